Background: an optimization exercise with open tools, aiming at small area, a short achievable clock period and few clock cycles per item. Do not read the settings as production practice.
The RTL was checked by simulation tests, not by an equivalence proof against the original design.
Runs are listed by start time; runs that overlapped did not see each other's results, and the first one shown may already differ from the original design.
The series may have gaps, and a smaller design here may also do less where the tests do not look.

==> flow/design.v <==
module nbhd_sharpen (
    input  wire [7:0] n1, n3, n4, n5, n7,
    output reg  [7:0] pix
);
    wire signed [12:0] t = $signed({5'd0, n4}) * 13'sd6
                         - $signed({5'd0, n1}) - $signed({5'd0, n3})
                         - $signed({5'd0, n5}) - $signed({5'd0, n7});
    wire signed [12:0] t1 = t + 13'sd1;
    always @* begin
        if (t <= 13'sd0)        pix = 8'd0;
        else if (t >= 13'sd510) pix = 8'd255;
        else                    pix = t1[8:1];
    end
endmodule
module nbhd_absdiff (
    input  wire [9:0] a,
    input  wire [9:0] b,
    output wire [7:0] d,
    output wire       big
);
    wire [10:0] ab = {1'b0, a} - {1'b0, b};
    wire [10:0] ba = {1'b0, b} - {1'b0, a};
    wire [9:0]  m  = ab[10] ? ba[9:0] : ab[9:0];
    assign d   = m[7:0];
    assign big = (m > 10'd254);
endmodule
module nbhd_sqsteps #(
    parameter integer HI = 7,
    parameter integer LO = 5
) (
    input  wire [7:0]  root_i,
    input  wire [9:0]  rem_i,
    input  wire [15:0] m,
    output reg  [7:0]  root_o,
    output reg  [9:0]  rem_o
);
    reg [9:0] rin, trial, rem;
    reg [7:0] root;
    integer i;
    always @* begin
        root = root_i;
        rem  = rem_i;
        for (i = HI; i >= LO; i = i - 1) begin
            rin   = ((rem << 2) | ((m >> (2 * i)) & 10'd3)) & ((10'd1 << (10 - i)) - 10'd1);
            trial = (({2'd0, root} << 2) | 10'd1) & ((10'd1 << (9 - i)) - 10'd1);
            if (rin >= trial) begin
                rem  = (rin - trial) & ((10'd1 << (9 - i)) - 10'd1);
                root = ((root << 1) | 8'd1) & ((8'd1 << (8 - i)) - 8'd1);
            end else begin
                rem  = rin & ((10'd1 << (9 - i)) - 10'd1);
                root = (root << 1) & ((8'd1 << (8 - i)) - 8'd1);
            end
        end
        root_o = root;
        rem_o  = rem;
    end
endmodule
module nbhd_sort3 (
    input  wire [7:0] a, b, c,
    output wire [7:0] lo, mid, hi
);
    wire ab = a > b;
    wire ac = a > c;
    wire bc = b > c;
    assign hi  = ab ? (ac ? a : c) : (bc ? b : c);
    assign lo  = ab ? (bc ? c : b) : (ac ? c : a);
    assign mid = ab ? (bc ? b : (ac ? c : a)) : (ac ? a : (bc ? c : b));
endmodule
module nbhd_run (
    input  wire       clk,
    input  wire       rst,         
    input  wire       in_valid,
    output wire       in_ready,
    input  wire [7:0] in_pix,
    output wire       out_valid,
    output wire [7:0] out_pix
);
    localparam integer P = 5;             
    localparam integer Q = 2;             
    localparam integer L = 51 + P + Q;    
    localparam integer D = 260 - L;       
    reg       rst_r;
    reg       rdy_r;
    reg       iv;
    reg [7:0] ip;
    always @(posedge clk) begin
        rst_r <= rst;
        ip    <= in_pix;
        iv    <= in_valid & rdy_r & ~rst;
    end
    assign in_ready = rdy_r;
    reg [7:0] mem [0:D-1];
    reg [7:0] wp, rp;
    reg [8:0] cnt;       
    reg [7:0] icnt;      
    reg [7:0] hq;        
    reg [1:0] avail;     
    reg [6:0] pend;      
    wire last_in   = iv & (icnt == 8'd255);
    wire head_done = (avail != 2'd0) | last_in;
    wire nonempty  = (cnt != 9'd0);
    wire flushing  = (pend != 7'd0);
    reg take;
    always @* begin
        if (!nonempty)
            take = 1'b0;
        else if (hq >= L)
            take = head_done;
        else if (hq == 8'd0 && flushing)
            take = (cnt >= L) | (avail != 2'd0);
        else
            take = 1'b1;
    end
    wire dummy = ~take & (hq == 8'd0) & flushing;
    wire adv   = take | dummy;
    wire [8:0] cnt_nx = cnt + {8'd0, iv} - {8'd0, take};
    always @(posedge clk) begin
        if (iv) mem[wp] <= ip;
    end
    wire [7:0] head = mem[rp];
    always @(posedge clk) begin
        if (rst_r) begin
            wp    <= 8'd0;
            rp    <= 8'd0;
            cnt   <= 9'd0;
            icnt  <= 8'd0;
            hq    <= 8'd0;
            avail <= 2'd0;
            pend  <= 7'd0;
            rdy_r <= 1'b0;
        end else begin
            if (iv) begin
                wp   <= (wp == D - 1) ? 8'd0 : wp + 8'd1;
                icnt <= icnt + 8'd1;
            end
            if (take) begin
                rp <= (rp == D - 1) ? 8'd0 : rp + 8'd1;
                hq <= hq + 8'd1;
            end
            cnt   <= cnt_nx;
            avail <= avail + {1'b0, last_in} - {1'b0, take & (hq == 8'd255)};
            if (take)
                pend <= L;
            else if (dummy)
                pend <= pend - 7'd1;
            rdy_r <= ~rst & (cnt_nx < D - 2);
        end
    end
    reg [8*34-1:0] lb1;
    reg [17:1]     v1;
    reg [7:0]      c1;
    reg [7:0]      s1;
    reg            s1v;
    wire [7:0] w1_1  = lb1[8*1-1  -: 8];
    wire [7:0] w1_16 = lb1[8*16-1 -: 8];
    wire [7:0] w1_17 = lb1[8*17-1 -: 8];
    wire [7:0] w1_18 = lb1[8*18-1 -: 8];
    wire [7:0] w1_33 = lb1[8*33-1 -: 8];
    wire int1 = (c1[3:0] != 4'd0) & (c1[3:0] != 4'd15) & (c1[7:4] != 4'd0) & (c1[7:4] != 4'd15);
    wire [7:0] sharp;
    nbhd_sharpen u_sharp (.n1(w1_33), .n3(w1_18), .n4(w1_17), .n5(w1_16), .n7(w1_1), .pix(sharp));
    always @(posedge clk) begin
        if (adv) begin
            lb1 <= {lb1[8*33-1:0], head};
            s1  <= int1 ? sharp : w1_17;
        end
    end
    always @(posedge clk) begin
        if (rst_r) begin
            v1  <= 17'd0;
            s1v <= 1'b0;
            c1  <= 8'd0;
        end else if (adv) begin
            v1  <= {v1[16:1], take};
            s1v <= v1[17];
            if (v1[17]) c1 <= c1 + 8'd1;
        end
    end
    reg [8*34-1:0] lb2;
    reg [17:1]     v2;
    reg [7:0]      c2;
    wire [7:0] w2_0  = s1;
    wire [7:0] w2_1  = lb2[8*1-1  -: 8];
    wire [7:0] w2_2  = lb2[8*2-1  -: 8];
    wire [7:0] w2_16 = lb2[8*16-1 -: 8];
    wire [7:0] w2_17 = lb2[8*17-1 -: 8];
    wire [7:0] w2_18 = lb2[8*18-1 -: 8];
    wire [7:0] w2_32 = lb2[8*32-1 -: 8];
    wire [7:0] w2_33 = lb2[8*33-1 -: 8];
    wire [7:0] w2_34 = lb2[8*34-1 -: 8];
    wire int2 = (c2[3:0] != 4'd0) & (c2[3:0] != 4'd15) & (c2[7:4] != 4'd0) & (c2[7:4] != 4'd15);
    wire [9:0] gxp = {2'd0, w2_32} + {1'b0, w2_16, 1'b0} + {2'd0, w2_0};
    wire [9:0] gxn = {2'd0, w2_34} + {1'b0, w2_18, 1'b0} + {2'd0, w2_2};
    wire [9:0] gyp = {2'd0, w2_2}  + {1'b0, w2_1, 1'b0}  + {2'd0, w2_0};
    wire [9:0] gyn = {2'd0, w2_34} + {1'b0, w2_33, 1'b0} + {2'd0, w2_32};
    wire [7:0] ax, ay;
    wire       bx, by;
    nbhd_absdiff u_adx (.a(gxp), .b(gxn), .d(ax), .big(bx));
    nbhd_absdiff u_ady (.a(gyp), .b(gyn), .d(ay), .big(by));
    reg [7:0] p1x, p1y;
    reg       p1s;
    reg [15:0] p2m;
    reg        p2s;
    reg [2:0]  p3r;
    reg [3:0]  p3e;
    reg [9:0]  p3m;
    reg        p3s;
    reg [5:0]  p4r;
    reg [6:0]  p4e;
    reg [3:0]  p4m;
    reg        p4s;
    reg [4:1]  pv, pi;
    reg [7:0]  s2;
    reg        s2v;
    wire [16:0] msum = {9'd0, p1x} * {9'd0, p1x} + {9'd0, p1y} * {9'd0, p1y};
    wire [7:0] r3;
    wire [9:0] e3;
    nbhd_sqsteps #(.HI(7), .LO(5)) u_sq3 (.root_i(8'd0), .rem_i(10'd0), .m(p2m), .root_o(r3), .rem_o(e3));
    wire [7:0] r4;
    wire [9:0] e4;
    nbhd_sqsteps #(.HI(4), .LO(2)) u_sq4 (.root_i({5'd0, p3r}), .rem_i({6'd0, p3e}), .m({6'd0, p3m}), .root_o(r4), .rem_o(e4));
    wire [7:0] r5;
    wire [9:0] e5;
    nbhd_sqsteps #(.HI(1), .LO(0)) u_sq5 (.root_i({2'd0, p4r}), .rem_i({3'd0, p4e}), .m({12'd0, p4m}), .root_o(r5), .rem_o(e5));
    wire [8:0] q5   = {1'b0, r5} + {8'd0, (e5 > {2'd0, r5})};
    wire [7:0] sob  = (p4s | q5[8]) ? 8'd255 : q5[7:0];
    always @(posedge clk) begin
        if (adv) begin
            lb2 <= {lb2[8*33-1:0], s1};
            p1x <= ax;
            p1y <= ay;
            p1s <= bx | by;
            p2m <= msum[15:0];
            p2s <= p1s | msum[16];
            p3r <= r3[2:0];
            p3e <= e3[3:0];
            p3m <= p2m[9:0];
            p3s <= p2s;
            p4r <= r4[5:0];
            p4e <= e4[6:0];
            p4m <= p3m[3:0];
            p4s <= p3s;
            pi  <= {pi[3:1], int2};
            s2  <= pi[4] ? sob : lb2[8*(17+P-1)-1 -: 8];
        end
    end
    always @(posedge clk) begin
        if (rst_r) begin
            v2  <= 17'd0;
            pv  <= 4'd0;
            s2v <= 1'b0;
            c2  <= 8'd0;
        end else if (adv) begin
            v2  <= {v2[16:1], s1v};
            pv  <= {pv[3:1], v2[17]};
            s2v <= pv[4];
            if (v2[17]) c2 <= c2 + 8'd1;
        end
    end
    reg [8*34-1:0] lb3;
    reg [17:1]     v3;
    reg [7:0]      c3;
    wire [7:0] w3_0  = s2;
    wire [7:0] w3_1  = lb3[8*1-1  -: 8];
    wire [7:0] w3_2  = lb3[8*2-1  -: 8];
    wire [7:0] w3_16 = lb3[8*16-1 -: 8];
    wire [7:0] w3_17 = lb3[8*17-1 -: 8];
    wire [7:0] w3_18 = lb3[8*18-1 -: 8];
    wire [7:0] w3_32 = lb3[8*32-1 -: 8];
    wire [7:0] w3_33 = lb3[8*33-1 -: 8];
    wire [7:0] w3_34 = lb3[8*34-1 -: 8];
    wire int3 = (c3[3:0] != 4'd0) & (c3[3:0] != 4'd15) & (c3[7:4] != 4'd0) & (c3[7:4] != 4'd15);
    wire [7:0] l0, m0, h0, l1, m1, h1, l2, m2, h2;
    nbhd_sort3 u_c0 (.a(w3_34), .b(w3_18), .c(w3_2), .lo(l0), .mid(m0), .hi(h0));
    nbhd_sort3 u_c1 (.a(w3_33), .b(w3_17), .c(w3_1), .lo(l1), .mid(m1), .hi(h1));
    nbhd_sort3 u_c2 (.a(w3_32), .b(w3_16), .c(w3_0), .lo(l2), .mid(m2), .hi(h2));
    wire [7:0] l01  = (l0 > l1) ? l0 : l1;
    wire [7:0] lmax = (l01 > l2) ? l01 : l2;
    wire [7:0] h01  = (h0 < h1) ? h0 : h1;
    wire [7:0] hmin = (h01 < h2) ? h01 : h2;
    wire [7:0] mlo, mmed, mhi;
    nbhd_sort3 u_mm (.a(m0), .b(m1), .c(m2), .lo(mlo), .mid(mmed), .hi(mhi));
    reg [7:0] q1l, q1m, q1h;
    reg       q1v, q1i;
    wire [7:0] flo, fmed, fhi;
    nbhd_sort3 u_fin (.a(q1l), .b(q1m), .c(q1h), .lo(flo), .mid(fmed), .hi(fhi));
    reg       ov_r;
    reg [7:0] op_r;
    always @(posedge clk) begin
        if (adv) begin
            lb3 <= {lb3[8*33-1:0], s2};
            q1l <= lmax;
            q1m <= mmed;
            q1h <= hmin;
            q1i <= int3;
        end
        op_r <= q1i ? fmed : lb3[8*(17+Q-1)-1 -: 8];
    end
    always @(posedge clk) begin
        if (rst_r) begin
            v3   <= 17'd0;
            q1v  <= 1'b0;
            c3   <= 8'd0;
        end else if (adv) begin
            v3  <= {v3[16:1], s2v};
            q1v <= v3[17];
            if (v3[17]) c3 <= c3 + 8'd1;
        end
    end
    always @(posedge clk) begin
        ov_r <= ~rst & ~rst_r & adv & q1v;
    end
    assign out_valid = ov_r;
    assign out_pix   = op_r;
endmodule
==> flow/run.sh <==
#!/bin/bash
# synth_recipe.tcl (not shown) runs the flow's synth.tcl, then flattens the netlist and writes it again
# the make line also repeats each setting of config.mk as NAME=value (left out here)
make -C /OpenROAD-flow-scripts/flow DESIGN_CONFIG=/design/flow/config.mk WORK_HOME=/design/flow/orfs CLKGATE_MAP_FILE= SYNTH_SCRIPT=/design/flow/synth_recipe.tcl finish
==> flow/config.mk <==
export PLATFORM = sky130hd
export DESIGN_NAME = nbhd_run
export DESIGN_NICKNAME = nbhd_run
export VERILOG_FILES = /design/flow/design.v
export SDC_FILE = /design/flow/constraint.sdc
export NUM_CORES = 4
export LEC_CHECK = 0
export CAP_MARGIN = 40
export CORE_MARGIN = 2
export CORE_UTILIZATION = 30
export SLEW_MARGIN = 40
export SYNTH_MEMORY_MAX_BITS = 4096
==> flow/constraint.sdc <==
create_clock -name core_clock -period 38.0 [get_ports {clk}]
set_input_delay 7.6000 -clock core_clock [delete_from_list [all_inputs] [get_ports {clk}]]
set_output_delay 7.6000 -clock core_clock [all_outputs]
set_load 0.01 [all_outputs]
==> results of run 1 <==
## worst paths after layout
| check | from | end | slack (ns) | depth (start not counted) |
|---|---|---|---|---|
| max | ov_r | out_valid | 28.72 | 1 |
| min | lb3[158] | lb3[166] | 0.38 | 0 |
| max reg2reg | p4r[2] | s2[3] | 30.27 | 34 |
| min reg2reg | lb3[158] | lb3[166] | 0.38 | 0 |
## layer usage
| metal | track usage [%] | wire [um] | up-vias |
|---|---|---|---|
| li1 | - | - | 25200 |
| met1 | 16.8 | 104000 | 29100 |
| met2 | 20.9 | 119000 | 1536 |
| met3 | 1.88 | 12800 | 394 |
| met4 | 3.68 | 6870 | 0 |
| met5 | 0 | 0 | - |
## cell usage in the layout (no fill, tap or decap), types with 67 or more instances in the layout
cell type / n
sky130_fd_sc_hd__edfxtp_1: 2539
sky130_fd_sc_hd__o21ai_0: 116
sky130_fd_sc_hd__xor2_1: 67
sky130_fd_sc_hd__nor2_2: 110
sky130_fd_sc_hd__nand2_1: 249
sky130_fd_sc_hd__mux4_2: 525
sky130_fd_sc_hd__nor2_1: 346
sky130_fd_sc_hd__a21oi_1: 252
sky130_fd_sc_hd__dfxtp_1: 138
sky130_fd_sc_hd__clkbuf_16: 284
sky130_fd_sc_hd__nand3_1: 80
sky130_fd_sc_hd__fa_1: 130
sky130_fd_sc_hd__xnor2_1: 108
sky130_fd_sc_hd__inv_1: 419
sky130_fd_sc_hd__ha_1: 398
## layout make-up
class / count / area, um^2 / area share [%]
antenna: 4 / 10.0 / 0.00780
tap: 4994 / 6250 / 4.87
multi-input combinational: 3090 / 31500 / 24.5
inverter: 421 / 1590 / 1.24
sequential: 2691 / 79300 / 61.8
clock buffer: 336 / 7350 / 5.73
timing repair buffer: 90 / 965 / 0.751
clock inverter: 144 / 1400 / 1.09
## per-stage QoR
| step | setup WS (ns) | hold WS (ns) |
|---|---|---|
| global placement | 28.67 | 0.400 |
| CTS | 28.59 | 0.375 |
| detailed placement | 28.94 | 0.405 |
| global route | 28.62 | 0.378 |
| floorplan | 9.75 | 0.400 |
| finish | 28.72 | 0.375 |
## flip-flops by register name (all words and copies together), names as in the netlist, 9 cells and up
signal  cells
mem      1616
v3         17
v2         17
lb3       272
p3m        10
lb2       272
p2m        16
lb1       264
cnt         9
v1         17
## kinds of logic after synthesis
kind of cell    Yosys count  share of synthesized area, %
xor+xnor                176                          1.37
simple gates           1085                          4.37
mux                     598                          11.1
buf+inv                 625                          2.17
compound gates          702                          3.98
flops                  2691                          70.2
fa+ha+maj               529                          6.73
==> metrics.sh, run 1 <==
NUM_IO_PINS=21
POST-ROUTE-MIN-PERIOD_NS=9.28
WIRELENGTH_UM=242000
HOLDBUFCOUNTCTS=0
PLACEMENT.IO_BUFFERS=20
LAYOUT-DRIVE-GT1-SHARE_PCT=17.6
SKEW_NS=0.0875
WORST-ENDPOINT-ARRIVAL_NS=1.68
TRITONCTS_CLOCK_TREE='built'
CTS_RESIZED=0
WORST-PATH-BUF-INV=1
GRT_MAX_DEGREE=129
EDFF_COUNT_SYNTH=2539
ROUTED_VIA_DENSITY=4.77
TNS_SETUP_NS=0
DETAIL_ROUTE.FIRST_PASS.ITERATIONS=6
WORST-ENDPOINT-REQUIRED_NS=30.40
DETAIL-ROUTE-ANTENNA-NETS=0
TIMING.CRITICAL_PATH.CELLS='clkdlybuf4s50_1'
SETUP.WORST_PATH.START_CLASS='register'
DETAILED_ROUTE_VIA_COUNT=56200
POSTSYNTHREGISTERBITS=2691
CLKTRANSATPATHREGS_NS=0.06
CRITICAL_PATH.MAX_FANOUT=1
CTS.ROOT.BUFFER_CELL='sky130_fd_sc_hd__clkbuf_16'
CRIT_SLOWEST_CELL='sky130_fd_sc_hd__clkdlybuf4s50_1'
TIMING_MAX_TRANSITION_VIOLATIONS_FINAL=0
GR-USAGE-ALL-LAYERS_PCT=12.5
CTS_SETUP_BUFFERS=0
FIRST_GLOBAL_VIAS=57800
SETUP.WORST_PATH.END_CLASS='output port'
ACHIEVABLE-FREQUENCY_MHz=108
FINALNETCOUNT=7111
INITIAL_STANDARD_CELL_UTILIZATION_OF_THE_CORE_PCT=30.1
SYN-NUM-NETS=6945
FP-ROW-COUNT=225
SYNTHFLOPTYPE='sky130_fd_sc_hd__edfxtp_1'
OUTCOME='timing/DRC/antenna clean'
UNREPAIRED_SETUP_ENDPOINTS_AFTER_GLOBAL_ROUTING='no'
CRITICAL_PATH.TOP_DELAY_FAMILY='buffers and inverters'
FINAL_AREA_UM2=128000
DETAILEDPLACEMENTHPWL_UM=154000
CORE-AREA_UM2=375000
PLACE.GP.CONGESTION=0.836
SYNTHDOMINANTCELLAREASHARE_PCT=67.5
CTS-ROOT-TO-SINK-BUFFERS=4
CLOCK_TREE.HTREE_LEVEL_COUNT=5
CHIPHEIGHT_UM=617
INITIAL_ANTENNA_VIOLATION_COUNT=2
DRT_FIRST_ITER_VIOLATIONS=5161
FIN_CELLS=11800
NUMBER_OF_MAXIMUM_CAPACITANCE_CONSTRAINT_VIOLATIONS=0
FIN_UTIL_PCT=34.2
GRT_OVERFLOW_TOTAL=0
FINAL.PERIOD_UTILIZATION_PCT=24.4
FINALSETUPVIOLCOUNT=0
HOLD_VIOLATIONS=0
SYNTHESIS.YOSYS.WARNINGS=5
AVGSYNTHCELLAREA_UM2=17.6
SLEW_HEADROOM_PCT=32.4
NETLIST_CELL_TYPES=92
SYNTHESIS.AREA_UM2=113000
POST-SYNTH-TOP-COUNT-CELL='sky130_fd_sc_hd__edfxtp_1'
WIRE_PER_INST_UM=20.6
YS_ASYNC_SR_FRACTION_PCT=0
TIMING.SETUP.CRITICAL_PATH_CLASS='reg2out'
SYNTHTOPCELLSBYAREA='sky130_fd_sc_hd__edfxtp_1, sky130_fd_sc_hd__mux4_2, sky130_fd_sc_hd__ha_1'
WORST_HOLD_PATH_TYPE='reg2reg'
DIE_WIDTH_UM=617
SYNTH_TOP_CELLS_BY_COUNT='sky130_fd_sc_hd__edfxtp_1, sky130_fd_sc_hd__mux4_2, sky130_fd_sc_hd__nor2_1, sky130_fd_sc_hd__inv_1, sky130_fd_sc_hd__ha_1'
CRITICAL-PATH-MAX-STAGE-DELAY_NS=0.57
FLOW.AREA_GROWTH_FROM_SYNTHESIS_PCT=13.8
DIE_AREA_UM2=381000
DETAILED_PLACE.AREA_UM2=119000
GRT_FIRST_PASS_WIRELENGTH_UM=365000
SYNTH_TOP_CELL_BY_AREA='sky130_fd_sc_hd__edfxtp_1'
FILL_CELLS=35300
PLACED_CELLS=11300
CLK-INSERTION-DELAY-LATE_NS=0.84
NUMCLOCKSINKS=2691
WORSTMARGINPINSLEW_NS=1.00
POST_SYNTHESIS_CELL_COUNT=6406
DRC=0
CTS-BUFFERS-INSERTED=278
YOSYSSEQAREASHARE_PCT=70.2
Testbench counts, summed over its fixed seeds: cycles 10,252, planes 32.
Power of run 1 is left out: the tool's default activity adds up to more than one toggle a clock period on the data nets, which glitch-free logic cannot reach.
==> run 2: changes to the inputs <==
--- a/flow/design.v
+++ b/flow/design.v
@@ -57,12 +57,43 @@
 endmodule
-module nbhd_sort3 (
-    input  wire [7:0] a, b, c,
-    output wire [7:0] lo, mid, hi
+module nbhd_medbits #(
+    parameter integer HI = 7,
+    parameter integer LO = 4
+) (
+    input  wire [71:0]  w,
+    input  wire [8:0]   fh_i,
+    input  wire [8:0]   fl_i,
+    output wire [8:0]   fh_o,
+    output wire [8:0]   fl_o,
+    output wire [HI:LO] res_o
 );
-    wire ab = a > b;
-    wire ac = a > c;
-    wire bc = b > c;
-    assign hi  = ab ? (ac ? a : c) : (bc ? b : c);
-    assign lo  = ab ? (bc ? c : b) : (ac ? c : a);
-    assign mid = ab ? (bc ? b : (ac ? c : a)) : (ac ? a : (bc ? c : b));
+    localparam integer N = HI - LO + 1;
+    wire [8:0] fh [0:N];
+    wire [8:0] fl [0:N];
+    assign fh[0] = fh_i;
+    assign fl[0] = fl_i;
+    genvar j;
+    generate
+        for (j = 0; j < N; j = j + 1) begin : g_bit
+            localparam integer B = HI - j;
+            wire [8:0] bits = {w[64+B], w[56+B], w[48+B], w[40+B], w[32+B],
+                               w[24+B], w[16+B], w[8+B], w[B]};
+            wire [8:0] e = fh[j] | (~fl[j] & bits);
+            wire s0 = e[0] ^ e[1] ^ e[2];
+            wire s1 = e[3] ^ e[4] ^ e[5];
+            wire s2 = e[6] ^ e[7] ^ e[8];
+            wire c0 = (e[0] & e[1]) | (e[0] & e[2]) | (e[1] & e[2]);
+            wire c1 = (e[3] & e[4]) | (e[3] & e[5]) | (e[4] & e[5]);
+            wire c2 = (e[6] & e[7]) | (e[6] & e[8]) | (e[7] & e[8]);
+            wire sa = s0 ^ s1 ^ s2;
+            wire sb = (s0 & s1) | (s0 & s2) | (s1 & s2);
+            wire ca = c0 ^ c1 ^ c2;
+            wire cb = (c0 & c1) | (c0 & c2) | (c1 & c2);
+            wire m  = cb ? (sa | sb | ca) : (sa & sb & ca);
+            assign res_o[B] = m;
+            assign fh[j+1]  = fh[j] | (~fl[j] & bits & {9{~m}});
+            assign fl[j+1]  = fl[j] | (~fh[j] & ~bits & {9{m}});
+        end
+    endgenerate
+    assign fh_o = fh[N];
+    assign fl_o = fl[N];
 endmodule
@@ -78,5 +109,5 @@
     localparam integer P = 5;             
-    localparam integer Q = 2;             
+    localparam integer Q = 3;             
     localparam integer L = 51 + P + Q;    
-    localparam integer D = 260 - L;       
+    localparam integer D = 258 - L;       
     reg       rst_r;
@@ -119,3 +150,11 @@
     end
-    wire [7:0] head = mem[rp];
+    wire [15:0] rsel_lo = 16'd1 << rp[3:0];
+    wire [15:0] rsel_hi = 16'd1 << rp[7:4];
+    reg  [7:0]  head;
+    integer e;
+    always @* begin
+        head = 8'd0;
+        for (e = 0; e < D; e = e + 1)
+            head = head | (mem[e] & {8{rsel_lo[e % 16] & rsel_hi[e / 16]}});
+    end
     always @(posedge clk) begin
@@ -129,3 +168,3 @@
             pend  <= 7'd0;
-            rdy_r <= 1'b0;
+            rdy_r <= 1'b1;
         end else begin
@@ -145,3 +184,3 @@
                 pend <= pend - 7'd1;
-            rdy_r <= ~rst & (cnt_nx < D - 2);
+            rdy_r <= (cnt_nx < D - 1);
         end
@@ -214,3 +253,13 @@
     reg        s2v;
-    wire [16:0] msum = {9'd0, p1x} * {9'd0, p1x} + {9'd0, p1y} * {9'd0, p1y};
+    reg [16:0] msum;
+    integer si, sj;
+    always @* begin
+        msum = 17'd0;
+        for (si = 0; si < 8; si = si + 1) begin
+            msum = msum + ({16'd0, p1x[si]} << (2 * si)) + ({16'd0, p1y[si]} << (2 * si));
+            for (sj = si + 1; sj < 8; sj = sj + 1)
+                msum = msum + ({16'd0, p1x[si] & p1x[sj]} << (si + sj + 1))
+                            + ({16'd0, p1y[si] & p1y[sj]} << (si + sj + 1));
+        end
+    end
     wire [7:0] r3;
@@ -259,29 +308,29 @@
     end
-    reg [8*34-1:0] lb3;
+    reg [8*36-1:0] lb3;
     reg [17:1]     v3;
     reg [7:0]      c3;
-    wire [7:0] w3_0  = s2;
-    wire [7:0] w3_1  = lb3[8*1-1  -: 8];
-    wire [7:0] w3_2  = lb3[8*2-1  -: 8];
-    wire [7:0] w3_16 = lb3[8*16-1 -: 8];
-    wire [7:0] w3_17 = lb3[8*17-1 -: 8];
-    wire [7:0] w3_18 = lb3[8*18-1 -: 8];
-    wire [7:0] w3_32 = lb3[8*32-1 -: 8];
-    wire [7:0] w3_33 = lb3[8*33-1 -: 8];
-    wire [7:0] w3_34 = lb3[8*34-1 -: 8];
     wire int3 = (c3[3:0] != 4'd0) & (c3[3:0] != 4'd15) & (c3[7:4] != 4'd0) & (c3[7:4] != 4'd15);
-    wire [7:0] l0, m0, h0, l1, m1, h1, l2, m2, h2;
-    nbhd_sort3 u_c0 (.a(w3_34), .b(w3_18), .c(w3_2), .lo(l0), .mid(m0), .hi(h0));
-    nbhd_sort3 u_c1 (.a(w3_33), .b(w3_17), .c(w3_1), .lo(l1), .mid(m1), .hi(h1));
-    nbhd_sort3 u_c2 (.a(w3_32), .b(w3_16), .c(w3_0), .lo(l2), .mid(m2), .hi(h2));
-    wire [7:0] l01  = (l0 > l1) ? l0 : l1;
-    wire [7:0] lmax = (l01 > l2) ? l01 : l2;
-    wire [7:0] h01  = (h0 < h1) ? h0 : h1;
-    wire [7:0] hmin = (h01 < h2) ? h01 : h2;
-    wire [7:0] mlo, mmed, mhi;
-    nbhd_sort3 u_mm (.a(m0), .b(m1), .c(m2), .lo(mlo), .mid(mmed), .hi(mhi));
-    reg [7:0] q1l, q1m, q1h;
-    reg       q1v, q1i;
-    wire [7:0] flo, fmed, fhi;
-    nbhd_sort3 u_fin (.a(q1l), .b(q1m), .c(q1h), .lo(flo), .mid(fmed), .hi(fhi));
+    wire [71:0] wm1 = {lb3[8*34-1 -: 8], lb3[8*33-1 -: 8], lb3[8*32-1 -: 8],
+                       lb3[8*18-1 -: 8], lb3[8*17-1 -: 8], lb3[8*16-1 -: 8],
+                       lb3[8*2-1 -: 8],  lb3[8*1-1 -: 8],  s2};
+    wire [71:0] wm2 = {lb3[8*35-1 -: 8], lb3[8*34-1 -: 8], lb3[8*33-1 -: 8],
+                       lb3[8*19-1 -: 8], lb3[8*18-1 -: 8], lb3[8*17-1 -: 8],
+                       lb3[8*3-1 -: 8],  lb3[8*2-1 -: 8],  lb3[8*1-1 -: 8]};
+    wire [71:0] wm3 = {lb3[8*36-1 -: 8], lb3[8*35-1 -: 8], lb3[8*34-1 -: 8],
+                       lb3[8*20-1 -: 8], lb3[8*19-1 -: 8], lb3[8*18-1 -: 8],
+                       lb3[8*4-1 -: 8],  lb3[8*3-1 -: 8],  lb3[8*2-1 -: 8]};
+    wire [8:0] mh1, ml1, mh2, ml2, mh3, ml3;
+    wire [7:5] mr1;
+    wire [4:2] mr2;
+    wire [1:0] mr3;
+    reg  [8:0] q1h, q1l, q2h, q2l;
+    reg  [7:5] q1r;
+    reg  [7:2] q2r;
+    reg        q1v, q1i, q2v, q2i;
+    nbhd_medbits #(.HI(7), .LO(5)) u_med1 (.w(wm1), .fh_i(9'd0), .fl_i(9'd0),
+                                           .fh_o(mh1), .fl_o(ml1), .res_o(mr1));
+    nbhd_medbits #(.HI(4), .LO(2)) u_med2 (.w(wm2), .fh_i(q1h), .fl_i(q1l),
+                                           .fh_o(mh2), .fl_o(ml2), .res_o(mr2));
+    nbhd_medbits #(.HI(1), .LO(0)) u_med3 (.w(wm3), .fh_i(q2h), .fl_i(q2l),
+                                           .fh_o(mh3), .fl_o(ml3), .res_o(mr3));
     reg       ov_r;
@@ -290,9 +339,13 @@
         if (adv) begin
-            lb3 <= {lb3[8*33-1:0], s2};
-            q1l <= lmax;
-            q1m <= mmed;
-            q1h <= hmin;
+            lb3 <= {lb3[8*35-1:0], s2};
+            q1h <= mh1;
+            q1l <= ml1;
+            q1r <= mr1;
             q1i <= int3;
+            q2h <= mh2;
+            q2l <= ml2;
+            q2r <= {q1r, mr2};
+            q2i <= q1i;
         end
-        op_r <= q1i ? fmed : lb3[8*(17+Q-1)-1 -: 8];
+        op_r <= q2i ? {q2r, mr3} : lb3[8*(17+Q-1)-1 -: 8];
     end
@@ -302,2 +355,3 @@
             q1v  <= 1'b0;
+            q2v  <= 1'b0;
             c3   <= 8'd0;
@@ -306,2 +360,3 @@
             q1v <= v3[17];
+            q2v <= q1v;
             if (v3[17]) c3 <= c3 + 8'd1;
@@ -310,3 +365,3 @@
     always @(posedge clk) begin
-        ov_r <= ~rst & ~rst_r & adv & q1v;
+        ov_r <= ~rst & ~rst_r & adv & q2v;
     end
--- a/flow/config.mk
+++ b/flow/config.mk
@@ -10,2 +10,4 @@
 export CORE_UTILIZATION = 30
+export CTS_CLUSTER_DIAMETER = 80
+export CTS_CLUSTER_SIZE = 25
 export SLEW_MARGIN = 40
==> run 2 against run 1 <==
Critical path depth unchanged. Non-clock buffer count rose by 391. Cell count rose by 0.85%. Routed wire length rose by 100%. Core utilization grew 0.90 points.
==> metrics.sh, run 2 <==
FIN_WS_NS=28.62
DETAIL_ROUTE.FIRST_PASS.ITERATIONS=9
POST_SYNTHESIS_CELL_COUNT=6570
FINAL.PERIOD_UTILIZATION_PCT=24.7
FIRST_GLOBAL_VIAS=63800
NUMBER_OF_MAXIMUM_CAPACITANCE_CONSTRAINT_VIOLATIONS=0
MAX_FLOP_REGISTER='mem'
NUM_IO_PINS=21
SYNTH_TOP_CELL_BY_AREA='sky130_fd_sc_hd__edfxtp_1'
SETUP.WORST_PATH.END_CLASS='output port'
SYNTHTOPCELLSBYAREA='sky130_fd_sc_hd__edfxtp_1, sky130_fd_sc_hd__dfxtp_1, sky130_fd_sc_hd__ha_1'
SYNTHESIS.AREA_UM2=106000
DRC=0
DETAILED_ROUTE_VIA_COUNT=69700
NUMCLOCKSINKS=2697
CRITICAL_PATH.MAX_FANOUT=2
WORST-ENDPOINT-ARRIVAL_NS=1.78
TRITONCTS_CLOCK_TREE='built'
DETAILEDPLACEMENTHPWL_UM=347000
SYNTHDOMINANTCELLAREASHARE_PCT=72.2
CTS_RESIZED=0
SYNTHESIS.YOSYS.WARNINGS=8
WORST_HOLD_PATH_TYPE='reg2reg'
CRITICAL-PATH-MAX-STAGE-DELAY_NS=0.54
NUMBER_OF_FLIP_FLOPS_IN_THE_LARGEST_REGISTER=1592
GRT_OVERFLOW_TOTAL=0
FINALNETCOUNT=7456
FINALSETUPVIOLCOUNT=0
POST-ROUTE-MIN-PERIOD_NS=9.38
LAYOUT-DRIVE-GT1-SHARE_PCT=15.9
CTS_SETUP_BUFFERS=0
PLACEMENT.IO_BUFFERS=20
OUTCOME='timing/DRC/antenna clean'
FILL_CELLS=33100
INITIAL_ANTENNA_VIOLATION_COUNT=73
CTS-BUFFERS-INSERTED=165
PLACED_CELLS=11500
DRT_FIRST_ITER_VIOLATIONS=12000
UNREPAIRED_SETUP_ENDPOINTS_AFTER_GLOBAL_ROUTING='no'
WIRELENGTH_UM=489000
AVGSYNTHCELLAREA_UM2=16.1
CLKTRANSATPATHREGS_NS=0.09
GR-USAGE-ALL-LAYERS_PCT=26.8
TNS_SETUP_NS=0
POST_PLACE_WORST_SLACK_NS=29.16
TIMING_MAX_TRANSITION_VIOLATIONS_FINAL=0
GRT_FIRST_PASS_WIRELENGTH_UM=630000
CRIT_SLOWEST_CELL='sky130_fd_sc_hd__clkdlybuf4s50_1'
DIE_WIDTH_UM=598
POSTSYNTHREGISTERBITS=2697
FLOW.AREA_GROWTH_FROM_SYNTHESIS_PCT=16.8
TIMING.SETUP.CRITICAL_PATH_CLASS='reg2out'
WORSTMARGINPINSLEW_NS=1.04
PLACE.GP.CONGESTION=1.09
SLEW_HEADROOM_PCT=30.9
WORST-ENDPOINT-REQUIRED_NS=30.40
TIMING.CRITICAL_PATH.CELLS='clkdlybuf4s50_1'
DETAIL-ROUTE-ANTENNA-NETS=0
ROUTED_VIA_DENSITY=5.88
BIGGESTREGSBYFLOPS='mem x1592, lb3 x279, lb2 x272'
HOLDBUFCOUNTCTS=0
CLK-INSERTION-DELAY-LATE_NS=0.96
WORST_R2R_PATH_DEPTH=34
YOSYSSEQAREASHARE_PCT=75.1
CRITICAL_PATH_CELL_COUNT=1
MOST-COMMON-LAYOUT-CELLS='sky130_fd_sc_hd__edfxtp_1, sky130_fd_sc_hd__buf_4, sky130_fd_sc_hd__nor2_1, sky130_fd_sc_hd__nand2_1'
SYNTH_TOP_CELLS_BY_COUNT='sky130_fd_sc_hd__edfxtp_1, sky130_fd_sc_hd__nor2_1, sky130_fd_sc_hd__nand2_1, sky130_fd_sc_hd__a22oi_1, sky130_fd_sc_hd__inv_1'
CLOCK_TREE.HTREE_LEVEL_COUNT=4
NETLIST_CELL_TYPES=85
SETUP.WORST_PATH.START_CLASS='register'
SYN-NUM-NETS=6958
CRITICAL_PATH.TOP_DELAY_FAMILY='buffers and inverters'
HOLD_DEPTH=0
HOLD_VIOLATIONS=0
WIRE_PER_INST_UM=41.2
YS_ASYNC_SR_FRACTION_PCT=0
ACHIEVABLE-FREQUENCY_MHz=107
CTS.ROOT.BUFFER_CELL='sky130_fd_sc_hd__clkbuf_16'
CTS-ROOT-TO-SINK-BUFFERS=4
GRT_MAX_DEGREE=117
WORST-PATH-BUF-INV=1
FIN_CELLS=11900
FP-ROW-COUNT=218
SKEW_NS=0.0658
SYNTHFLOPTYPE='sky130_fd_sc_hd__edfxtp_1'
CHIPHEIGHT_UM=598
EDFF_COUNT_SYNTH=2544
POST-SYNTH-TOP-COUNT-CELL='sky130_fd_sc_hd__edfxtp_1'
LAYOUT_COMMONEST_CELL='sky130_fd_sc_hd__edfxtp_1'
CORE-AREA_UM2=352000
INITIAL_STANDARD_CELL_UTILIZATION_OF_THE_CORE_PCT=30.1
DIE_AREA_UM2=357000
-- run 2: logic make-up (layout without fill, tap and decap cells) --
group	Yosys count	after routing	share of synthesized area, %
buffers and inverters	455	1069	1.67
other	0	66	0
AO/OA/AOI/OAI	1395	1395	9.67
flip-flops	2697	2697	75.1
multiplexers	39	39	0.399
XOR/XNOR	165	165	1.37
AND/OR/NAND/NOR	1422	1422	6.12
adder cells (fa/ha/maj)	397	397	5.64
-- run 2: final cells by class --
| cell class | instances | area (um^2) | share of cell area (%) |
|---|---|---|---|
| Clock buffer | 189 | 4380 | 3.54 |
| Clock inverter | 94 | 1340 | 1.09 |
| Inverter | 305 | 1160 | 0.937 |
| Sequential cell | 2697 | 79500 | 64.3 |
| Antenna cell | 66 | 165 | 0.134 |
| Timing Repair Buffer | 481 | 4770 | 3.86 |
| Multi-Input combinational cell | 3418 | 26500 | 21.4 |
| Tap cell | 4620 | 5780 | 4.68 |
-- run 2: through the flow --
step                      instance area (um^2)  util [%]  hold WS [ns]
final                                   124000      35.1         0.411
after detailed placement                117000      33.4         0.405
after global routing                    123000      35.1         0.401
after floorplan                         106000         -         0.400
after CTS                               123000      35.0         0.400
after global placement                  115000      32.8         0.400
-- run 2: path summary, 6_finish.rpt --
path	from	endpoint	slack, ns
worst min-delay path	lb2[71]	lb2[79]	0.41
worst max-delay path	rdy_r	in_ready	28.62
worst min register to register	lb2[71]	lb2[79]	0.41
worst max register to register	p4r[0]	s2[6]	29.32
-- run 2: layer usage --
metal	up-vias	track usage [%]	part of all wire, %
met4	34	20.3	8.9
met2	5562	37.5	41
met1	35900	32.8	37
met3	1502	10.9	13
li1	26700	-	-
met5	-	0.321	0.076
Testbench counts for the RTL of run 2, summed over its fixed seeds: cycles 10,240, planes 32.
Power of run 2 is not shown: the default activity estimate is doubtful for this run.
==> run 3: changes to the inputs <==
--- a/flow/design.v
+++ b/flow/design.v
@@ -122,5 +122,4 @@
     assign in_ready = rdy_r;
-    reg [7:0] mem [0:D-1];
-    reg [7:0] wp, rp;
-    reg [8:0] cnt;       
+    reg [8*D-1:0] fifo;  
+    reg [8:0] cm1;       
     reg [7:0] icnt;      
@@ -131,3 +130,3 @@
     wire head_done = (avail != 2'd0) | last_in;
-    wire nonempty  = (cnt != 9'd0);
+    wire nonempty  = ~cm1[8];
     wire flushing  = (pend != 7'd0);
@@ -140,3 +139,3 @@
         else if (hq == 8'd0 && flushing)
-            take = (cnt >= L) | (avail != 2'd0);
+            take = (nonempty & (cm1[7:0] >= L - 1)) | (avail != 2'd0);
         else
@@ -146,8 +145,8 @@
     wire adv   = take | dummy;
-    wire [8:0] cnt_nx = cnt + {8'd0, iv} - {8'd0, take};
+    wire [8:0] cm1_nx = cm1 + {8'd0, iv} - {8'd0, take};
     always @(posedge clk) begin
-        if (iv) mem[wp] <= ip;
+        if (iv) fifo <= {fifo[8*(D-1)-1:0], ip};
     end
-    wire [15:0] rsel_lo = 16'd1 << rp[3:0];
-    wire [15:0] rsel_hi = 16'd1 << rp[7:4];
+    wire [15:0] rsel_lo = 16'd1 << cm1[3:0];
+    wire [15:0] rsel_hi = 16'd1 << cm1[7:4];
     reg  [7:0]  head;
@@ -157,3 +156,3 @@
         for (e = 0; e < D; e = e + 1)
-            head = head | (mem[e] & {8{rsel_lo[e % 16] & rsel_hi[e / 16]}});
+            head = head | (fifo[8*e +: 8] & {8{rsel_lo[e % 16] & rsel_hi[e / 16]}});
     end
@@ -161,5 +160,3 @@
         if (rst_r) begin
-            wp    <= 8'd0;
-            rp    <= 8'd0;
-            cnt   <= 9'd0;
+            cm1   <= 9'h1ff;
             icnt  <= 8'd0;
@@ -170,11 +167,7 @@
         end else begin
-            if (iv) begin
-                wp   <= (wp == D - 1) ? 8'd0 : wp + 8'd1;
+            if (iv)
                 icnt <= icnt + 8'd1;
-            end
-            if (take) begin
-                rp <= (rp == D - 1) ? 8'd0 : rp + 8'd1;
+            if (take)
                 hq <= hq + 8'd1;
-            end
-            cnt   <= cnt_nx;
+            cm1   <= cm1_nx;
             avail <= avail + {1'b0, last_in} - {1'b0, take & (hq == 8'd255)};
@@ -184,3 +177,3 @@
                 pend <= pend - 7'd1;
-            rdy_r <= (cnt_nx < D - 1);
+            rdy_r <= ($signed(cm1_nx) < D - 2);
         end
@@ -242,9 +235,9 @@
     reg        p2s;
-    reg [2:0]  p3r;
-    reg [3:0]  p3e;
-    reg [9:0]  p3m;
+    reg [3:0]  p3r;
+    reg [4:0]  p3e;
+    reg [7:0]  p3m;
     reg        p3s;
-    reg [5:0]  p4r;
-    reg [6:0]  p4e;
-    reg [3:0]  p4m;
+    reg [6:0]  p4r;
+    reg [7:0]  p4e;
+    reg [1:0]  p4m;
     reg        p4s;
@@ -266,9 +259,9 @@
     wire [9:0] e3;
-    nbhd_sqsteps #(.HI(7), .LO(5)) u_sq3 (.root_i(8'd0), .rem_i(10'd0), .m(p2m), .root_o(r3), .rem_o(e3));
+    nbhd_sqsteps #(.HI(7), .LO(4)) u_sq3 (.root_i(8'd0), .rem_i(10'd0), .m(p2m), .root_o(r3), .rem_o(e3));
     wire [7:0] r4;
     wire [9:0] e4;
-    nbhd_sqsteps #(.HI(4), .LO(2)) u_sq4 (.root_i({5'd0, p3r}), .rem_i({6'd0, p3e}), .m({6'd0, p3m}), .root_o(r4), .rem_o(e4));
+    nbhd_sqsteps #(.HI(3), .LO(1)) u_sq4 (.root_i({4'd0, p3r}), .rem_i({5'd0, p3e}), .m({8'd0, p3m}), .root_o(r4), .rem_o(e4));
     wire [7:0] r5;
     wire [9:0] e5;
-    nbhd_sqsteps #(.HI(1), .LO(0)) u_sq5 (.root_i({2'd0, p4r}), .rem_i({3'd0, p4e}), .m({12'd0, p4m}), .root_o(r5), .rem_o(e5));
+    nbhd_sqsteps #(.HI(0), .LO(0)) u_sq5 (.root_i({1'b0, p4r}), .rem_i({2'd0, p4e}), .m({14'd0, p4m}), .root_o(r5), .rem_o(e5));
     wire [8:0] q5   = {1'b0, r5} + {8'd0, (e5 > {2'd0, r5})};
@@ -283,9 +276,9 @@
             p2s <= p1s | msum[16];
-            p3r <= r3[2:0];
-            p3e <= e3[3:0];
-            p3m <= p2m[9:0];
+            p3r <= r3[3:0];
+            p3e <= e3[4:0];
+            p3m <= p2m[7:0];
             p3s <= p2s;
-            p4r <= r4[5:0];
-            p4e <= e4[6:0];
-            p4m <= p3m[3:0];
+            p4r <= r4[6:0];
+            p4e <= e4[7:0];
+            p4m <= p3m[1:0];
             p4s <= p3s;
==> flow/flow/run.sh (new file) <==
#!/bin/bash
# The standard layout, with the port buffers made of sky130_fd_sc_hd__buf_2
# cells instead of the delay buffer that buffer_ports picks by default.
set -euo pipefail
export BUFFER_PORTS_ARGS="-buffer_cell sky130_fd_sc_hd__buf_2"
bash standard.sh > standard_flow.log 2>&1
==> flow/standard.sh (new file) <==
#!/bin/bash
# synth_recipe.tcl (not shown) runs the flow's synth.tcl, then flattens the netlist and writes it again
# the make line also repeats each setting of config.mk as NAME=value (left out here)
make -C /OpenROAD-flow-scripts/flow DESIGN_CONFIG=/design/flow/config.mk WORK_HOME=/design/flow/orfs CLKGATE_MAP_FILE= SYNTH_SCRIPT=/design/flow/synth_recipe.tcl "${@:-finish}"
--- a/flow/config.mk
+++ b/flow/config.mk
@@ -11,3 +11,3 @@
 export CTS_CLUSTER_DIAMETER = 80
-export CTS_CLUSTER_SIZE = 25
+export CTS_CLUSTER_SIZE = 20
 export SLEW_MARGIN = 40
removed: flow/run.sh
==> run 3 against run 2 <==
Still clean on timing, DRC and antenna. Count of clock-buffer cells in the layout increased by 41. Synthesized cell count decreased by 6.9%. Worst setup slack improved by 0.45 ns. Global-route usage decreased by 4.5 points. Synthesized area decreased by 2.1%. Worst hold slack got worse by 0.020 ns. Register-to-register slack improved by 0.78 ns. Flip-flop and latch count decreased by 16. Fmax increased by 5.0%. Clock skew increased by 0.048 ns. Critical path type unchanged. Critical endpoint unchanged. Largest cell class unchanged. Highest routed layer unchanged.
==> metrics.sh, run 3 <==
SYNTH_TOP_CELLS_BY_COUNT='sky130_fd_sc_hd__edfxtp_1, sky130_fd_sc_hd__a22oi_1, sky130_fd_sc_hd__nor2_1, sky130_fd_sc_hd__nand2_1, sky130_fd_sc_hd__inv_1'
TNS_SETUP_NS=0
WORST-ENDPOINT-REQUIRED_NS=30.40
INITIAL_ANTENNA_VIOLATION_COUNT=69
SETUP.REG_TO_REG.WORST_SLACK_NS=30.10
SYNTH_TOP_CELL_BY_AREA='sky130_fd_sc_hd__edfxtp_1'
R2R_START='lb3[255]'
MOST-COMMON-LAYOUT-CELLS='sky130_fd_sc_hd__edfxtp_1, sky130_fd_sc_hd__a22oi_1, sky130_fd_sc_hd__inv_1, sky130_fd_sc_hd__nand2_1, sky130_fd_sc_hd__ha_1'
WORST_R2R_PATH_DEPTH=24
GRT_FIRST_PASS_WIRELENGTH_UM=527000
FIN_UTIL_PCT=34.8
SLEW_HEADROOM_PCT=32.6
NUM_IO_PINS=21
CTS-BUFFERS-INSERTED=169
INITIAL_STANDARD_CELL_UTILIZATION_OF_THE_CORE_PCT=30.2
HOLD_DEPTH=0
PLACE.GP.CONGESTION=0.999
DIE_AREA_UM2=350000
HOLDBUFCOUNTCTS=0
SYNTHDOMINANTCELLAREASHARE_PCT=73.8
TIMING.SETUP.CRITICAL_PATH_CLASS='reg2out'
WORST_HOLD_PATH_TYPE='reg2reg'
FIN_CELLS=11300
OUTCOME='timing/DRC/antenna clean'
TIMING_MAX_TRANSITION_VIOLATIONS_FINAL=0
CTS.ROOT.BUFFER_CELL='sky130_fd_sc_hd__clkbuf_16'
POSTSYNTHREGISTERBITS=2681
DETAIL-ROUTE-ANTENNA-NETS=0
CRITICAL-PATH-MAX-STAGE-DELAY_NS=0.33
FP-ROW-COUNT=215
WORST-PATH-BUF-INV=1
DETAILED_ROUTE_VIA_COUNT=66000
CRITICAL_PATH.MAX_FANOUT=2
POST_SYNTHESIS_CELL_COUNT=6118
NUMBER_OF_MAXIMUM_CAPACITANCE_CONSTRAINT_VIOLATIONS=0
CRIT_SLOWEST_CELL='sky130_fd_sc_hd__dfxtp_1'
FINAL.PERIOD_UTILIZATION_PCT=23.5
MAX_FLOP_REGISTER='fifo'
CLK-INSERTION-DELAY-LATE_NS=0.96
GR-USAGE-ALL-LAYERS_PCT=22.3
POST-SYNTH-TOP-COUNT-CELL='sky130_fd_sc_hd__edfxtp_1'
DRC=0
DIE_WIDTH_UM=591
UNREPAIRED_SETUP_ENDPOINTS_AFTER_GLOBAL_ROUTING='no'
SYNTHESIS.YOSYS.WARNINGS=8
GRT_OVERFLOW_TOTAL=0
FIRST_GLOBAL_VIAS=59200
CHIPHEIGHT_UM=591
SETUP.WORST_PATH.END_CLASS='output port'
NUMCLOCKSINKS=2681
TRITONCTS_CLOCK_TREE='built'
SYN-NUM-NETS=6495
CORE-AREA_UM2=343000
TIMING.CRITICAL_PATH.CELLS='buf_2'
EDFF_COUNT_SYNTH=2544
HP-START='fifo[151]'
ROUTED_VIA_DENSITY=5.84
SYNTHFLOPTYPE='sky130_fd_sc_hd__edfxtp_1'
SKEW_NS=0.114
SETUP.WORST_PATH.START_CLASS='register'
SYNTHESIS.AREA_UM2=104000
DETAILEDPLACEMENTHPWL_UM=279000
HOLD-PATH-ENDPOINT='fifo[159]'
CTS_SETUP_BUFFERS=0
PLACED_CELLS=10900
CRITICAL_PATH.TOP_DELAY_FAMILY='flip-flops'
YOSYSSEQAREASHARE_PCT=76.4
CLOCK_TREE.HTREE_LEVEL_COUNT=4
CLKTRANSATPATHREGS_NS=0.08
REG2REG_TO='q1h[2]'
NETLIST_CELL_TYPES=96
FINALNETCOUNT=6892
ACHIEVABLE-FREQUENCY_MHz=112
NUMBER_OF_FLIP_FLOPS_IN_THE_LARGEST_REGISTER=1592
GRT_MAX_DEGREE=160
PLACEMENT.IO_BUFFERS=20
YS_ASYNC_SR_FRACTION_PCT=0
CTS-ROOT-TO-SINK-BUFFERS=4
CTS_RESIZED=0
WIRELENGTH_UM=401000
LAYOUT_COMMONEST_CELL='sky130_fd_sc_hd__edfxtp_1'
DETAIL_ROUTE.FIRST_PASS.ITERATIONS=8
WORST-ENDPOINT-ARRIVAL_NS=1.33
AVGSYNTHCELLAREA_UM2=16.9
FINALSETUPVIOLCOUNT=0
WORSTMARGINPINSLEW_NS=1.01
BIGGESTREGSBYFLOPS='fifo x1592, lb3 x279, lb2 x272'
LAYOUT-DRIVE-GT1-SHARE_PCT=11.6
DRT_FIRST_ITER_VIOLATIONS=11100
POST-ROUTE-MIN-PERIOD_NS=8.93
FLOW.AREA_GROWTH_FROM_SYNTHESIS_PCT=15.4
HOLD_VIOLATIONS=0
SYNTHTOPCELLSBYAREA='sky130_fd_sc_hd__edfxtp_1, sky130_fd_sc_hd__a22oi_1, sky130_fd_sc_hd__ha_1'
WIRE_PER_INST_UM=35.5
-- run 3: cell type report --
type	count	area [um^2]
tap	4557	5700
multi-input combinational	3058	24000
timing repair buffer	312	4130
inverter	293	1110
sequential	2681	79100
fill	32500	224000
clock inverter	41	489
clock buffer	230	4550
antenna	118	295
-- run 3: worst register-to-register path, delay by kind of cell, from the launching register on --
family | cells | cell delay, ns
simple gates | 1 | 0.49
compound gates | 10 | 2.49
buf+inv | 6 | 0.63
flops | 1 | 0.48
fa+ha+maj | 7 | 3.62
-- run 3: worst max path at each step --
stage | startpoint | end | cells past startpoint
floorplan | iv | lb1[0] | 9
global placement | lb3[255] | q1h[2] | 26
detailed placement | rst | ov_r | 2
CTS | rdy_r | in_ready | 1
global route | rdy_r | in_ready | 1
finish | rdy_r | in_ready | 1
-- run 3: cell families after synthesis --
logic type / after synthesis / share of synthesized area, %
flops: 2681 / 76.4
xor+xnor: 155 / 1.32
simple gates: 1114 / 5.15
buf+inv: 379 / 1.42
compound gates: 1371 / 9.73
fa+ha+maj: 387 / 5.63
mux: 31 / 0.317
-- run 3: per-stage QoR --
step | instance area (um^2) | hold slack [ns] | setup slack [ns]
after floorplan | 104000 | 0.386 | 4.69
after global placement | 111000 | 0.388 | 29.84
after global routing | 119000 | 0.377 | 28.99
final | 119000 | 0.392 | 29.07
after detailed placement | 114000 | 0.391 | 29.92
after CTS | 119000 | 0.381 | 29.00
-- run 3: routing by layer --
layer / share of wire [%] / global-route usage (%)
met5: 0.19 / 1.22
met4: 8.6 / 16.4
met3: 14 / 9.75
met2: 42 / 31.4
met1: 36 / 26.9
Testbench counts for the RTL of run 3, summed over its fixed seeds: cycles 10,240, planes 32.
Power of run 3 is not shown: default switching activity piles up to over one toggle a cycle in this logic, so the estimate is an artifact.
==> run 4: changes to the inputs <==
--- a/flow/design.v
+++ b/flow/design.v
@@ -111,3 +111,3 @@
     localparam integer L = 51 + P + Q;    
-    localparam integer D = 258 - L;       
+    localparam integer D = 257 - L;       
     reg       rst_r;
@@ -180,7 +180,28 @@
     end
+    localparam integer DV1 = 16;                
+    localparam integer DV2 = 34;                
+    localparam integer DV3 = DV2 + P + 17;      
+    localparam integer DVO = DV3 + Q - 1;       
+    reg  [6:0] ds, de;
+    wire [6:0] ds_inc = (ds == 7'd127) ? ds : ds + 7'd1;
+    wire [6:0] de_inc = (de == 7'd127) ? de : de + 7'd1;
+    wire ok1 = ~((ds <= DV1) & (de >= DV1));
+    wire ok2 = ~((ds <= DV2) & (de >= DV2));
+    wire ok3 = ~((ds <= DV3) & (de >= DV3));
+    wire oko = ~((ds <= DVO) & (de >= DVO));
+    always @(posedge clk) begin
+        if (rst_r) begin
+            ds <= 7'd0;
+            de <= 7'd127;
+        end else if (dummy) begin
+            ds <= 7'd0;
+            de <= (ds == 7'd0) ? de_inc : 7'd0;
+        end else if (take) begin
+            ds <= ds_inc;
+            de <= de_inc;
+        end
+    end
     reg [8*34-1:0] lb1;
-    reg [17:1]     v1;
     reg [7:0]      c1;
     reg [7:0]      s1;
-    reg            s1v;
     wire [7:0] w1_1  = lb1[8*1-1  -: 8];
@@ -200,14 +221,8 @@
     always @(posedge clk) begin
-        if (rst_r) begin
-            v1  <= 17'd0;
-            s1v <= 1'b0;
-            c1  <= 8'd0;
-        end else if (adv) begin
-            v1  <= {v1[16:1], take};
-            s1v <= v1[17];
-            if (v1[17]) c1 <= c1 + 8'd1;
-        end
+        if (rst_r)
+            c1 <= 8'd0;
+        else if (adv & ok1)
+            c1 <= c1 + 8'd1;
     end
     reg [8*34-1:0] lb2;
-    reg [17:1]     v2;
     reg [7:0]      c2;
@@ -243,5 +258,4 @@
     reg        p4s;
-    reg [4:1]  pv, pi;
+    reg [4:1]  pi;
     reg [7:0]  s2;
-    reg        s2v;
     reg [16:0] msum;
@@ -289,16 +303,8 @@
     always @(posedge clk) begin
-        if (rst_r) begin
-            v2  <= 17'd0;
-            pv  <= 4'd0;
-            s2v <= 1'b0;
-            c2  <= 8'd0;
-        end else if (adv) begin
-            v2  <= {v2[16:1], s1v};
-            pv  <= {pv[3:1], v2[17]};
-            s2v <= pv[4];
-            if (v2[17]) c2 <= c2 + 8'd1;
-        end
+        if (rst_r)
+            c2 <= 8'd0;
+        else if (adv & ok2)
+            c2 <= c2 + 8'd1;
     end
     reg [8*36-1:0] lb3;
-    reg [17:1]     v3;
     reg [7:0]      c3;
@@ -321,3 +327,3 @@
     reg  [7:2] q2r;
-    reg        q1v, q1i, q2v, q2i;
+    reg        q1i, q2i;
     nbhd_medbits #(.HI(7), .LO(5)) u_med1 (.w(wm1), .fh_i(9'd0), .fl_i(9'd0),
@@ -345,16 +351,9 @@
     always @(posedge clk) begin
-        if (rst_r) begin
-            v3   <= 17'd0;
-            q1v  <= 1'b0;
-            q2v  <= 1'b0;
-            c3   <= 8'd0;
-        end else if (adv) begin
-            v3  <= {v3[16:1], s2v};
-            q1v <= v3[17];
-            q2v <= q1v;
-            if (v3[17]) c3 <= c3 + 8'd1;
-        end
+        if (rst_r)
+            c3 <= 8'd0;
+        else if (adv & ok3)
+            c3 <= c3 + 8'd1;
     end
     always @(posedge clk) begin
-        ov_r <= ~rst & ~rst_r & adv & q2v;
+        ov_r <= ~rst & ~rst_r & adv & oko;
     end
==> run 4 against run 3 <==
Routed wire length down 0.94%. Flip-flop and latch count down 53. Cell count fell by 2.4%. Fmax shrank 5.6%. Global-route usage rose by 0.22 points. Synthesized area is 1.9% lower. Core utilization shrank 0.17 points. Clock skew down 0.0098 ns. First-iteration DRC count rose by 7.5%. Die area shrank 1.9%. Worst hold slack lost 0.043 ns. Via count decreased by 2.3%.
==> metrics.sh, run 4 <==
SYNTHFLOPTYPE='sky130_fd_sc_hd__edfxtp_1'
SYNTH_TOP_CELL_BY_AREA='sky130_fd_sc_hd__edfxtp_1'
BIGGESTREGSBYFLOPS='fifo x1584, lb3 x279, lb2 x272'
DIE_WIDTH_UM=586
TIMING.CRITICAL_PATH.CELLS='buf_2'
WORSTMARGINPINSLEW_NS=1.04
NUMCLOCKSINKS=2628
DETAILEDPLACEMENTHPWL_UM=275000
LAYOUT-DRIVE-GT1-SHARE_PCT=11.5
CRIT_SLOWEST_CELL='sky130_fd_sc_hd__dfxtp_1'
SYN-NUM-NETS=6283
POST-SYNTH-TOP-COUNT-CELL='sky130_fd_sc_hd__edfxtp_1'
CTS_RESIZED=0
CHIPHEIGHT_UM=586
GR-USAGE-ALL-LAYERS_PCT=22.5
CRITICAL_PATH.TOP_DELAY_FAMILY='flip-flops'
DETAILED_ROUTE_VIA_COUNT=64400
SLEW_HEADROOM_PCT=30.6
CLK-INSERTION-DELAY-LATE_NS=0.93
FLOW.AREA_GROWTH_FROM_SYNTHESIS_PCT=14.8
HOLD_VIOLATIONS=0
SKEW_NS=0.104
YS_ASYNC_SR_FRACTION_PCT=0
SETUP.WORST_PATH.START_CLASS='register'
DRC=0
SYNTHTOPCELLSBYAREA='sky130_fd_sc_hd__edfxtp_1, sky130_fd_sc_hd__a22oi_1, sky130_fd_sc_hd__ha_1'
LAYOUT_COMMONEST_CELL='sky130_fd_sc_hd__edfxtp_1'
NUMBER_OF_MAXIMUM_CAPACITANCE_CONSTRAINT_VIOLATIONS=0
POST_PLACE_WORST_SLACK_NS=29.42
DETAIL-ROUTE-ANTENNA-NETS=0
POST-ROUTE-MIN-PERIOD_NS=9.46
ACHIEVABLE-FREQUENCY_MHz=106
SETUP.WORST_PATH.END_CLASS='output port'
INITIAL_ANTENNA_VIOLATION_COUNT=83
WORST-ENDPOINT-REQUIRED_NS=30.40
WIRE_PER_INST_UM=36.1
FIRST_GLOBAL_VIAS=57900
TNS_SETUP_NS=0
TIMING_MAX_TRANSITION_VIOLATIONS_FINAL=0
SYNTH_TOP_CELLS_BY_COUNT='sky130_fd_sc_hd__edfxtp_1, sky130_fd_sc_hd__a22oi_1, sky130_fd_sc_hd__nor2_1, sky130_fd_sc_hd__inv_1, sky130_fd_sc_hd__ha_1'
CRITICAL-PATH-MAX-STAGE-DELAY_NS=0.67
DRT_FIRST_ITER_VIOLATIONS=12000
GRT_OVERFLOW_TOTAL=0
NETLIST_CELL_TYPES=76
WORST_HOLD_PATH_TYPE='reg2reg'
ROUTED_VIA_DENSITY=5.84
AVGSYNTHCELLAREA_UM2=17.2
NUM_IO_PINS=21
WORST-PATH-BUF-INV=1
SYNTHESIS.YOSYS.WARNINGS=8
CRITICAL_PATH.MAX_FANOUT=1
CTS-ROOT-TO-SINK-BUFFERS=4
CLKTRANSATPATHREGS_NS=0.08
DETAIL_ROUTE.FIRST_PASS.ITERATIONS=9
UNREPAIRED_SETUP_ENDPOINTS_AFTER_GLOBAL_ROUTING='no'
MOST-COMMON-LAYOUT-CELLS='sky130_fd_sc_hd__edfxtp_1, sky130_fd_sc_hd__a22oi_1, sky130_fd_sc_hd__inv_1, sky130_fd_sc_hd__ha_1, sky130_fd_sc_hd__nor2_1'
CTS-BUFFERS-INSERTED=169
INITIAL_STANDARD_CELL_UTILIZATION_OF_THE_CORE_PCT=30.2
OUTCOME='timing/DRC/antenna clean'
FP-ROW-COUNT=213
FINAL.PERIOD_UTILIZATION_PCT=24.9
POSTSYNTHREGISTERBITS=2628
SYNTHESIS.AREA_UM2=102000
NUMBER_OF_FLIP_FLOPS_IN_THE_LARGEST_REGISTER=1584
FIN_WS_NS=28.54
TIMING.SETUP.CRITICAL_PATH_CLASS='reg2out'
CTS_SETUP_BUFFERS=0
CTS.ROOT.BUFFER_CELL='sky130_fd_sc_hd__clkbuf_16'
FINALNETCOUNT=6685
MAX_FLOP_REGISTER='fifo'
SYNTHDOMINANTCELLAREASHARE_PCT=75.0
CORE-AREA_UM2=337000
YOSYSSEQAREASHARE_PCT=76.8
HOLDBUFCOUNTCTS=0
CLOCK_TREE.HTREE_LEVEL_COUNT=4
FINALSETUPVIOLCOUNT=0
EDFF_COUNT_SYNTH=2536
TRITONCTS_CLOCK_TREE='built'
PLACEMENT.IO_BUFFERS=20
WORST-ENDPOINT-ARRIVAL_NS=1.86
POST_SYNTHESIS_CELL_COUNT=5902
DIE_AREA_UM2=343000
GRT_MAX_DEGREE=166
WIRELENGTH_UM=398000
PLACE.GP.CONGESTION=1.02
GRT_FIRST_PASS_WIRELENGTH_UM=520000
## run 4: cell types whose count changed in the layout (fill, tap and decap cells not counted), sizes merged, moves of 7 or more
cell and change:
nand2 -105, dfxtp -45, a21oi -40, clkbuf -23
buf -22, nor3 -13, inv +12, nor2 +10
a222oi -8, and3 -8, edfxtp -8, diode +7
o21a +7
## run 4: final timing paths
kind	cells past startpoint	start	to	slack, ns
worst max register to register	25	lb3[255]	q1h[4]	29.91
worst max-delay path	1	ov_r	out_valid	28.54
worst min register to register	0	lb2[148]	lb2[156]	0.35
worst min-delay path	0	lb2[148]	lb2[156]	0.35
## run 4: stage by stage
| stage | cells | util [%] | cell area (um^2) | hold WS, ns |
|---|---|---|---|---|
| floorplan | 5902 | - | 102000 | 0.386 |
| global placement | 10600 | 32.5 | 109000 | 0.393 |
| detailed placement | 10600 | 33.0 | 111000 | 0.395 |
| CTS | 10900 | 34.5 | 116000 | 0.337 |
| global route | 10900 | 34.6 | 116000 | 0.353 |
| finish | 11000 | 34.6 | 117000 | 0.349 |
## run 4: cells by family after synthesis
kind of cell | Yosys count | share of synthesized area, %
and+or+nand+nor | 1002 | 4.76
buffers and inverters | 361 | 1.34
xor gates and xnor gates | 160 | 1.38
muxes | 36 | 0.382
AOI/OAI and AO/OA | 1325 | 9.60
adders and majority gates | 390 | 5.78
DFF | 2628 | 76.8
## run 4: cell type report
cell class              instances  area (um^2)
inverters                     300         1130
well taps                    4515         5650
clock inverters                45          499
fillers                     31700       220000
repair buffers                292         3340
flip-flops and latches       2628        78000
diodes                        125          313
multi-input cells            2913        23200
clock buffers                 205         4480
## run 4: layer usage
layer  wire [um]  global-route usage, %  share of wire (%)
met3       56600                   10.4                 14
met5         898                   1.40               0.23
met2      164000                   31.4                 41
met1      142000                   27.2                 36
met4       33900                   16.2                8.5
Testbench counts for the RTL of run 4, summed over its fixed seeds: cycles 10,240, planes 32.
Power of run 4 is left out for the same reason.
==> run 5: changes to the inputs <==
--- a/flow/design.v
+++ b/flow/design.v
@@ -108,3 +108,3 @@
 );
-    localparam integer P = 5;             
+    localparam integer P = 4;             
     localparam integer Q = 3;             
@@ -248,4 +248,2 @@
     reg       p1s;
-    reg [15:0] p2m;
-    reg        p2s;
     reg [3:0]  p3r;
@@ -258,3 +256,3 @@
     reg        p4s;
-    reg [4:1]  pi;
+    reg [3:1]  pi;
     reg [7:0]  s2;
@@ -273,3 +271,3 @@
     wire [9:0] e3;
-    nbhd_sqsteps #(.HI(7), .LO(4)) u_sq3 (.root_i(8'd0), .rem_i(10'd0), .m(p2m), .root_o(r3), .rem_o(e3));
+    nbhd_sqsteps #(.HI(7), .LO(4)) u_sq3 (.root_i(8'd0), .rem_i(10'd0), .m(msum[15:0]), .root_o(r3), .rem_o(e3));
     wire [7:0] r4;
@@ -288,8 +286,6 @@
             p1s <= bx | by;
-            p2m <= msum[15:0];
-            p2s <= p1s | msum[16];
             p3r <= r3[3:0];
             p3e <= e3[4:0];
-            p3m <= p2m[7:0];
-            p3s <= p2s;
+            p3m <= msum[7:0];
+            p3s <= p1s | msum[16];
             p4r <= r4[6:0];
@@ -298,4 +294,4 @@
             p4s <= p3s;
-            pi  <= {pi[3:1], int2};
-            s2  <= pi[4] ? sob : lb2[8*(17+P-1)-1 -: 8];
+            pi  <= {pi[2:1], int2};
+            s2  <= pi[3] ? sob : lb2[8*(17+P-1)-1 -: 8];
         end
--- a/flow/config.mk
+++ b/flow/config.mk
@@ -7,3 +7,3 @@
 export LEC_CHECK = 0
-export CAP_MARGIN = 40
+export CAP_MARGIN = 20
 export CORE_MARGIN = 2
@@ -12,3 +12,3 @@
 export CTS_CLUSTER_SIZE = 20
-export SLEW_MARGIN = 40
+export SLEW_MARGIN = 20
 export SYNTH_MEMORY_MAX_BITS = 4096
==> run 5 against run 4 <==
Synthesized area is 0.28% higher. Critical path type unchanged. Still clean on timing, DRC and antenna. Worst setup slack gained 0.53 ns. Global-route usage fell by 0.49 points. Critical path depth stayed put. Die area up 0.28%. Flip-flop and latch count down 10. Synthesized cell count increased by 0.15%. Largest cell class unchanged.
==> metrics.sh, run 5 <==
OUTCOME='timing/DRC/antenna clean'
INITIAL_STANDARD_CELL_UTILIZATION_OF_THE_CORE_PCT=30.2
WIRE_PER_INST_UM=35.8
SYNTHESIS.AREA_UM2=102000
YOSYSSEQAREASHARE_PCT=76.3
AVGSYNTHCELLAREA_UM2=17.2
CLKTRANSATPATHREGS_NS=0.09
UNREPAIRED_SETUP_ENDPOINTS_AFTER_GLOBAL_ROUTING='no'
CTS.ROOT.BUFFER_CELL='sky130_fd_sc_hd__clkbuf_16'
WORST-PATH-BUF-INV=1
EDFF_COUNT_SYNTH=2526
MOST-COMMON-LAYOUT-CELLS='sky130_fd_sc_hd__edfxtp_1, sky130_fd_sc_hd__inv_1, sky130_fd_sc_hd__a221oi_1, sky130_fd_sc_hd__a22o_1, sky130_fd_sc_hd__ha_1'
INITIAL_ANTENNA_VIOLATION_COUNT=74
BIGGESTREGSBYFLOPS='fifo x1592, lb3 x279, lb2 x272'
TNS_SETUP_NS=0
SKEW_NS=0.140
TIMING.SETUP.CRITICAL_PATH_CLASS='reg2out'
WORST-ENDPOINT-ARRIVAL_NS=1.33
DIE_AREA_UM2=344000
CRIT_SLOWEST_CELL='sky130_fd_sc_hd__dfxtp_1'
PLACE.GP.CONGESTION=1.03
FINALSETUPVIOLCOUNT=0
SYN-NUM-NETS=6295
CLK-INSERTION-DELAY-LATE_NS=0.98
POSTSYNTHREGISTERBITS=2618
CLOCK_TREE.HTREE_LEVEL_COUNT=4
DIE_WIDTH_UM=587
LAYOUT-DRIVE-GT1-SHARE_PCT=10.8
SYNTHDOMINANTCELLAREASHARE_PCT=74.5
DETAILEDPLACEMENTHPWL_UM=259000
SYNTHTOPCELLSBYAREA='sky130_fd_sc_hd__edfxtp_1, sky130_fd_sc_hd__ha_1, sky130_fd_sc_hd__fa_1'
FLOW.AREA_GROWTH_FROM_SYNTHESIS_PCT=13.4
FINALNETCOUNT=6593
TIMING.CRITICAL_PATH.CELLS='buf_2'
CRITICAL_PATH.MAX_FANOUT=2
GRT_MAX_DEGREE=183
DRC=0
FIRST_GLOBAL_VIAS=58300
CTS-ROOT-TO-SINK-BUFFERS=4
GR-USAGE-ALL-LAYERS_PCT=22.0
NUMBER_OF_FLIP_FLOPS_IN_THE_LARGEST_REGISTER=1592
CTS_RESIZED=0
SLEW_HEADROOM_PCT=10.0
CTS-BUFFERS-INSERTED=171
MAX_FLOP_REGISTER='fifo'
SETUP.WORST_PATH.END_CLASS='output port'
NETLIST_CELL_TYPES=91
HOLDBUFCOUNTCTS=0
TRITONCTS_CLOCK_TREE='built'
WORSTMARGINPINSLEW_NS=1.35
POST-SYNTH-TOP-COUNT-CELL='sky130_fd_sc_hd__edfxtp_1'
SYNTH_TOP_CELLS_BY_COUNT='sky130_fd_sc_hd__edfxtp_1, sky130_fd_sc_hd__nor2_1, sky130_fd_sc_hd__inv_1, sky130_fd_sc_hd__a221oi_1, sky130_fd_sc_hd__a22o_1'
ACHIEVABLE-FREQUENCY_MHz=112
POST-ROUTE-MIN-PERIOD_NS=8.93
CRITICAL-PATH-MAX-STAGE-DELAY_NS=0.32
DRT_FIRST_ITER_VIOLATIONS=13100
CORE-AREA_UM2=337000
WORST_HOLD_PATH_TYPE='reg2reg'
NUMBER_OF_MAXIMUM_CAPACITANCE_CONSTRAINT_VIOLATIONS=0
GRT_FIRST_PASS_WIRELENGTH_UM=518000
POST_SYNTHESIS_CELL_COUNT=5911
WORST-ENDPOINT-REQUIRED_NS=30.40
PLACEMENT.IO_BUFFERS=20
WIRELENGTH_UM=393000
GRT_OVERFLOW_TOTAL=0
NUMCLOCKSINKS=2618
LAYOUT_COMMONEST_CELL='sky130_fd_sc_hd__edfxtp_1'
CRITICAL_PATH.TOP_DELAY_FAMILY='flip-flops'
DETAILED_ROUTE_VIA_COUNT=65400
DETAIL_ROUTE.FIRST_PASS.ITERATIONS=8
NUM_IO_PINS=21
FILL_CELLS=32000
SETUP.WORST_PATH.START_CLASS='register'
SYNTH_TOP_CELL_BY_AREA='sky130_fd_sc_hd__edfxtp_1'
SYNTHESIS.YOSYS.WARNINGS=8
FINAL.PERIOD_UTILIZATION_PCT=23.5
SYNTHFLOPTYPE='sky130_fd_sc_hd__edfxtp_1'
CHIPHEIGHT_UM=587
FP-ROW-COUNT=213
ROUTED_VIA_DENSITY=5.97
TIMING_MAX_TRANSITION_VIOLATIONS_FINAL=0
DETAIL-ROUTE-ANTENNA-NETS=0
HOLD_VIOLATIONS=0
YS_ASYNC_SR_FRACTION_PCT=0
CTS_SETUP_BUFFERS=0
==> run 5: changes by cell type in the layout (fill, tap and decap cells not counted), sizes merged, moves of 11 or more <==
cell,change
a22oi,-179
a21oi,-20
a221oi,+83
buf,-96
nand2,-21
nand4,-29
a22o,+74
diode,+19
nand3,+11
==> run 5: final timing paths <==
kind                   from         to  slack (ns)  cells past startpoint
hold reg to reg   fifo[899]  fifo[907]        0.37                      0
hold / removal    fifo[899]  fifo[907]        0.37                      0
setup reg to reg     p1y[1]     p3e[4]       29.22                     31
setup / recovery      rdy_r   in_ready       29.07                      1
==> run 5: logic make-up (layout without fill, tap and decap cells) <==
family | after synthesis | count (layout) | synth area share (%)
and+or+nand+nor | 1006 | 1006 | 4.82
adders and majority gates | 393 | 393 | 5.80
DFF | 2618 | 2618 | 76.3
buffers and inverters | 362 | 750 | 1.34
other | 0 | 144 | 0
xor gates and xnor gates | 152 | 152 | 1.32
muxes | 40 | 40 | 0.416
AOI/OAI and AO/OA | 1340 | 1340 | 10.0
==> run 5: stage by stage <==
stage,utilization [%],setup slack [ns],hold WS [ns],cell area [um^2],std cells
2_1_floorplan,-,3.94,0.386,102000,5911
3_3_place_gp,32.6,28.65,0.395,110000,10500
3_5_place_dp,32.6,29.24,0.392,110000,10500
4_1_cts,34.1,28.99,0.394,115000,10800
5_1_grt,34.1,28.69,0.413,115000,10800
6_report,34.2,29.07,0.367,115000,11000
==> run 5: layout make-up <==
cell class | instances | area [um^2] | share of cell area [%]
Clock inverter | 49 | 594 | 0.515
Clock buffer | 214 | 4580 | 3.96
Tap cell | 4515 | 5650 | 4.89
Inverter | 294 | 1100 | 0.956
Antenna cell | 144 | 360 | 0.312
Multi-Input combinational cell | 2931 | 24000 | 20.8
Timing Repair Buffer | 193 | 1470 | 1.27
Sequential cell | 2618 | 77700 | 67.3
==> run 5: routing by layer <==
| layer | up-vias | wire length (um) | part of all wire [%] | global-route usage (%) |
|---|---|---|---|---|
| met4 | 34 | 35100 | 8.9 | 15.5 |
| met1 | 32900 | 137000 | 35 | 26.2 |
| li1 | 24400 | - | - | - |
| met3 | 1845 | 59100 | 15 | 11.1 |
| met2 | 6191 | 160000 | 41 | 30.6 |
| met5 | - | 796 | 0.20 | 2.08 |
Testbench counts for the RTL of run 5, summed over its fixed seeds: cycles 10,240, planes 32.
Power of run 5 is left out for the same reason.

## separate check: timing with driven ports
Ports are ideal in the flow. The routed layouts listed here were re-timed in OpenROAD. Step 1, drivers: a clkbuf_16 drives clk and a buf_2 each remaining input, both assumed. Step 2 times the ports against the registers' clock, not the clock port: input delays grow and output delays shrink by t, the midpoint of the rising clock arrivals with the driver on. Three values: ideal ports, drivers, drivers and shift; two values: the first two.
| run | t, ns | setup slack, ns | worst data-port slew with drivers (ns) |
|---|---|---|---|
| run 1 | 0.908 | 28.721 / 28.628 / 29.045 | 0.03 |
| run 2 | 1.026 | 28.619 / 28.512 / 29.315 | 0.03 |
| run 3 | 0.999 | 29.069 / 28.966 / 29.871 | 0.03 |
| run 4 | 0.982 | 28.540 / 28.438 / 29.420 | 0.03 |
| run 5 | 1.010 | 29.070 / 28.961 / 29.217 | 0.03 |
After both steps setup and hold are still met in every run listed.
